This is an optimization exercise on Yosys and OpenROAD, whose aim is small area, a short achievable clock period and few clock cycles per item, not a production implementation.
Where RTL was checked, it was by simulation tests only, not by an equivalence proof against the original.
The runs stand in the order in which they began. Some may have run side by side, so a run need not build on the results above it, and the first need not be the original design.
Some runs may be left out. An edit can pass the tests and still lose a function that they never use.
No functional check of the RTL was part of runs 1 and 2.
Power and IR drop assume default switching activity.

==> design.v <==
module sha512_core (
    input  wire         clk,
    input  wire         rst,           
    input  wire         init,          
    input  wire         sel384,        
    input  wire         in_valid,
    input  wire [63:0]  in_data,
    output wire         in_ready,
    output wire         digest_valid,
    output wire [511:0] digest
);
    localparam [1:0] S_LOAD  = 2'd0;   
    localparam [1:0] S_ROUND = 2'd1;   
    localparam [1:0] S_FINAL = 2'd2;   
    reg  [1:0]  state;
    reg         started;      
    reg         var384;       
    reg  [3:0]  wcnt;         
    reg  [6:0]  t;            
    reg  [63:0] h0, h1, h2, h3, h4, h5, h6, h7;
    reg  [63:0] a, b, c, d, e, f, g, h;
    reg  [1023:0] w;
    reg  [63:0] k_t;
    always @(*) begin
        case (t)
        7'd0: k_t = 64'h428a2f98d728ae22;
        7'd1: k_t = 64'h7137449123ef65cd;
        7'd2: k_t = 64'hb5c0fbcfec4d3b2f;
        7'd3: k_t = 64'he9b5dba58189dbbc;
        7'd4: k_t = 64'h3956c25bf348b538;
        7'd5: k_t = 64'h59f111f1b605d019;
        7'd6: k_t = 64'h923f82a4af194f9b;
        7'd7: k_t = 64'hab1c5ed5da6d8118;
        7'd8: k_t = 64'hd807aa98a3030242;
        7'd9: k_t = 64'h12835b0145706fbe;
        7'd10: k_t = 64'h243185be4ee4b28c;
        7'd11: k_t = 64'h550c7dc3d5ffb4e2;
        7'd12: k_t = 64'h72be5d74f27b896f;
        7'd13: k_t = 64'h80deb1fe3b1696b1;
        7'd14: k_t = 64'h9bdc06a725c71235;
        7'd15: k_t = 64'hc19bf174cf692694;
        7'd16: k_t = 64'he49b69c19ef14ad2;
        7'd17: k_t = 64'hefbe4786384f25e3;
        7'd18: k_t = 64'h0fc19dc68b8cd5b5;
        7'd19: k_t = 64'h240ca1cc77ac9c65;
        7'd20: k_t = 64'h2de92c6f592b0275;
        7'd21: k_t = 64'h4a7484aa6ea6e483;
        7'd22: k_t = 64'h5cb0a9dcbd41fbd4;
        7'd23: k_t = 64'h76f988da831153b5;
        7'd24: k_t = 64'h983e5152ee66dfab;
        7'd25: k_t = 64'ha831c66d2db43210;
        7'd26: k_t = 64'hb00327c898fb213f;
        7'd27: k_t = 64'hbf597fc7beef0ee4;
        7'd28: k_t = 64'hc6e00bf33da88fc2;
        7'd29: k_t = 64'hd5a79147930aa725;
        7'd30: k_t = 64'h06ca6351e003826f;
        7'd31: k_t = 64'h142929670a0e6e70;
        7'd32: k_t = 64'h27b70a8546d22ffc;
        7'd33: k_t = 64'h2e1b21385c26c926;
        7'd34: k_t = 64'h4d2c6dfc5ac42aed;
        7'd35: k_t = 64'h53380d139d95b3df;
        7'd36: k_t = 64'h650a73548baf63de;
        7'd37: k_t = 64'h766a0abb3c77b2a8;
        7'd38: k_t = 64'h81c2c92e47edaee6;
        7'd39: k_t = 64'h92722c851482353b;
        7'd40: k_t = 64'ha2bfe8a14cf10364;
        7'd41: k_t = 64'ha81a664bbc423001;
        7'd42: k_t = 64'hc24b8b70d0f89791;
        7'd43: k_t = 64'hc76c51a30654be30;
        7'd44: k_t = 64'hd192e819d6ef5218;
        7'd45: k_t = 64'hd69906245565a910;
        7'd46: k_t = 64'hf40e35855771202a;
        7'd47: k_t = 64'h106aa07032bbd1b8;
        7'd48: k_t = 64'h19a4c116b8d2d0c8;
        7'd49: k_t = 64'h1e376c085141ab53;
        7'd50: k_t = 64'h2748774cdf8eeb99;
        7'd51: k_t = 64'h34b0bcb5e19b48a8;
        7'd52: k_t = 64'h391c0cb3c5c95a63;
        7'd53: k_t = 64'h4ed8aa4ae3418acb;
        7'd54: k_t = 64'h5b9cca4f7763e373;
        7'd55: k_t = 64'h682e6ff3d6b2b8a3;
        7'd56: k_t = 64'h748f82ee5defb2fc;
        7'd57: k_t = 64'h78a5636f43172f60;
        7'd58: k_t = 64'h84c87814a1f0ab72;
        7'd59: k_t = 64'h8cc702081a6439ec;
        7'd60: k_t = 64'h90befffa23631e28;
        7'd61: k_t = 64'ha4506cebde82bde9;
        7'd62: k_t = 64'hbef9a3f7b2c67915;
        7'd63: k_t = 64'hc67178f2e372532b;
        7'd64: k_t = 64'hca273eceea26619c;
        7'd65: k_t = 64'hd186b8c721c0c207;
        7'd66: k_t = 64'heada7dd6cde0eb1e;
        7'd67: k_t = 64'hf57d4f7fee6ed178;
        7'd68: k_t = 64'h06f067aa72176fba;
        7'd69: k_t = 64'h0a637dc5a2c898a6;
        7'd70: k_t = 64'h113f9804bef90dae;
        7'd71: k_t = 64'h1b710b35131c471b;
        7'd72: k_t = 64'h28db77f523047d84;
        7'd73: k_t = 64'h32caab7b40c72493;
        7'd74: k_t = 64'h3c9ebe0a15c9bebc;
        7'd75: k_t = 64'h431d67c49c100d4c;
        7'd76: k_t = 64'h4cc5d4becb3e42b6;
        7'd77: k_t = 64'h597f299cfc657e2a;
        7'd78: k_t = 64'h5fcb6fab3ad6faec;
        7'd79: k_t = 64'h6c44198c4a475817;
        default: k_t = 64'h0;
        endcase
    end
    wire [63:0] bs1   = {e[13:0], e[63:14]} ^ {e[17:0], e[63:18]} ^ {e[40:0], e[63:41]};
    wire [63:0] bs0   = {a[27:0], a[63:28]} ^ {a[33:0], a[63:34]} ^ {a[38:0], a[63:39]};
    wire [63:0] ch    = (e & f) ^ (~e & g);
    wire [63:0] maj   = (a & b) ^ (a & c) ^ (b & c);
    wire [63:0] t1    = h + bs1 + ch + k_t + w[63:0];
    wire [63:0] t2    = bs0 + maj;
    wire [63:0] w1    = w[127:64];
    wire [63:0] w14   = w[959:896];
    wire [63:0] ss0   = {w1[0], w1[63:1]} ^ {w1[7:0], w1[63:8]} ^ {7'b0, w1[63:7]};
    wire [63:0] ss1   = {w14[18:0], w14[63:19]} ^ {w14[60:0], w14[63:61]} ^ {6'b0, w14[63:6]};
    wire [63:0] w_new = ss1 + w[639:576] + ss0 + w[63:0];
    assign in_ready     = started && (state == S_LOAD);
    assign digest_valid = started && (state == S_LOAD);
    wire accept = in_valid && in_ready;
    always @(posedge clk) begin
        if (rst) begin
            state   <= S_LOAD;
            started <= 1'b0;
            wcnt    <= 4'd0;
            t       <= 7'd0;
        end else if (init) begin
            state   <= S_LOAD;
            started <= 1'b1;
            var384  <= sel384;
            wcnt    <= 4'd0;
            t       <= 7'd0;
            if (sel384) begin
                h0 <= 64'hcbbb9d5dc1059ed8;
                h1 <= 64'h629a292a367cd507;
                h2 <= 64'h9159015a3070dd17;
                h3 <= 64'h152fecd8f70e5939;
                h4 <= 64'h67332667ffc00b31;
                h5 <= 64'h8eb44a8768581511;
                h6 <= 64'hdb0c2e0d64f98fa7;
                h7 <= 64'h47b5481dbefa4fa4;
            end else begin
                h0 <= 64'h6a09e667f3bcc908;
                h1 <= 64'hbb67ae8584caa73b;
                h2 <= 64'h3c6ef372fe94f82b;
                h3 <= 64'ha54ff53a5f1d36f1;
                h4 <= 64'h510e527fade682d1;
                h5 <= 64'h9b05688c2b3e6c1f;
                h6 <= 64'h1f83d9abfb41bd6b;
                h7 <= 64'h5be0cd19137e2179;
            end
        end else begin
            case (state)
            S_LOAD: begin
                if (accept) begin
                    w     <= {in_data, w[1023:64]};
                    wcnt  <= wcnt + 4'd1;
                    if (wcnt == 4'd15) begin
                        state <= S_ROUND;
                        t     <= 7'd0;
                        a <= h0; b <= h1; c <= h2; d <= h3;
                        e <= h4; f <= h5; g <= h6; h <= h7;
                    end
                end
            end
            S_ROUND: begin
                h <= g;
                g <= f;
                f <= e;
                e <= d + t1;
                d <= c;
                c <= b;
                b <= a;
                a <= t1 + t2;
                w <= {w_new, w[1023:64]};
                t <= t + 7'd1;
                if (t == 7'd79)
                    state <= S_FINAL;
            end
            S_FINAL: begin
                h0 <= h0 + a;
                h1 <= h1 + b;
                h2 <= h2 + c;
                h3 <= h3 + d;
                h4 <= h4 + e;
                h5 <= h5 + f;
                h6 <= h6 + g;
                h7 <= h7 + h;
                state <= S_LOAD;
            end
            default: state <= S_LOAD;
            endcase
        end
    end
    assign digest = {h0, h1, h2, h3, h4, h5,
                     var384 ? 128'd0 : {h6, h7}};
endmodule
==> run.sh <==
#!/bin/bash
# synth_recipe.tcl (not shown) runs the flow's synth.tcl, then flattens the netlist and writes it again
# the make line also repeats each setting of config.mk as NAME=value (left out here)
make -C /OpenROAD-flow-scripts/flow DESIGN_CONFIG=/design/flow/config.mk WORK_HOME=/design/flow/orfs CLKGATE_MAP_FILE= SYNTH_SCRIPT=/design/flow/synth_recipe.tcl finish
==> config.mk <==
export PLATFORM = sky130hd
export DESIGN_NAME = sha512_core
export DESIGN_NICKNAME = sha512_core
export VERILOG_FILES = /design/flow/design.v
export SDC_FILE = /design/flow/constraint.sdc
export NUM_CORES = 4
export LEC_CHECK = 0
export CAP_MARGIN = 20
export CORE_MARGIN = 2
export CORE_UTILIZATION = 40
export SLEW_MARGIN = 20
export SYNTH_MEMORY_MAX_BITS = 16384
==> constraint.sdc <==
create_clock -name core_clock -period 12.0 [get_ports {clk}]
set_input_delay 2.4000 -clock core_clock [delete_from_list [all_inputs] [get_ports {clk}]]
set_output_delay 2.4000 -clock core_clock [all_outputs]
set_load 0.01 [all_outputs]
==> results of run 1 <==
worst max path at each step:
stage          start     to  cells after the start  slack (ns)
3_3_place_gp   e[19]  a[63]                     32        2.23
2_1_floorplan   init   w[0]                      5       -6.58
6_report       e[19]  a[59]                     32        2.08
5_1_grt        h[18]  a[59]                     32        1.80
3_5_place_dp   e[19]  a[59]                     32        2.25
4_1_cts        h[18]  a[59]                     32        2.24
kinds of logic (layout without fill, tap and decap cells):
family | count (synthesis) | after routing | synth area share
other | 0 | 19 | 0
buffers and inverters | 1581 | 2138 | 0.0435
AOI/OAI and AO/OA | 3485 | 3485 | 0.159
adders and majority gates | 1212 | 1212 | 0.131
xor gates and xnor gates | 1226 | 1226 | 0.0784
DFF | 2127 | 2127 | 0.461
muxes | 73 | 73 | 0.00555
and+or+nand+nor | 3745 | 3745 | 0.122
power by group through the flow:
stage          logic (mW)  registers, mW  clock network [mW]
6_report             2.47           8.48                7.98
4_1_cts              2.42           8.47                8.08
5_1_grt              2.67           8.48                8.33
3_3_place_gp         2.42           8.63                   0
3_5_place_dp         2.40           8.62                   0
2_1_floorplan        1.52           8.58                   0
Yosys cell counts, types with 23 or more instances:
master / n
nand2_1: 2049
nand4_1: 138
maj3_1: 44
fa_1: 391
a21o_1: 522
and2_1: 66
a21boi_0: 33
or2_2: 37
a21oi_1: 927
o211ai_1: 57
nor2_1: 555
inv_1: 906
buf_1: 38
a41oi_1: 25
nand3_1: 185
o221ai_1: 23
mux2i_1: 49
nor2b_1: 242
o22ai_1: 48
a211oi_1: 96
or3_1: 28
o21ai_0: 1005
xor2_1: 483
o21a_1: 72
dfxtp_1: 78
a2111oi_0: 23
and4_1: 33
o21bai_1: 137
ha_1: 777
a311oi_1: 35
a221oi_1: 49
nand2b_1: 93
o2111ai_1: 34
and3_1: 88
a31oi_1: 137
o31ai_1: 56
nor3_1: 148
clkbuf_1: 615
xnor2_1: 743
edfxtp_1: 2049
cell type report:
cell class,instances,area share
clock inverters,159,0.0128
clock buffers,288,0.0408
multi-input cells,9741,0.436
well taps,4536,0.0363
inverters,909,0.0219
flip-flops and latches,2127,0.404
diodes,19,0.000304
repair buffers,782,0.0478
per-layer routing:
| layer | vias to the layer above | wire (um) | global-route usage | part of all wire |
|---|---|---|---|---|
| met5 | - | 405 | 0.00452 | 0.00066 |
| met4 | 25 | 39100 | 0.184 | 0.064 |
| met3 | 1161 | 63300 | 0.0758 | 0.10 |
| met2 | 6201 | 254000 | 0.493 | 0.41 |
| met1 | 55300 | 256000 | 0.482 | 0.42 |
| li1 | 48600 | - | - | - |
==> flow_summary.yaml, run 1 <==
timing:
  max-slew-margin-rel: 0.154
  fin_skew_ns: 0.126
  rsz0062_at_grt: "false"
  hold_slack_ns: 0.369
  worstMarginPinSlew_ns: 1.27
  fmax_mhz: 101
  layout_min_cycle_time_ns: 9.92
  fin_tns_setup_ns: 0
  slew_violations: 0
  fin_ws_ns: 2.08
  timing.final.crit_share: 0.826
  hold_viol_final: 0
  setup_viol: 0
final_layout:
  nFillCells: 32200
  final_util: 0.459
  instances_no_fill: 18600
  layout_commonest_cell: "edfxtp_1"
  area_growth_pct: 14.1
  drive_above_1_share: 0.0523
  design_area_um2: 156000
  regMostFlops: "w"
  fin_nets: 15000
  seqCellArea_um2: 63100
  most-common-layout-cells: "2049 x edfxtp_1, 2045 x nand2_1, 1002 x o21ai_0"
  multi_input_area_um2: 68200
  largest_reg_flops: 1024
run_status:
  outcome: "timing/DRC/antenna clean"
critical_path:
  crit_path_start_kind: "flop"
  cp_common_cell: "fa_1"
  reg2reg_slack_ns: 2.08
  crit_required_ns: 12.72
  worstPathMaxFanout: 7
  r2r-start: "e[19]"
  cp_data_arrival_time_ns: 10.63
  cp.buffers_inverters: 2
  critPathCaptureType: "flop"
  crit_type: "reg -> reg"
  rr_worst_depth: 32
  cp_slowest_cell: "a2111oi_0"
  r2r_end: "a[59]"
  crit_family: "compound AO/OA/AOI/OAI gates"
  crit_path_max_incr_delay_ns: 0.77
placement:
  placedCellCount: 18100
  placed_area_um2: 148000
  dpl.hpwl_um: 480000
  port_buffers: 582
  place.gp.congestion: 1.04
  dp_slack_ns: 2.25
cts:
  cts.sinks: 2127
  cts_tree: "built"
  h-tree-depth: 4
  cts_root_buffer: "clkbuf_16"
  clk_pin_slew_ns: 0.06
  cts_setup_buffers: 0
  clockBufferDepth: 4
  cts_resized: 0
  holdBufCountCts: 0
  clock_latency_ns: 1.03
  numCtsBuffers: 243
power:
  power_mw: 18.9
  clkPwrFrac: 0.422
  p_int_mw: 13.9
  switching_share: 0.267
  vdd_drop_max_mv: 0.144
  combPwrFrac: 0.130
  power_density_nw_per_um2: 121
  switchingPower_mw: 5.05
  power.leakage_nw: 61.9
  pwr-share-seq: 0.448
drt:
  avgViaCountPerCell: 6.00
  vias: 111000
  drtIter0Drc: 15300
  route.detailed.drc: 0
  routed_wl_um: 613000
  wl_per_cell_um: 33.0
  dr.pass1.iters: 6
  antenna_left: 0
logic_synthesis:
  async_reset_ff_frac: 0
  synth_nets: 14700
  netlist_instances: 13400
  synth_edf_count: 2049
  yosysTopAreaCell: "edfxtp_1"
  yosysWarnings: 1
  synth-seq-cells: 2127
  syn_area_um2: 137000
  synthTopCellsByArea: "edfxtp_1 45%, ha_1 7.1%, fa_1 5.7%, nand2_1 5.6%, xnor2_1 4.8%"
  ys_seq_area_frac: 0.461
  yosysUniqueCellTypes: 108
  synth_top_area_frac: 0.449
  ys.flop_type: "edfxtp_1"
  syn_area_per_cell_um2: 10.2
global_route:
  overflow: 0
  grt_pass1_vias: 104000
  grt_max_degree: 179
  grt_usage: 0.343
  grt_pass1_wl_um: 836000
  antenna_found_initial: 59
floorplanning:
  start_util: 0.402
  core_um2: 340000
  std_cell_rows: 214
  chipHeight_um: 589
  die_w_um: 589
  die_area_um2: 347000
  io_pins: 583
worst_hold_path:
  hold_start: "w[768]"
  hp-class: "reg -> reg"
  hold_end: "w[704]"
  hold_depth: 0
run:
  cap_viol_max_count: 0
==> inputs of run 2 (changes only) <==
==> design.v (replaced) <==
module sha512_core (
    input  wire         clk,
    input  wire         rst,           
    input  wire         init,          
    input  wire         sel384,        
    input  wire         in_valid,
    input  wire [63:0]  in_data,
    output wire         in_ready,
    output wire         digest_valid,
    output wire [511:0] digest
);
    reg         started;      
    reg         var384;       
    reg         busy;         
    reg         rep;          
    reg         slow;         
    reg  [6:0]  j;            
    reg  [4:0]  k;            
    reg  [3:0]  ph;           
    reg         fin;          
    reg         rdy;          
    reg         dv;           
    reg  [63:0] h0, h1, h2, h3, h4, h5, h6, h7;    
    reg  [63:0] a, b, c, d, e, f, g, h;            
    reg  [63:0] hkw;                               
    reg  [63:0] w [0:15];                          
    reg  [63:0] k_t;
    always @(*) begin
        case (j)
        7'd1: k_t = 64'h428a2f98d728ae22;
        7'd2: k_t = 64'h7137449123ef65cd;
        7'd3: k_t = 64'hb5c0fbcfec4d3b2f;
        7'd4: k_t = 64'he9b5dba58189dbbc;
        7'd5: k_t = 64'h3956c25bf348b538;
        7'd6: k_t = 64'h59f111f1b605d019;
        7'd7: k_t = 64'h923f82a4af194f9b;
        7'd8: k_t = 64'hab1c5ed5da6d8118;
        7'd9: k_t = 64'hd807aa98a3030242;
        7'd10: k_t = 64'h12835b0145706fbe;
        7'd11: k_t = 64'h243185be4ee4b28c;
        7'd12: k_t = 64'h550c7dc3d5ffb4e2;
        7'd13: k_t = 64'h72be5d74f27b896f;
        7'd14: k_t = 64'h80deb1fe3b1696b1;
        7'd15: k_t = 64'h9bdc06a725c71235;
        7'd16: k_t = 64'hc19bf174cf692694;
        7'd17: k_t = 64'he49b69c19ef14ad2;
        7'd18: k_t = 64'hefbe4786384f25e3;
        7'd19: k_t = 64'h0fc19dc68b8cd5b5;
        7'd20: k_t = 64'h240ca1cc77ac9c65;
        7'd21: k_t = 64'h2de92c6f592b0275;
        7'd22: k_t = 64'h4a7484aa6ea6e483;
        7'd23: k_t = 64'h5cb0a9dcbd41fbd4;
        7'd24: k_t = 64'h76f988da831153b5;
        7'd25: k_t = 64'h983e5152ee66dfab;
        7'd26: k_t = 64'ha831c66d2db43210;
        7'd27: k_t = 64'hb00327c898fb213f;
        7'd28: k_t = 64'hbf597fc7beef0ee4;
        7'd29: k_t = 64'hc6e00bf33da88fc2;
        7'd30: k_t = 64'hd5a79147930aa725;
        7'd31: k_t = 64'h06ca6351e003826f;
        7'd32: k_t = 64'h142929670a0e6e70;
        7'd33: k_t = 64'h27b70a8546d22ffc;
        7'd34: k_t = 64'h2e1b21385c26c926;
        7'd35: k_t = 64'h4d2c6dfc5ac42aed;
        7'd36: k_t = 64'h53380d139d95b3df;
        7'd37: k_t = 64'h650a73548baf63de;
        7'd38: k_t = 64'h766a0abb3c77b2a8;
        7'd39: k_t = 64'h81c2c92e47edaee6;
        7'd40: k_t = 64'h92722c851482353b;
        7'd41: k_t = 64'ha2bfe8a14cf10364;
        7'd42: k_t = 64'ha81a664bbc423001;
        7'd43: k_t = 64'hc24b8b70d0f89791;
        7'd44: k_t = 64'hc76c51a30654be30;
        7'd45: k_t = 64'hd192e819d6ef5218;
        7'd46: k_t = 64'hd69906245565a910;
        7'd47: k_t = 64'hf40e35855771202a;
        7'd48: k_t = 64'h106aa07032bbd1b8;
        7'd49: k_t = 64'h19a4c116b8d2d0c8;
        7'd50: k_t = 64'h1e376c085141ab53;
        7'd51: k_t = 64'h2748774cdf8eeb99;
        7'd52: k_t = 64'h34b0bcb5e19b48a8;
        7'd53: k_t = 64'h391c0cb3c5c95a63;
        7'd54: k_t = 64'h4ed8aa4ae3418acb;
        7'd55: k_t = 64'h5b9cca4f7763e373;
        7'd56: k_t = 64'h682e6ff3d6b2b8a3;
        7'd57: k_t = 64'h748f82ee5defb2fc;
        7'd58: k_t = 64'h78a5636f43172f60;
        7'd59: k_t = 64'h84c87814a1f0ab72;
        7'd60: k_t = 64'h8cc702081a6439ec;
        7'd61: k_t = 64'h90befffa23631e28;
        7'd62: k_t = 64'ha4506cebde82bde9;
        7'd63: k_t = 64'hbef9a3f7b2c67915;
        7'd64: k_t = 64'hc67178f2e372532b;
        7'd65: k_t = 64'hca273eceea26619c;
        7'd66: k_t = 64'hd186b8c721c0c207;
        7'd67: k_t = 64'heada7dd6cde0eb1e;
        7'd68: k_t = 64'hf57d4f7fee6ed178;
        7'd69: k_t = 64'h06f067aa72176fba;
        7'd70: k_t = 64'h0a637dc5a2c898a6;
        7'd71: k_t = 64'h113f9804bef90dae;
        7'd72: k_t = 64'h1b710b35131c471b;
        7'd73: k_t = 64'h28db77f523047d84;
        7'd74: k_t = 64'h32caab7b40c72493;
        7'd75: k_t = 64'h3c9ebe0a15c9bebc;
        7'd76: k_t = 64'h431d67c49c100d4c;
        7'd77: k_t = 64'h4cc5d4becb3e42b6;
        7'd78: k_t = 64'h597f299cfc657e2a;
        7'd79: k_t = 64'h5fcb6fab3ad6faec;
        7'd80: k_t = 64'h6c44198c4a475817;
        default: k_t = 64'h0;
        endcase
    end
    function [63:0] csa_s(input [63:0] x, input [63:0] y, input [63:0] z);
        csa_s = x ^ y ^ z;
    endfunction
    function [63:0] csa_c(input [63:0] x, input [63:0] y, input [63:0] z);
        csa_c = {(x[62:0] & y[62:0]) | (x[62:0] & z[62:0]) | (y[62:0] & z[62:0]), 1'b0};
    endfunction
    wire [63:0] bs1 = {e[13:0], e[63:14]} ^ {e[17:0], e[63:18]} ^ {e[40:0], e[63:41]};
    wire [63:0] bs0 = {a[27:0], a[63:28]} ^ {a[33:0], a[63:34]} ^ {a[38:0], a[63:39]};
    wire [63:0] ch  = (e & f) ^ (~e & g);
    wire [63:0] maj = (a & b) | (a & c) | (b & c);
    wire [63:0] t1s = csa_s(hkw, bs1, ch);
    wire [63:0] t1c = csa_c(hkw, bs1, ch);
    wire [63:0] as1 = csa_s(t1s, t1c, bs0);
    wire [63:0] ac1 = csa_c(t1s, t1c, bs0);
    wire [63:0] as2 = csa_s(as1, ac1, maj);
    wire [63:0] ac2 = csa_c(as1, ac1, maj);
    wire [63:0] a_rnd = as2 + ac2;
    wire [63:0] es1 = csa_s(t1s, t1c, d);
    wire [63:0] ec1 = csa_c(t1s, t1c, d);
    wire [63:0] e_rnd = es1 + ec1;
    wire [63:0] w1  = w[1];
    wire [63:0] w14 = w[14];
    wire [63:0] ss0 = {w1[0], w1[63:1]} ^ {w1[7:0], w1[63:8]} ^ {7'b0, w1[63:7]};
    wire [63:0] ss1 = {w14[18:0], w14[63:19]} ^ {w14[60:0], w14[63:61]} ^ {6'b0, w14[63:6]};
    wire [63:0] ws1 = csa_s(ss1, w[9], ss0);
    wire [63:0] wc1 = csa_c(ss1, w[9], ss0);
    wire [63:0] ws2 = csa_s(ws1, wc1, w[0]);
    wire [63:0] wc2 = csa_c(ws1, wc1, w[0]);
    wire [63:0] w_new = ws2 + wc2;
    wire accept = in_valid & rdy;
    wire idle   = ~busy & ~slow;
    wire fast   = busy & ~rep;
    wire j_load = busy & (j == 7'd1);          
    wire j_last = busy & (j == 7'd81);         
    wire sched  = busy & (j >= 7'd16);
    reg         busy_n, rep_n, slow_n, fin_n;
    reg  [6:0]  j_n;
    reg  [4:0]  k_n;
    reg  [3:0]  ph_n;
    always @(*) begin
        busy_n = busy;
        rep_n  = rep;
        slow_n = slow;
        j_n    = j + 7'd1;
        k_n    = k;
        ph_n   = ph + 4'd1;
        fin_n  = j_last;
        if (idle) begin
            if (accept) begin
                busy_n = 1'b1;
                rep_n  = 1'b0;
                j_n    = 7'd1;
            end
        end else if (slow) begin
            if (accept) begin
                k_n = k + 5'd1;
                if (k == 5'd15) begin
                    slow_n = 1'b0;
                    busy_n = 1'b1;
                    rep_n  = 1'b1;
                    j_n    = 7'd0;
                end
            end
        end else begin
            if (fast && j <= 7'd15 && !in_valid) begin
                busy_n = 1'b0;
                slow_n = 1'b1;
                k_n    = {1'b0, j[3:0]};
                ph_n   = j[3:0] + 4'd1;
            end else if (j_last) begin
                if (accept) begin
                    rep_n = 1'b0;
                    j_n   = 7'd1;
                end else begin
                    busy_n = 1'b0;
                end
            end
        end
    end
    wire upd3 = busy & (j == 7'd79);
    wire upd2 = busy & (j == 7'd80);
    wire upd1 = j_last;
    wire upd0 = fin;
    wire [63:0] hsa = upd3 ? h3 : upd2 ? h2 : upd1 ? h1 : h0;
    wire [63:0] hse = upd3 ? h7 : upd2 ? h6 : upd1 ? h5 : h4;
    wire [63:0] suma = hsa + a;
    wire [63:0] sume = hse + e;
    wire [63:0] slot_in = accept ? in_data : (sched ? w_new : w[0]);
    integer i;
    always @(posedge clk) begin
        for (i = 0; i < 15; i = i + 1)
            w[i] <= w[i + 1];
        w[15] <= slot_in;
        hkw <= (j_load ? h7 : g) + k_t + w[15];
        if (j_load) begin
            a <= fin ? suma : h0;
            b <= h1;
            c <= h2;
            d <= h3;
            e <= fin ? sume : h4;
            f <= h5;
            g <= h6;
            h <= h7;
        end else begin
            a <= a_rnd;
            b <= a;
            c <= b;
            d <= c;
            e <= e_rnd;
            f <= e;
            g <= f;
            h <= g;
        end
        if (!rst && init) begin
            if (sel384) begin
                h0 <= 64'hcbbb9d5dc1059ed8;
                h1 <= 64'h629a292a367cd507;
                h2 <= 64'h9159015a3070dd17;
                h3 <= 64'h152fecd8f70e5939;
                h4 <= 64'h67332667ffc00b31;
                h5 <= 64'h8eb44a8768581511;
                h6 <= 64'hdb0c2e0d64f98fa7;
                h7 <= 64'h47b5481dbefa4fa4;
            end else begin
                h0 <= 64'h6a09e667f3bcc908;
                h1 <= 64'hbb67ae8584caa73b;
                h2 <= 64'h3c6ef372fe94f82b;
                h3 <= 64'ha54ff53a5f1d36f1;
                h4 <= 64'h510e527fade682d1;
                h5 <= 64'h9b05688c2b3e6c1f;
                h6 <= 64'h1f83d9abfb41bd6b;
                h7 <= 64'h5be0cd19137e2179;
            end
        end else begin
            if (upd0) begin h0 <= suma; h4 <= sume; end
            if (upd1) begin h1 <= suma; h5 <= sume; end
            if (upd2) begin h2 <= suma; h6 <= sume; end
            if (upd3) begin h3 <= suma; h7 <= sume; end
        end
        if (rst) begin
            started <= 1'b0;
            busy    <= 1'b0;
            rep     <= 1'b0;
            slow    <= 1'b0;
            fin     <= 1'b0;
            rdy     <= 1'b0;
            dv      <= 1'b0;
            j       <= 7'd0;
            k       <= 5'd0;
            ph      <= 4'd0;
        end else if (init) begin
            started <= 1'b1;
            var384  <= sel384;
            busy    <= 1'b0;
            rep     <= 1'b0;
            slow    <= 1'b0;
            fin     <= 1'b0;
            rdy     <= 1'b1;
            dv      <= 1'b1;
            j       <= 7'd0;
            k       <= 5'd0;
            ph      <= 4'd0;
        end else begin
            busy <= busy_n;
            rep  <= rep_n;
            slow <= slow_n;
            fin  <= fin_n;
            j    <= j_n;
            k    <= k_n;
            ph   <= ph_n;
            rdy  <= started & ((~busy_n & ~slow_n) |
                               (busy_n & ~rep_n & (j_n <= 7'd15)) |
                               (busy_n & (j_n == 7'd81)) |
                               (slow_n & (ph_n == k_n[3:0])));
            dv   <= started & ~busy_n & ~slow_n & ~fin_n;
        end
    end
    assign in_ready     = rdy;
    assign digest_valid = dv;
    assign digest = {h0, h1, h2, h3, h4, h5,
                     var384 ? 128'd0 : {h6, h7}};
endmodule
==> run 2 against run 1 <==
Effect of this change:
- still clean
- die area is 21% lower
- final area down 20%
- area after synthesis down 21%
- worst hold slack worse by 0.10 ns
- global-route usage grew 1.8 points
- critical path type unchanged
- clock-buffer cell count grew 11
- first-iteration DRC count decreased by 41%
==> flow_summary.yaml, run 2 <==
drt:
  vias: 89900
  antenna_left: 0
  route.detailed.drc: 0
  avgViaCountPerCell: 5.69
  dr.pass1.iters: 6
  wl_per_cell_um: 32.2
  routed_wl_um: 508000
  drtIter0Drc: 9032
floorplanning:
  io_pins: 583
  core_um2: 269000
  chipHeight_um: 524
  die_area_um2: 275000
  start_util: 0.403
  std_cell_rows: 190
  die_w_um: 524
cts:
  clk_pin_slew_ns: 0.07
  cts_tree: "built"
  cts_setup_buffers: 0
  h-tree-depth: 4
  clockBufferDepth: 4
  numCtsBuffers: 231
  cts.sinks: 2136
  clock_latency_ns: 0.95
  cts_resized: 0
  holdBufCountCts: 0
  cts_root_buffer: "clkbuf_16"
critical_path:
  r2r-start: "busy"
  r2r_end: "h6[59]"
  crit_family: "compound AO/OA/AOI/OAI gates"
  rr_worst_depth: 22
  critPathCaptureType: "flop"
  crit_required_ns: 12.59
  crit_path_max_incr_delay_ns: 0.89
  reg2reg_slack_ns: 4.32
  cp_data_arrival_time_ns: 8.26
  worstPathMaxFanout: 16
  cp.buffers_inverters: 4
  cp_slowest_cell: "nor3_1"
  crit_type: "reg -> reg"
  path_cells: "inv_1, nor3_1, nand3_4, buf_4, buf_4, mux2i_1, nand2_1, o21ai_0, o21ai_0, ha_1, nand2_1, o21ai_0, a221oi_1, nor3_1, o21ai_0, buf_4, nand2_1, a21boi_1, o21ai_1, a31oi_1, xor2_1, nand2_1"
  crit_path_start_kind: "flop"
placement:
  dpl.hpwl_um: 397000
  port_buffers: 582
  place.gp.congestion: 1.06
global_route:
  use_met1: 0.457
  grt_pass1_wl_um: 697000
  grt_util_met3: 0.0567
  grt_max_degree: 157
  use_met2: 0.573
  grt_usage: 0.361
  grt_pass1_vias: 87600
  busiest_layer: "met2"
  overflow: 0
  antenna_found_initial: 26
logic_synthesis:
  yosysUniqueCellTypes: 91
  synth_nets: 12700
  netlist_instances: 11800
  synth_edf_count: 385
  ys_seq_area_frac: 0.431
  ys.flop_type: "dfxtp_1"
  synth.most_common_cell: "nand2_1"
  synth-seq-cells: 2136
  syn_area_per_cell_um2: 9.17
  yosysWarnings: 2
  yosysTopAreaCell: "dfxtp_1"
  syn_area_um2: 108000
  synth_common_cells: "1885 x nand2_1, 1751 x dfxtp_1, 903 x inv_1, 828 x a21oi_1, 778 x o21ai_0"
  synthTopCellsByArea: "dfxtp_1 32%, edfxtp_1 11%, fa_1 8.3%, nand2_1 6.5%, xnor2_1 5.0%"
  synth_top_area_frac: 0.324
  async_reset_ff_frac: 0
worst_hold_path:
  hold_depth: 0
  hold_start: "w[12][29]"
  hp-class: "reg -> reg"
  hold_end: "w[11][29]"
final_layout:
  area_growth_pct: 15.6
  layout_commonest_cell: "nand2_1"
  most-common-layout-cells: "1875 x nand2_1, 1750 x dfxtp_1, 899 x inv_1"
  regMostFlops: "w"
  fin_nets: 13000
  drive_above_1_share: 0.0580
  largest_reg_flops: 1024
timing:
  hold_viol_final: 0
  timing.final.crit_share: 0.640
  fin_skew_ns: 0.0935
  fmax_mhz: 130
  fin_tns_setup_ns: 0
  worstMarginPinSlew_ns: 1.19
  max-slew-margin-rel: 0.207
  setup_viol: 0
  rsz0062_at_grt: "false"
  slew_violations: 0
  layout_min_cycle_time_ns: 7.68
run:
  cap_viol_max_count: 0
run_status:
  outcome: "timing/DRC/antenna clean"
==> run 2: metal layers <==
metal  wire length [um]  up-vias
li1                   -    40100
met1             204000    44400
met2             228000     4380
met3              36100     1050
met4              40800       26
met5                161        -
==> run 2: layout make-up <==
cell class                      count  area [um2]
Fill cell                       25600      144000
Multi-Input combinational cell   8055       55800
Sequential cell                  2136       46600
Timing Repair Buffer              724        6990
Clock buffer                      299        6450
Tap cell                         3552        4440
Inverter                          906        3420
Clock inverter                    129        1400
Antenna cell                       10        25.0
==> run 2: how the worst max path moves through the flow <==
stage / endpoint / cells after the start / slack, ns / startpoint
floorplan: h2[0] / 5 / 5.42 / rst
global placement: k_t[61] / 14 / 4.32 / in_valid
detailed placement: k_t[61] / 14 / 4.27 / in_valid
CTS: h2[58] / 22 / 4.48 / busy
global route: h7[59] / 22 / 4.15 / busy
finish: h6[59] / 22 / 4.32 / busy
==> run 2: worst register-to-register path: cells and delay by family (launching register included) <==
family          cells  cell delay (ns)
compound gates      8             2.51
xor+xnor            1             0.32
fa+ha+maj           1             0.46
buf+inv             4             1.16
flops               1             0.51
mux                 1             0.20
simple gates        7             2.21
==> run 2: stage by stage <==
stage	instances	setup WS, ns	area, um2	util	hold slack (ns)
global route	15800	4.15	125000	0.466	0.280
CTS	15800	4.48	125000	0.466	0.273
detailed placement	15400	4.27	117000	0.436	0.312
finish	15800	4.32	125000	0.466	0.266
global placement	15400	4.32	117000	0.436	0.310
floorplan	11800	5.42	108000	-	0.310
==> run 2: kinds of logic after synthesis <==
group / synth area share
compound gates: 0.142
xor+xnor: 0.0699
fa+ha+maj: 0.135
buf+inv: 0.0558
flops: 0.431
mux: 0.0308
simple gates: 0.136
Power of run 2 is left out: the tool's default activity adds up to more than one toggle a clock period on the data nets, which glitch-free logic cannot reach.
==> inputs of run 3 (changes only) <==
--- a/design.v
+++ b/design.v
@@ -20,6 +20,8 @@
     reg         fin;          
     reg         rdy;          
     reg         dv;           
+    reg         init_q;       
+    reg         sel_q;        
     reg  [63:0] h0, h1, h2, h3, h4, h5, h6, h7;    
     reg  [63:0] a, b, c, d, e, f, g, h;            
     reg  [63:0] hkw;                               
@@ -116,6 +118,26 @@
     function [63:0] csa_c(input [63:0] x, input [63:0] y, input [63:0] z);
         csa_c = {(x[62:0] & y[62:0]) | (x[62:0] & z[62:0]) | (y[62:0] & z[62:0]), 1'b0};
     endfunction
+    function [63:0] bk_add(input [63:0] x, input [63:0] y);
+        reg [63:0] gg, pp, p0;
+        integer dd, ii;
+        begin
+            gg = x & y;
+            pp = x ^ y;
+            p0 = pp;
+            for (dd = 1; dd < 64; dd = dd * 2)
+                for (ii = 2 * dd - 1; ii < 64; ii = ii + 2 * dd) begin
+                    gg[ii] = gg[ii] | (pp[ii] & gg[ii - dd]);
+                    pp[ii] = pp[ii] & pp[ii - dd];
+                end
+            for (dd = 16; dd >= 1; dd = dd / 2)
+                for (ii = 3 * dd - 1; ii < 64; ii = ii + 2 * dd) begin
+                    gg[ii] = gg[ii] | (pp[ii] & gg[ii - dd]);
+                    pp[ii] = pp[ii] & pp[ii - dd];
+                end
+            bk_add = p0 ^ {gg[62:0], 1'b0};
+        end
+    endfunction
     wire [63:0] bs1 = {e[13:0], e[63:14]} ^ {e[17:0], e[63:18]} ^ {e[40:0], e[63:41]};
     wire [63:0] bs0 = {a[27:0], a[63:28]} ^ {a[33:0], a[63:34]} ^ {a[38:0], a[63:39]};
     wire [63:0] ch  = (e & f) ^ (~e & g);
@@ -138,13 +160,18 @@
     wire [63:0] wc1 = csa_c(ss1, w[9], ss0);
     wire [63:0] ws2 = csa_s(ws1, wc1, w[0]);
     wire [63:0] wc2 = csa_c(ws1, wc1, w[0]);
-    wire [63:0] w_new = ws2 + wc2;
+    wire [63:0] w_new = bk_add(ws2, wc2);
     wire accept = in_valid & rdy;
     wire idle   = ~busy & ~slow;
     wire fast   = busy & ~rep;
-    wire j_load = busy & (j == 7'd1);          
-    wire j_last = busy & (j == 7'd81);         
-    wire sched  = busy & (j >= 7'd16);
+    reg  ld;      
+    reg  u3;      
+    reg  u2;      
+    reg  u1;      
+    reg  sc;      
+    wire j_load = ld;
+    wire j_last = u1;
+    wire sched  = sc;
     reg         busy_n, rep_n, slow_n, fin_n;
     reg  [6:0]  j_n;
     reg  [4:0]  k_n;
@@ -189,21 +216,22 @@
             end
         end
     end
-    wire upd3 = busy & (j == 7'd79);
-    wire upd2 = busy & (j == 7'd80);
-    wire upd1 = j_last;
+    wire upd3 = u3;
+    wire upd2 = u2;
+    wire upd1 = u1;
     wire upd0 = fin;
-    wire [63:0] hsa = upd3 ? h3 : upd2 ? h2 : upd1 ? h1 : h0;
-    wire [63:0] hse = upd3 ? h7 : upd2 ? h6 : upd1 ? h5 : h4;
-    wire [63:0] suma = hsa + a;
-    wire [63:0] sume = hse + e;
+    wire [63:0] hsa = ({64{upd3}} & h3) | ({64{upd2}} & h2) | ({64{upd1}} & h1) | ({64{~(upd3 | upd2 | upd1)}} & h0);
+    wire [63:0] hse = ({64{upd3}} & h7) | ({64{upd2}} & h6) | ({64{upd1}} & h5) | ({64{~(upd3 | upd2 | upd1)}} & h4);
+    wire [63:0] suma = bk_add(hsa, a);
+    wire [63:0] sume = bk_add(hse, e);
+    wire [63:0] hsel = j_load ? h7 : g;
     wire [63:0] slot_in = accept ? in_data : (sched ? w_new : w[0]);
     integer i;
     always @(posedge clk) begin
         for (i = 0; i < 15; i = i + 1)
             w[i] <= w[i + 1];
         w[15] <= slot_in;
-        hkw <= (j_load ? h7 : g) + k_t + w[15];
+        hkw <= bk_add(csa_s(hsel, k_t, w[15]), csa_c(hsel, k_t, w[15]));
         if (j_load) begin
             a <= fin ? suma : h0;
             b <= h1;
@@ -223,8 +251,8 @@
             g <= f;
             h <= g;
         end
-        if (!rst && init) begin
-            if (sel384) begin
+        if (init_q) begin
+            if (sel_q) begin
                 h0 <= 64'hcbbb9d5dc1059ed8;
                 h1 <= 64'h629a292a367cd507;
                 h2 <= 64'h9159015a3070dd17;
@@ -249,6 +277,8 @@
             if (upd2) begin h2 <= suma; h6 <= sume; end
             if (upd3) begin h3 <= suma; h7 <= sume; end
         end
+        init_q <= init & ~rst;
+        sel_q  <= sel384;
         if (rst) begin
             started <= 1'b0;
             busy    <= 1'b0;
@@ -260,6 +290,11 @@
             j       <= 7'd0;
             k       <= 5'd0;
             ph      <= 4'd0;
+            ld      <= 1'b0;
+            u3      <= 1'b0;
+            u2      <= 1'b0;
+            u1      <= 1'b0;
+            sc      <= 1'b0;
         end else if (init) begin
             started <= 1'b1;
             var384  <= sel384;
@@ -268,11 +303,21 @@
             slow    <= 1'b0;
             fin     <= 1'b0;
             rdy     <= 1'b1;
-            dv      <= 1'b1;
+            dv      <= 1'b0;
             j       <= 7'd0;
             k       <= 5'd0;
             ph      <= 4'd0;
+            ld      <= 1'b0;
+            u3      <= 1'b0;
+            u2      <= 1'b0;
+            u1      <= 1'b0;
+            sc      <= 1'b0;
         end else begin
+            ld   <= busy_n & (j_n == 7'd1);
+            u3   <= busy & (j == 7'd78);
+            u2   <= u3;
+            u1   <= u2;
+            sc   <= busy_n & (j_n >= 7'd16) & (j_n <= 7'd79);
             busy <= busy_n;
             rep  <= rep_n;
             slow <= slow_n;
==> run 3 against run 2 <==
Effect of this change:
- utilization grew 0.46 points
- area after synthesis decreased by 7.0%
- maximum frequency fell by 6.3%
- still clean on timing, DRC and antenna
- critical endpoint is now h3[63]
- largest cell class unchanged
- wire length shrank 14%
- die area is 7.0% lower
- cell count is 16% lower
- register-to-register slack got worse by 0.52 ns
==> flow_summary.yaml, run 3 <==
run_status:
  outcome: "timing/DRC/antenna clean"
logic_synthesis:
  synthTopCellsByArea: "dfxtp_1 35%, edfxtp_1 11%, fa_1 11%, xnor2_1 5.2%, ha_1 4.9%"
  async_reset_ff_frac: 0
  synth_edf_count: 385
  ys_seq_area_frac: 0.465
  yosysTopAreaCell: "dfxtp_1"
  yosysWarnings: 2
  synth-seq-cells: 2143
  syn_area_per_cell_um2: 10.7
  synth_nets: 10400
  syn_area_um2: 101000
  synth_common_cells: "1758 x dfxtp_1, 870 x nand2_1, 603 x xnor2_1, 570 x o21ai_0"
  synth.most_common_cell: "dfxtp_1"
  netlist_instances: 9362
  ys.flop_type: "dfxtp_1"
  synth_top_area_frac: 0.350
  yosysUniqueCellTypes: 91
timing:
  max-slew-margin-rel: 0.103
  slew_violations: 0
  setup_viol: 0
  hold_slack_ns: 0.265
  worstMarginPinSlew_ns: 1.33
  hold_viol_final: 0
  layout_min_cycle_time_ns: 8.19
  timing.final.crit_share: 0.683
  rsz0062_at_grt: "false"
  fin_tns_setup_ns: 0
  fmax_mhz: 122
  fin_skew_ns: 0.106
global_route:
  grt_pass1_wl_um: 597000
  grt_max_degree: 140
  antenna_found_initial: 41
  grt_pass1_vias: 75800
  grt_usage: 0.333
  overflow: 0
cts:
  cts_tree: "built"
  numCtsBuffers: 221
  clk_pin_slew_ns: 0.07
  clock_latency_ns: 0.95
  clockBufferDepth: 3
  holdBufCountCts: 0
  h-tree-depth: 4
  cts_root_buffer: "clkbuf_16"
  cts.sinks: 2143
  cts_resized: 0
  cts_setup_buffers: 0
final_layout:
  final_util: 0.470
  most-common-layout-cells: "1751 x dfxtp_1, 864 x nand2_1, 603 x xnor2_1"
  multi_input_area_um2: 50200
  regMostFlops: "w"
  largest_reg_flops: 1024
  seqCellArea_um2: 46800
  nFillCells: 23000
  drive_above_1_share: 0.0978
  fin_nets: 10800
  layout_commonest_cell: "dfxtp_1"
  area_growth_pct: 17.2
drt:
  wl_per_cell_um: 32.6
  antenna_left: 0
  avgViaCountPerCell: 5.72
  drtIter0Drc: 9277
  routed_wl_um: 435000
  route.detailed.drc: 0
  vias: 76300
  dr.pass1.iters: 9
critical_path:
  cp_data_arrival_time_ns: 8.90
  cp_slowest_cell: "a211oi_1"
  cp.buffers_inverters: 2
  crit_path_max_incr_delay_ns: 0.84
  r2r-start: "u3"
  r2r_end: "h3[63]"
  rr_worst_depth: 23
  crit_family: "compound AO/OA/AOI/OAI gates"
  reg2reg_slack_ns: 3.81
  crit_required_ns: 12.71
  critPathCaptureType: "flop"
  crit_path_start_kind: "flop"
  worstPathMaxFanout: 68
  crit_type: "reg -> reg"
  path_cells: "nor3_2, buf_4, nand2_1, nand2_1, ha_1, inv_1, fa_1, nor2b_1, o31a_1, o21a_1, o31ai_1, a21oi_1, o21ai_0, a211oi_1, a21oi_1, o21ai_0, a31oi_1, o21a_1, fa_1, xor2_1, a21oi_1, or3_1, nand2_1"
  path_depth: 23
worst_hold_path:
  hold_end: "w[9][42]"
  hold_depth: 0
  hold_start: "w[10][42]"
  hp-class: "reg -> reg"
placement:
  port_buffers: 582
  place.gp.congestion: 1.01
  dpl.hpwl_um: 338000
floorplanning:
  core_um2: 251000
  io_pins: 583
  die_area_um2: 256000
  chipHeight_um: 506
  start_util: 0.401
  die_w_um: 506
  std_cell_rows: 184
run:
  cap_viol_max_count: 0
-- run 3: cell types whose count changed after synthesis, moves of 47 or more --
cell	change
a31oi_1	-53
a21oi_1	-283
inv_1	-449
mux2_2	+282
xor2_1	-76
a222oi_1	+131
nand3_1	-82
nand2_1	-1015
fa_1	+122
nor3_1	-47
mux2i_1	-118
nor2_1	-81
o21ai_0	-208
clkbuf_1	-180
-- run 3: worst max-delay path by stage --
stage / start / to / slack [ns]
4_1_cts: u3 / h3[63] / 4.13
3_3_place_gp: u3 / h1[63] / 4.18
5_1_grt: u3 / h3[63] / 3.59
2_1_floorplan: u1 / e[63] / 6.45
6_report: u3 / h3[63] / 3.81
3_5_place_dp: u3 / h3[63] / 4.18
-- run 3: layout make-up --
cell class,instances,share of cell area
antenna,18,0.000382
multi-input combinational,6225,0.426
clock buffer,287,0.0526
clock inverter,135,0.0154
sequential,2143,0.397
inverter,465,0.0148
timing repair buffer,723,0.0586
tap,3348,0.0355
-- run 3: metrics by stage --
stage	setup WS, ns	std cells	area (um2)
after floorplan	6.45	9362	101000
after global placement	4.18	12900	110000
after detailed placement	4.18	12900	110000
after CTS	4.13	13300	118000
after global routing	3.59	13300	118000
final	3.81	13300	118000
-- run 3: cells by family (layout without fill, tap and decap cells) --
group,after synthesis,count (layout),synth area share
AOI/OAI and AO/OA,1923,1923,0.121
xor gates and xnor gates,772,772,0.0672
adders and majority gates,1029,1029,0.169
buffers and inverters,994,1610,0.0375
DFF,2143,2143,0.465
muxes,489,489,0.0529
other,0,18,0
and+or+nand+nor,2012,2012,0.0879
-- run 3: worst reg2reg max path: stages (launching register included) --
cell and delay [ns]:
dfxtp_4 0.47, nor3_2 0.86, buf_4 0.82, nand2_1 0.18
nand2_1 0.10, ha_1 0.14, inv_1 0.06, fa_1 0.43
nor2b_1 0.17, o31a_1 0.15, o21a_1 0.22, o31ai_1 0.20
a21oi_1 0.62, o21ai_0 0.43, a211oi_1 0.84, a21oi_1 0.29
o21ai_0 0.44, a31oi_1 0.21, o21a_1 0.25, fa_1 0.40
xor2_1 0.21, a21oi_1 0.08, or3_1 0.39, nand2_1 0.11
-- run 3: metal layers --
| metal | GRT usage | share of wire | vias to the layer above |
|---|---|---|---|
| met5 | 0 | 0.00016 | - |
| met4 | 0.164 | 0.055 | 10 |
| met3 | 0.0658 | 0.088 | 740 |
| met2 | 0.499 | 0.43 | 3961 |
| met1 | 0.456 | 0.42 | 38600 |
| li1 | - | - | 33000 |
Testbench counts for the RTL of run 3, summed over its fixed seeds: cycles 90,678, blocks 1,110.
Power of run 3 is left out for the same reason.
==> inputs of run 4 (changes only) <==
--- a/config.mk
+++ b/config.mk
@@ -8,5 +8,6 @@
 export CAP_MARGIN = 20
 export CORE_MARGIN = 2
 export CORE_UTILIZATION = 40
+export SETUP_SLACK_MARGIN = 5
 export SLEW_MARGIN = 20
 export SYNTH_MEMORY_MAX_BITS = 16384
==> run 4 against run 3 <==
Effect of this change:
- still clean on timing, DRC and antenna
- first-iteration DRC count fell by 1.1%
- global-route usage barely moved
- worst hold slack improved by 0.00095 ns
- area after synthesis did not move
- wire length barely moved
- cell count barely moved
- worst setup slack improved by 1.3 ns
- sequential share of layout area barely moved
==> flow_summary.yaml, run 4 <==
run_status:
  outcome: "timing/DRC/antenna clean"
final_layout:
  largest_reg_flops: 1024
  layout_commonest_cell: "dfxtp_1"
  fin_nets: 10800
  nFillCells: 23000
  regMostFlops: "w"
  drive_above_1_share: 0.0991
  instances_no_fill: 13300
  area_growth_pct: 17.3
  most-common-layout-cells: "1749 x dfxtp_1, 864 x nand2_1, 602 x xnor2_1"
cts:
  clk_pin_slew_ns: 0.06
  cts_tree: "built"
  cts.sinks: 2143
  clockBufferDepth: 3
  holdBufCountCts: 0
  h-tree-depth: 4
  numCtsBuffers: 221
  cts_root_buffer: "clkbuf_16"
  clock_latency_ns: 0.95
logic_synthesis:
  synth.most_common_cell: "dfxtp_1"
  synth-seq-cells: 2143
  synth_common_cells: "1758 x dfxtp_1, 870 x nand2_1, 603 x xnor2_1, 570 x o21ai_0"
  yosysUniqueCellTypes: 91
  async_reset_ff_frac: 0
  yosysWarnings: 2
  syn_area_per_cell_um2: 10.7
  syn_area_um2: 101000
  synth_top_area_frac: 0.350
  ys.flop_type: "dfxtp_1"
  yosysTopAreaCell: "dfxtp_1"
  netlist_instances: 9362
  synthTopCellsByArea: "dfxtp_1 35%, edfxtp_1 11%, fa_1 11%, xnor2_1 5.2%, ha_1 4.9%"
  synth_nets: 10400
  synth_edf_count: 385
  ys_seq_area_frac: 0.465
floorplanning:
  std_cell_rows: 184
  io_pins: 583
  start_util: 0.401
  die_area_um2: 256000
  core_um2: 251000
  chipHeight_um: 506
  die_w_um: 506
placement:
  dp_slack_ns: 4.18
  place.gp.congestion: 1.01
  port_buffers: 582
  placedCellCount: 12900
  dpl.hpwl_um: 338000
critical_path:
  critPathCaptureType: "flop"
  path_cells: "buf_4, buf_4, a222oi_1, nand2_1, ha_1, nand4_1, nor2_1, o311ai_4, a2111oi_4, o2111ai_1, nand2_1, nand2b_1, o21a_1, o21ai_2, inv_2, o21ai_2, a41oi_1, a211o_1, fa_1, nand2_1, o21ai_0, nand2_1, o21ai_0, a2111oi_2"
  crit_type: "reg -> reg"
  r2r-start: "u2"
  crit_required_ns: 12.75
  crit_path_max_incr_delay_ns: 0.65
  worstPathMaxFanout: 46
  startpoint: "u2"
  cp_common_cell: "nand2_1"
  cp_slowest_cell: "buf_4"
  crit_path_start_kind: "flop"
  cp_data_arrival_time_ns: 7.67
timing:
  hold_viol_final: 0
  fmax_mhz: 145
  worstMarginPinSlew_ns: 1.28
  fin_tns_setup_ns: 0
  max-slew-margin-rel: 0.142
  timing.final.crit_share: 0.577
  slew_violations: 0
  setup_viol: 0
  rsz0062_at_grt: "true"
  fin_skew_ns: 0.102
  layout_min_cycle_time_ns: 6.92
  fin_ws_ns: 5.08
global_route:
  grt_max_degree: 140
  grt_usage: 0.333
  grt_pass1_wl_um: 597000
  busiest_layer: "met2"
  use_met2: 0.499
  antenna_found_initial: 43
  overflow: 0
  grt_util_met3: 0.0660
  use_met1: 0.456
  grt_pass1_vias: 75900
drt:
  antenna_left: 0
  vias: 76600
  wl_per_cell_um: 32.6
  route.detailed.drc: 0
  dr.pass1.iters: 9
  avgViaCountPerCell: 5.74
  drtIter0Drc: 9176
  routed_wl_um: 436000
run:
  cap_viol_max_count: 0
worst_hold_path:
  hp-class: "reg -> reg"
  hold_start: "w[10][42]"
run 4: layout make-up:
type	instances	area (um2)	area share
tap	3348	4190	0.0355
inverter	465	1750	0.0149
antenna	17	42.5	0.000360
clock buffer	287	6200	0.0526
multi-input combinational	6225	50300	0.426
timing repair buffer	726	6970	0.0591
clock inverter	135	1810	0.0154
sequential	2143	46800	0.396
run 4: path summary, 6_finish.rpt:
check                           slack [ns]  cells past startpoint  endpoint
worst min register to register        0.27                      0  w[9][42]
worst max-delay path                  5.08                     24     e[62]
worst min-delay path                  0.27                      0  w[9][42]
worst max register to register        5.08                     24     e[62]
run 4: repair_timing:
| action | 4_1_cts | 5_1_grt |
|---|---|---|
| setup buffers | 0 | 3 |
| resized for setup | 6 | 14 |
| pin swaps | 1 | 1 |
| setup endpoints to repair | 52 | 16 |
run 4: cell families (layout without fill, tap and decap cells):
kind of cell    after synthesis  count (layout)  synth area share
other cells                   0              17                 0
mux                         489             489            0.0529
xor+xnor                    772             772            0.0672
compound gates             1923            1923             0.121
fa+ha+maj                  1029            1029             0.169
simple gates               2012            2012            0.0879
flops                      2143            2143             0.465
buf+inv                     994            1613            0.0375
run 4: layer usage:
| metal | part of all wire | vias to the layer above |
|---|---|---|
| met3 | 0.088 | 757 |
| met5 | 0.00023 | - |
| met4 | 0.055 | 14 |
| li1 | - | 33000 |
| met1 | 0.42 | 38800 |
| met2 | 0.43 | 3987 |
run 4: metrics by stage:
stage,hold slack (ns),util,instance area [um2]
global placement,0.310,0.438,110000
CTS,0.256,0.470,118000
floorplan,0.310,-,101000
global route,0.269,0.471,118000
finish,0.266,0.471,118000
detailed placement,0.312,0.438,110000
run 4: critical path, delay by kind of cell, from the launching register on:
family	cells	cell delay, ns
flops	1	0.56
compound gates	12	3.15
fa+ha+maj	2	0.72
buf+inv	3	1.22
simple gates	7	1.07
Power of run 4 is left out for the same reason.
==> inputs of run 5 (changes only) <==
--- a/design.v
+++ b/design.v
@@ -169,6 +169,7 @@
     reg  u2;      
     reg  u1;      
     reg  sc;      
+    reg  u0;      
     wire j_load = ld;
     wire j_last = u1;
     wire sched  = sc;
@@ -220,8 +221,8 @@
     wire upd2 = u2;
     wire upd1 = u1;
     wire upd0 = fin;
-    wire [63:0] hsa = ({64{upd3}} & h3) | ({64{upd2}} & h2) | ({64{upd1}} & h1) | ({64{~(upd3 | upd2 | upd1)}} & h0);
-    wire [63:0] hse = ({64{upd3}} & h7) | ({64{upd2}} & h6) | ({64{upd1}} & h5) | ({64{~(upd3 | upd2 | upd1)}} & h4);
+    wire [63:0] hsa = ({64{upd3}} & h3) | ({64{upd2}} & h2) | ({64{upd1}} & h1) | ({64{u0}} & h0);
+    wire [63:0] hse = ({64{upd3}} & h7) | ({64{upd2}} & h6) | ({64{upd1}} & h5) | ({64{u0}} & h4);
     wire [63:0] suma = bk_add(hsa, a);
     wire [63:0] sume = bk_add(hse, e);
     wire [63:0] hsel = j_load ? h7 : g;
@@ -295,6 +296,7 @@
             u2      <= 1'b0;
             u1      <= 1'b0;
             sc      <= 1'b0;
+            u0      <= 1'b1;
         end else if (init) begin
             started <= 1'b1;
             var384  <= sel384;
@@ -312,7 +314,9 @@
             u2      <= 1'b0;
             u1      <= 1'b0;
             sc      <= 1'b0;
+            u0      <= 1'b1;
         end else begin
+            u0   <= ~(busy & (j == 7'd78)) & ~u3 & ~u2;
             ld   <= busy_n & (j_n == 7'd1);
             u3   <= busy & (j == 7'd78);
             u2   <= u3;
==> flow/run.sh (new file) <==
#!/bin/bash
set -euo pipefail
bash standard.sh synth > synth_make.log 2>&1
SETUP_SLACK_MARGIN=7 bash standard.sh finish > layout_make.log 2>&1
==> standard.sh (new file) <==
#!/bin/bash
# synth_recipe.tcl (not shown) runs the flow's synth.tcl, then flattens the netlist and writes it again
# the make line also repeats each setting of config.mk as NAME=value (left out here)
make -C /OpenROAD-flow-scripts/flow DESIGN_CONFIG=/design/flow/config.mk WORK_HOME=/design/flow/orfs CLKGATE_MAP_FILE= SYNTH_SCRIPT=/design/flow/synth_recipe.tcl "${@:-finish}"
--- a/config.mk
+++ b/config.mk
@@ -5,9 +5,9 @@
 export SDC_FILE = /design/flow/constraint.sdc
 export NUM_CORES = 4
 export LEC_CHECK = 0
+export ABC_AREA = 1
 export CAP_MARGIN = 20
 export CORE_MARGIN = 2
 export CORE_UTILIZATION = 40
-export SETUP_SLACK_MARGIN = 5
 export SLEW_MARGIN = 20
 export SYNTH_MEMORY_MAX_BITS = 16384
removed: run.sh
==> run 5 against run 4 <==
Effect of this change:
- critical path type unchanged
- area after synthesis grew 3.5%
- critical path depth shrank 7
- via count grew 13%
- worst setup slack gained 1.9 ns
- wire length grew 20%
==> flow_summary.yaml, run 5 <==
run_status:
  outcome: "timing/DRC/antenna clean"
logic_synthesis:
  async_reset_ff_frac: 0
  syn_area_per_cell_um2: 8.88
  syn_area_um2: 104000
  yosysWarnings: 2
  synthTopCellsByArea: "dfxtp_1 34%, edfxtp_1 11%, fa_1 11%, nand2_1 9.2%, inv_1 4.9%"
  synth.most_common_cell: "nand2_1"
  yosysUniqueCellTypes: 57
  yosysTopAreaCell: "dfxtp_1"
  synth-seq-cells: 2144
  synth_nets: 12800
  netlist_instances: 11700
  ys.flop_type: "dfxtp_1"
  ys_seq_area_frac: 0.449
  synth_edf_count: 385
  synth_common_cells: "2552 x nand2_1, 1759 x dfxtp_1, 1347 x inv_1, 959 x o21ai_0, 849 x nor2_1"
  synth_top_area_frac: 0.338
cts:
  numCtsBuffers: 227
  clk_pin_slew_ns: 0.06
  clock_latency_ns: 0.97
  h-tree-depth: 4
  cts_tree: "built"
  cts.sinks: 2144
  clockBufferDepth: 4
  cts_root_buffer: "clkbuf_16"
timing:
  slew_violations: 0
  fmax_mhz: 200
  timing.final.crit_share: 0.417
  setup_viol: 0
  hold_viol_final: 0
  rsz0062_at_grt: "true"
  max-slew-margin-rel: 0.0854
  layout_min_cycle_time_ns: 5.00
  fin_tns_setup_ns: 0
  worstMarginPinSlew_ns: 1.37
  fin_skew_ns: 0.112
critical_path:
  crit_path_end: "a[50]"
  crit_path_max_incr_delay_ns: 0.58
  crit_required_ns: 12.78
  worstPathMaxFanout: 7
  path_cells: "buf_4, xnor2_2, xor2_2, fa_1, inv_2, fa_1, fa_1, ha_1, nand2_1, nor2_1, nand2_1, o21ai_2, nand3_1, nand3_1, nand2_1, nand3_1, nand2_1"
  cp_data_arrival_time_ns: 5.78
  startpoint: "e[53]"
  r2r-start: "e[53]"
  crit_path_start_kind: "flop"
  cp_common_cell: "nand2_1"
  cp_slowest_cell: "o21ai_2"
  reg2reg_slack_ns: 7.00
  crit_type: "reg -> reg"
  cp.buffers_inverters: 2
  path_depth: 17
  critPathCaptureType: "flop"
  crit_family: "adder cells"
  rr_worst_depth: 17
  r2r_end: "a[50]"
drt:
  avgViaCountPerCell: 5.45
  antenna_left: 0
  routed_wl_um: 522000
  wl_per_cell_um: 32.9
  vias: 86500
  drtIter0Drc: 8834
  route.detailed.drc: 0
  dr.pass1.iters: 6
global_route:
  grt_pass1_vias: 85400
  grt_pass1_wl_um: 699000
  overflow: 0
  grt_usage: 0.384
  grt_max_degree: 149
  antenna_found_initial: 28
floorplanning:
  die_area_um2: 264000
  start_util: 0.402
  io_pins: 583
  core_um2: 259000
  chipHeight_um: 514
  die_w_um: 514
  std_cell_rows: 187
final_layout:
  regMostFlops: "w"
  largest_reg_flops: 1024
  area_growth_pct: 20.5
  drive_above_1_share: 0.103
  most-common-layout-cells: "2474 x nand2_1, 1614 x dfxtp_1, 1312 x inv_1"
  layout_commonest_cell: "nand2_1"
  nFillCells: 24400
  fin_nets: 13300
placement:
  place.gp.congestion: 1.10
  dpl.hpwl_um: 415000
  port_buffers: 582
run:
  cap_viol_max_count: 0
worst_hold_path:
  hp-class: "reg -> reg"
run 5: cell types whose count changed in the layout (fill, tap and decap cells not counted), sizes merged, moves of 179 or more:
cell	before	now
inv	471	1379
nor2	571	869
o21ai	583	979
nand2	871	2562
xnor2	603	320
mux2	344	0
xor2	169	348
nand3	66	563
run 5: cell type report:
cell class,count,area [um2],area share
sequential,2144,47100,0.375
timing repair inverter,3,28.8,0.000229
inverter,1358,5200,0.0415
multi-input combinational,7712,52900,0.422
antenna,24,60.1,0.000479
timing repair buffer,788,8080,0.0644
clock inverter,115,1330,0.0106
tap,3402,4260,0.0339
clock buffer,305,6470,0.0516
run 5: logic make-up (layout without fill, tap and decap cells):
| kind of cell | after synthesis | after routing | share of synthesized area |
|---|---|---|---|
| AO/OA/AOI/OAI | 1791 | 1791 | 0.0962 |
| XOR/XNOR | 668 | 668 | 0.0562 |
| adder cells (fa/ha/maj) | 1026 | 1026 | 0.163 |
| buffers and inverters | 1876 | 2569 | 0.0691 |
| flip-flops | 2144 | 2144 | 0.449 |
| multiplexers | 20 | 20 | 0.00192 |
| other | 0 | 24 | 0 |
| AND/OR/NAND/NOR | 4206 | 4207 | 0.165 |
run 5: metal layers:
metal,vias up,GRT usage,part of all wire
li1,38700,-,-
met1,42600,0.461,0.38
met2,4169,0.613,0.45
met3,1046,0.0591,0.070
met4,4,0.308,0.10
met5,-,0,0.000052
run 5: how the worst min path moves through the flow:
stage / startpoint / end / cells after the start
6_report: w[11][15] / w[10][15] / 0
5_1_grt: w[13][20] / w[12][20] / 0
4_1_cts: w[10][34] / w[9][34] / 0
3_5_place_dp: w[11][32] / w[10][32] / 0
3_3_place_gp: w[5][12] / w[4][12] / 0
2_1_floorplan: w[11][0] / w[10][0] / 0
run 5: worst reg2reg max path, cell delays in order, from the launching register on:
cell and delay [ns]:
dfxtp_1 0.30, buf_4 0.20, xnor2_2 0.24, xor2_2 0.34
fa_1 0.51, inv_2 0.19, fa_1 0.49, fa_1 0.45
ha_1 0.39, nand2_1 0.19, nor2_1 0.35, nand2_1 0.17
o21ai_2 0.58, nand3_1 0.22, nand3_1 0.12, nand2_1 0.06
nand3_1 0.07, nand2_1 0.06
run 5: stage by stage:
stage / utilization / instances / hold slack [ns] / worst slack (ns) / cell area [um2]
3_5_place_dp: 0.437 / 15300 / 0.312 / 4.70 / 113000
2_1_floorplan: - / 11700 / 0.310 / 7.37 / 104000
6_report: 0.484 / 15900 / 0.305 / 7.00 / 125000
4_1_cts: 0.478 / 15800 / 0.302 / 6.82 / 124000
5_1_grt: 0.484 / 15800 / 0.305 / 6.86 / 125000
3_3_place_gp: 0.436 / 15300 / 0.309 / 4.70 / 113000
run 5: timing repair:
action | CTS | global route
pin swaps | 43 | 46
cloned | 7 | 8
setup buffers | 49 | 38
setup endpoints to repair | 600 | 204
resized for setup | 645 | 298
hold buffers | 0 | 0
Testbench counts for the RTL of run 5, summed over its fixed seeds: cycles 90,678, blocks 1,110.
Power of run 5 is left out for the same reason.
==> inputs of run 6 (changes only) <==
--- a/design.v
+++ b/design.v
@@ -26,90 +26,92 @@
     reg  [63:0] a, b, c, d, e, f, g, h;            
     reg  [63:0] hkw;                               
     reg  [63:0] w [0:15];                          
-    reg  [63:0] k_t;
+    reg  [63:0] k_j;
+    reg  [63:0] kreg;
     always @(*) begin
         case (j)
-        7'd1: k_t = 64'h428a2f98d728ae22;
-        7'd2: k_t = 64'h7137449123ef65cd;
-        7'd3: k_t = 64'hb5c0fbcfec4d3b2f;
-        7'd4: k_t = 64'he9b5dba58189dbbc;
-        7'd5: k_t = 64'h3956c25bf348b538;
-        7'd6: k_t = 64'h59f111f1b605d019;
-        7'd7: k_t = 64'h923f82a4af194f9b;
-        7'd8: k_t = 64'hab1c5ed5da6d8118;
-        7'd9: k_t = 64'hd807aa98a3030242;
-        7'd10: k_t = 64'h12835b0145706fbe;
-        7'd11: k_t = 64'h243185be4ee4b28c;
-        7'd12: k_t = 64'h550c7dc3d5ffb4e2;
-        7'd13: k_t = 64'h72be5d74f27b896f;
-        7'd14: k_t = 64'h80deb1fe3b1696b1;
-        7'd15: k_t = 64'h9bdc06a725c71235;
-        7'd16: k_t = 64'hc19bf174cf692694;
-        7'd17: k_t = 64'he49b69c19ef14ad2;
-        7'd18: k_t = 64'hefbe4786384f25e3;
-        7'd19: k_t = 64'h0fc19dc68b8cd5b5;
-        7'd20: k_t = 64'h240ca1cc77ac9c65;
-        7'd21: k_t = 64'h2de92c6f592b0275;
-        7'd22: k_t = 64'h4a7484aa6ea6e483;
-        7'd23: k_t = 64'h5cb0a9dcbd41fbd4;
-        7'd24: k_t = 64'h76f988da831153b5;
-        7'd25: k_t = 64'h983e5152ee66dfab;
-        7'd26: k_t = 64'ha831c66d2db43210;
-        7'd27: k_t = 64'hb00327c898fb213f;
-        7'd28: k_t = 64'hbf597fc7beef0ee4;
-        7'd29: k_t = 64'hc6e00bf33da88fc2;
-        7'd30: k_t = 64'hd5a79147930aa725;
-        7'd31: k_t = 64'h06ca6351e003826f;
-        7'd32: k_t = 64'h142929670a0e6e70;
-        7'd33: k_t = 64'h27b70a8546d22ffc;
-        7'd34: k_t = 64'h2e1b21385c26c926;
-        7'd35: k_t = 64'h4d2c6dfc5ac42aed;
-        7'd36: k_t = 64'h53380d139d95b3df;
-        7'd37: k_t = 64'h650a73548baf63de;
-        7'd38: k_t = 64'h766a0abb3c77b2a8;
-        7'd39: k_t = 64'h81c2c92e47edaee6;
-        7'd40: k_t = 64'h92722c851482353b;
-        7'd41: k_t = 64'ha2bfe8a14cf10364;
-        7'd42: k_t = 64'ha81a664bbc423001;
-        7'd43: k_t = 64'hc24b8b70d0f89791;
-        7'd44: k_t = 64'hc76c51a30654be30;
-        7'd45: k_t = 64'hd192e819d6ef5218;
-        7'd46: k_t = 64'hd69906245565a910;
-        7'd47: k_t = 64'hf40e35855771202a;
-        7'd48: k_t = 64'h106aa07032bbd1b8;
-        7'd49: k_t = 64'h19a4c116b8d2d0c8;
-        7'd50: k_t = 64'h1e376c085141ab53;
-        7'd51: k_t = 64'h2748774cdf8eeb99;
-        7'd52: k_t = 64'h34b0bcb5e19b48a8;
-        7'd53: k_t = 64'h391c0cb3c5c95a63;
-        7'd54: k_t = 64'h4ed8aa4ae3418acb;
-        7'd55: k_t = 64'h5b9cca4f7763e373;
-        7'd56: k_t = 64'h682e6ff3d6b2b8a3;
-        7'd57: k_t = 64'h748f82ee5defb2fc;
-        7'd58: k_t = 64'h78a5636f43172f60;
-        7'd59: k_t = 64'h84c87814a1f0ab72;
-        7'd60: k_t = 64'h8cc702081a6439ec;
-        7'd61: k_t = 64'h90befffa23631e28;
-        7'd62: k_t = 64'ha4506cebde82bde9;
-        7'd63: k_t = 64'hbef9a3f7b2c67915;
-        7'd64: k_t = 64'hc67178f2e372532b;
-        7'd65: k_t = 64'hca273eceea26619c;
-        7'd66: k_t = 64'hd186b8c721c0c207;
-        7'd67: k_t = 64'heada7dd6cde0eb1e;
-        7'd68: k_t = 64'hf57d4f7fee6ed178;
-        7'd69: k_t = 64'h06f067aa72176fba;
-        7'd70: k_t = 64'h0a637dc5a2c898a6;
-        7'd71: k_t = 64'h113f9804bef90dae;
-        7'd72: k_t = 64'h1b710b35131c471b;
-        7'd73: k_t = 64'h28db77f523047d84;
-        7'd74: k_t = 64'h32caab7b40c72493;
-        7'd75: k_t = 64'h3c9ebe0a15c9bebc;
-        7'd76: k_t = 64'h431d67c49c100d4c;
-        7'd77: k_t = 64'h4cc5d4becb3e42b6;
-        7'd78: k_t = 64'h597f299cfc657e2a;
-        7'd79: k_t = 64'h5fcb6fab3ad6faec;
-        7'd80: k_t = 64'h6c44198c4a475817;
-        default: k_t = 64'h0;
+        7'd0: k_j = 64'h428a2f98d728ae22;
+        7'd1: k_j = 64'h7137449123ef65cd;
+        7'd2: k_j = 64'hb5c0fbcfec4d3b2f;
+        7'd3: k_j = 64'he9b5dba58189dbbc;
+        7'd4: k_j = 64'h3956c25bf348b538;
+        7'd5: k_j = 64'h59f111f1b605d019;
+        7'd6: k_j = 64'h923f82a4af194f9b;
+        7'd7: k_j = 64'hab1c5ed5da6d8118;
+        7'd8: k_j = 64'hd807aa98a3030242;
+        7'd9: k_j = 64'h12835b0145706fbe;
+        7'd10: k_j = 64'h243185be4ee4b28c;
+        7'd11: k_j = 64'h550c7dc3d5ffb4e2;
+        7'd12: k_j = 64'h72be5d74f27b896f;
+        7'd13: k_j = 64'h80deb1fe3b1696b1;
+        7'd14: k_j = 64'h9bdc06a725c71235;
+        7'd15: k_j = 64'hc19bf174cf692694;
+        7'd16: k_j = 64'he49b69c19ef14ad2;
+        7'd17: k_j = 64'hefbe4786384f25e3;
+        7'd18: k_j = 64'h0fc19dc68b8cd5b5;
+        7'd19: k_j = 64'h240ca1cc77ac9c65;
+        7'd20: k_j = 64'h2de92c6f592b0275;
+        7'd21: k_j = 64'h4a7484aa6ea6e483;
+        7'd22: k_j = 64'h5cb0a9dcbd41fbd4;
+        7'd23: k_j = 64'h76f988da831153b5;
+        7'd24: k_j = 64'h983e5152ee66dfab;
+        7'd25: k_j = 64'ha831c66d2db43210;
+        7'd26: k_j = 64'hb00327c898fb213f;
+        7'd27: k_j = 64'hbf597fc7beef0ee4;
+        7'd28: k_j = 64'hc6e00bf33da88fc2;
+        7'd29: k_j = 64'hd5a79147930aa725;
+        7'd30: k_j = 64'h06ca6351e003826f;
+        7'd31: k_j = 64'h142929670a0e6e70;
+        7'd32: k_j = 64'h27b70a8546d22ffc;
+        7'd33: k_j = 64'h2e1b21385c26c926;
+        7'd34: k_j = 64'h4d2c6dfc5ac42aed;
+        7'd35: k_j = 64'h53380d139d95b3df;
+        7'd36: k_j = 64'h650a73548baf63de;
+        7'd37: k_j = 64'h766a0abb3c77b2a8;
+        7'd38: k_j = 64'h81c2c92e47edaee6;
+        7'd39: k_j = 64'h92722c851482353b;
+        7'd40: k_j = 64'ha2bfe8a14cf10364;
+        7'd41: k_j = 64'ha81a664bbc423001;
+        7'd42: k_j = 64'hc24b8b70d0f89791;
+        7'd43: k_j = 64'hc76c51a30654be30;
+        7'd44: k_j = 64'hd192e819d6ef5218;
+        7'd45: k_j = 64'hd69906245565a910;
+        7'd46: k_j = 64'hf40e35855771202a;
+        7'd47: k_j = 64'h106aa07032bbd1b8;
+        7'd48: k_j = 64'h19a4c116b8d2d0c8;
+        7'd49: k_j = 64'h1e376c085141ab53;
+        7'd50: k_j = 64'h2748774cdf8eeb99;
+        7'd51: k_j = 64'h34b0bcb5e19b48a8;
+        7'd52: k_j = 64'h391c0cb3c5c95a63;
+        7'd53: k_j = 64'h4ed8aa4ae3418acb;
+        7'd54: k_j = 64'h5b9cca4f7763e373;
+        7'd55: k_j = 64'h682e6ff3d6b2b8a3;
+        7'd56: k_j = 64'h748f82ee5defb2fc;
+        7'd57: k_j = 64'h78a5636f43172f60;
+        7'd58: k_j = 64'h84c87814a1f0ab72;
+        7'd59: k_j = 64'h8cc702081a6439ec;
+        7'd60: k_j = 64'h90befffa23631e28;
+        7'd61: k_j = 64'ha4506cebde82bde9;
+        7'd62: k_j = 64'hbef9a3f7b2c67915;
+        7'd63: k_j = 64'hc67178f2e372532b;
+        7'd64: k_j = 64'hca273eceea26619c;
+        7'd65: k_j = 64'hd186b8c721c0c207;
+        7'd66: k_j = 64'heada7dd6cde0eb1e;
+        7'd67: k_j = 64'hf57d4f7fee6ed178;
+        7'd68: k_j = 64'h06f067aa72176fba;
+        7'd69: k_j = 64'h0a637dc5a2c898a6;
+        7'd70: k_j = 64'h113f9804bef90dae;
+        7'd71: k_j = 64'h1b710b35131c471b;
+        7'd72: k_j = 64'h28db77f523047d84;
+        7'd73: k_j = 64'h32caab7b40c72493;
+        7'd74: k_j = 64'h3c9ebe0a15c9bebc;
+        7'd75: k_j = 64'h431d67c49c100d4c;
+        7'd76: k_j = 64'h4cc5d4becb3e42b6;
+        7'd77: k_j = 64'h597f299cfc657e2a;
+        7'd78: k_j = 64'h5fcb6fab3ad6faec;
+        7'd79: k_j = 64'h6c44198c4a475817;
+        7'd81: k_j = 64'h428a2f98d728ae22;
+        default: k_j = 64'h0;
         endcase
     end
     function [63:0] csa_s(input [63:0] x, input [63:0] y, input [63:0] z);
@@ -144,10 +146,12 @@
     wire [63:0] maj = (a & b) | (a & c) | (b & c);
     wire [63:0] t1s = csa_s(hkw, bs1, ch);
     wire [63:0] t1c = csa_c(hkw, bs1, ch);
-    wire [63:0] as1 = csa_s(t1s, t1c, bs0);
-    wire [63:0] ac1 = csa_c(t1s, t1c, bs0);
-    wire [63:0] as2 = csa_s(as1, ac1, maj);
-    wire [63:0] ac2 = csa_c(as1, ac1, maj);
+    wire [63:0] as0 = csa_s(hkw, ch, maj);
+    wire [63:0] ac0 = csa_c(hkw, ch, maj);
+    wire [63:0] as1 = csa_s(as0, bs1, bs0);
+    wire [63:0] ac1 = csa_c(as0, bs1, bs0);
+    wire [63:0] as2 = csa_s(as1, ac1, ac0);
+    wire [63:0] ac2 = csa_c(as1, ac1, ac0);
     wire [63:0] a_rnd = as2 + ac2;
     wire [63:0] es1 = csa_s(t1s, t1c, d);
     wire [63:0] ec1 = csa_c(t1s, t1c, d);
@@ -170,6 +174,7 @@
     reg  u1;      
     reg  sc;      
     reg  u0;      
+    reg  pre;     
     wire j_load = ld;
     wire j_last = u1;
     wire sched  = sc;
@@ -186,6 +191,7 @@
         ph_n   = ph + 4'd1;
         fin_n  = j_last;
         if (idle) begin
+            j_n = 7'd0;
             if (accept) begin
                 busy_n = 1'b1;
                 rep_n  = 1'b0;
@@ -213,6 +219,7 @@
                     j_n   = 7'd1;
                 end else begin
                     busy_n = 1'b0;
+                    j_n    = 7'd0;
                 end
             end
         end
@@ -225,14 +232,15 @@
     wire [63:0] hse = ({64{upd3}} & h7) | ({64{upd2}} & h6) | ({64{upd1}} & h5) | ({64{u0}} & h4);
     wire [63:0] suma = bk_add(hsa, a);
     wire [63:0] sume = bk_add(hse, e);
-    wire [63:0] hsel = j_load ? h7 : g;
-    wire [63:0] slot_in = accept ? in_data : (sched ? w_new : w[0]);
+    wire [63:0] h7_nx = init_q ? (sel_q ? 64'h47b5481dbefa4fa4 : 64'h5be0cd19137e2179) : h7;
+    wire [63:0] slot_in = sched ? w_new : (accept ? in_data : w[0]);
     integer i;
     always @(posedge clk) begin
         for (i = 0; i < 15; i = i + 1)
             w[i] <= w[i + 1];
         w[15] <= slot_in;
-        hkw <= bk_add(csa_s(hsel, k_t, w[15]), csa_c(hsel, k_t, w[15]));
+        kreg <= k_j;
+        hkw <= bk_add(csa_s(g, kreg, w[15]), csa_c(g, kreg, w[15]));
         if (j_load) begin
             a <= fin ? suma : h0;
             b <= h1;
@@ -249,7 +257,7 @@
             d <= c;
             e <= e_rnd;
             f <= e;
-            g <= f;
+            g <= pre ? h7_nx : f;    
             h <= g;
         end
         if (init_q) begin
@@ -297,6 +305,7 @@
             u1      <= 1'b0;
             sc      <= 1'b0;
             u0      <= 1'b1;
+            pre     <= 1'b1;
         end else if (init) begin
             started <= 1'b1;
             var384  <= sel384;
@@ -315,7 +324,9 @@
             u1      <= 1'b0;
             sc      <= 1'b0;
             u0      <= 1'b1;
+            pre     <= 1'b1;
         end else begin
+            pre  <= ~busy_n | (j_n == 7'd0) | (j_n == 7'd81);
             u0   <= ~(busy & (j == 7'd78)) & ~u3 & ~u2;
             ld   <= busy_n & (j_n == 7'd1);
             u3   <= busy & (j == 7'd78);
==> flow/run.sh (replaced) <==
#!/bin/bash
set -euo pipefail
bash standard.sh synth > synth_make.log 2>&1
SETUP_SLACK_MARGIN=7.5 bash standard.sh finish > layout_make.log 2>&1
--- a/config.mk
+++ b/config.mk
@@ -9,5 +9,7 @@
 export CAP_MARGIN = 20
 export CORE_MARGIN = 2
 export CORE_UTILIZATION = 40
+export CTS_CLUSTER_DIAMETER = 60
+export CTS_CLUSTER_SIZE = 25
 export SLEW_MARGIN = 20
 export SYNTH_MEMORY_MAX_BITS = 16384
==> run 6 against run 5 <==
Effect of this change:
- worst hold slack lost 0.00075 ns
- critical path depth shrank 8
- sequential cell count grew 1
==> flow_summary.yaml, run 6 <==
run_status:
  outcome: "timing/DRC/antenna clean"
timing:
  fin_skew_ns: 0.118
  worstMarginPinSlew_ns: 1.22
  slew_violations: 0
  setup_viol: 0
  hold_viol_final: 0
  fin_tns_setup_ns: 0
  rsz0062_at_grt: "true"
  fmax_mhz: 207
  max-slew-margin-rel: 0.180
  layout_min_cycle_time_ns: 4.84
  fin_ws_ns: 7.16
  hold_slack_ns: 0.304
  timing.final.crit_share: 0.403
logic_synthesis:
  yosysWarnings: 2
  async_reset_ff_frac: 0
  yosysUniqueCellTypes: 66
  netlist_instances: 11600
  synth_nets: 12700
  syn_area_um2: 105000
  syn_area_per_cell_um2: 9.08
  ys_seq_area_frac: 0.445
  synth.most_common_cell: "nand2_1"
  synth-simple-area-share: 0.135
  synth_xor_area_frac: 0.0575
  muxShareOfSynthArea: 0.00599
  synth_top_area_frac: 0.335
  ys.flop_type: "dfxtp_1"
  synth_edf_count: 385
  synth_fa_ha_area_frac: 0.167
  synth_common_cells: "2009 x nand2_1, 1760 x dfxtp_1, 1633 x inv_1, 1158 x o21ai_0, 841 x nor2_1"
  synth_compound_area_frac: 0.114
  synthTopCellsByArea: "dfxtp_1 33%, fa_1 12%, edfxtp_1 11%, nand2_1 7.2%, inv_1 5.8%"
  synth_comb_area_leader: "adder cells"
  synth-seq-cells: 2145
  yosysTopAreaCell: "dfxtp_1"
critical_path:
  cp_slowest_cell: "o21ai_0"
  cp_data_arrival_time_ns: 5.47
  path_cells: "buf_4, buf_4, buf_4, nand2_1, clkinvlp_4, nand3_1, a31oi_1, o21ai_0, o21ai_0"
  crit_required_ns: 12.64
  crit_type: "reg -> reg"
  cp.buffers_inverters: 4
  cp_common_cell: "buf_4"
  path_depth: 9
  worstPathMaxFanout: 39
  crit_family: "buffers and inverters"
  crit_path_start_kind: "flop"
  crit_path_max_incr_delay_ns: 0.72
  critPathCaptureType: "flop"
  rr_worst_depth: 9
cts:
  numCtsBuffers: 172
  holdBufCountCts: 0
  cts_root_buffer: "clkbuf_16"
  clk_pin_slew_ns: 0.09
  cts.sinks: 2145
  clockBufferDepth: 4
  h-tree-depth: 4
  clock_latency_ns: 0.94
  cts_tree: "built"
final_layout:
  layout_commonest_cell: "nand2_1"
  area_growth_pct: 24.2
  most-common-layout-cells: "1887 x nand2_1, 1593 x inv_1, 1481 x dfxtp_1"
  nFillCells: 24500
  largest_reg_flops: 1024
  drive_above_1_share: 0.173
  regMostFlops: "w"
  fin_nets: 13500
  final_util: 0.499
placement:
  place.gp.congestion: 1.08
  dp_slack_ns: 4.94
  dpl.hpwl_um: 438000
  port_buffers: 582
global_route:
  grt_max_degree: 132
  grt_usage: 0.400
  grt_pass1_vias: 86600
  grt_pass1_wl_um: 730000
  overflow: 0
  antenna_found_initial: 52
drt:
  avgViaCountPerCell: 5.66
  antenna_left: 0
  route.detailed.drc: 0
  drtIter0Drc: 12200
  routed_wl_um: 552000
  dr.pass1.iters: 9
  vias: 90900
  wl_per_cell_um: 34.3
floorplanning:
  core_um2: 262000
  die_area_um2: 267000
  chipHeight_um: 517
  die_w_um: 517
  start_util: 0.402
  io_pins: 583
  std_cell_rows: 188
worst_hold_path:
  hp-class: "reg -> reg"
  hold_depth: 0
run:
  cap_viol_max_count: 0
run 6: cell count changes after synthesis, moves of 43 or more:
cell      before   now
nand2_1     2552  2009
inv_1       1347  1633
nand3_1      560   315
o21ai_0      959  1158
fa_1         568   633
maj3_1        61     0
xor2_1       348   408
clkbuf_1     402   352
o211ai_1      12    62
mux2i_1       20    63
run 6: metrics by stage:
stage               cells  cell area (um2)
CTS                 15900           126000
finish              16100           131000
global route        16000           131000
floorplan           11600           105000
global placement    15400           115000
detailed placement  15400           115000
run 6: final cells by class:
cell class | count | area [um2] | share of cell area
diodes | 34 | 85.1 | 0.000651
repair buffers | 1044 | 10200 | 0.0783
inverters | 1651 | 6310 | 0.0483
well taps | 3515 | 4400 | 0.0337
clock buffers | 187 | 4470 | 0.0342
flip-flops and latches | 2145 | 47500 | 0.364
repair inverters | 2 | 32.5 | 0.000249
clock inverters | 115 | 1590 | 0.0122
multi-input cells | 7369 | 56100 | 0.429
run 6: path summary, 6_finish.rpt:
check	start	endpoint	slack [ns]
setup / recovery	j[3]	kreg[46]	7.16
hold / removal	w[11][42]	w[10][42]	0.30
setup reg to reg	j[3]	kreg[46]	7.16
hold reg to reg	w[11][42]	w[10][42]	0.30
run 6: per-layer routing:
metal  routed length, um  part of all wire  track usage
met3               58500              0.11       0.0982
met4               31300             0.057        0.183
met5                 406           0.00074            0
met2              232000              0.42        0.589
met1              229000              0.42        0.551
run 6: what timing repair did:
item,4_1_cts,5_1_grt
gates cloned,17,8
gates resized for setup,1400,960
pin swaps,88,167
setup buffers,151,141
setup endpoints to repair,846,279
run 6: kinds of logic after synthesis:
logic type	count (synthesis)
multiplexers	63
XOR/XNOR	691
buffers and inverters	2075
flip-flops	2145
AO/OA/AOI/OAI	2115
AND/OR/NAND/NOR	3473
adder cells (fa/ha/maj)	1027
Testbench counts for the RTL of run 6, summed over its fixed seeds: cycles 90,678, blocks 1,110.
Power of run 6 is left out for the same reason.
==> inputs of run 7 (changes only) <==
--- a/config.mk
+++ b/config.mk
@@ -8,8 +8,6 @@
 export ABC_AREA = 1
 export CAP_MARGIN = 20
 export CORE_MARGIN = 2
-export CORE_UTILIZATION = 40
-export CTS_CLUSTER_DIAMETER = 60
-export CTS_CLUSTER_SIZE = 25
+export CORE_UTILIZATION = 55
 export SLEW_MARGIN = 20
 export SYNTH_MEMORY_MAX_BITS = 16384
==> run 7 against run 6 <==
Effect of this change:
- the run now fails in 5_1_grt
- area after synthesis is the same
- synthesized cell count unchanged
==> flow_summary.yaml, run 7 <==
logic_synthesis:
  netlist_instances: 11600
  synthTopCellsByArea: "dfxtp_1 33%, fa_1 12%, edfxtp_1 11%, nand2_1 7.2%, inv_1 5.8%"
  synth_common_cells: "2009 x nand2_1, 1760 x dfxtp_1, 1633 x inv_1, 1158 x o21ai_0, 841 x nor2_1"
  async_reset_ff_frac: 0
  syn_area_um2: 105000
  synth-seq-cells: 2145
  yosysWarnings: 2
  syn_area_per_cell_um2: 9.08
  synth.most_common_cell: "nand2_1"
  ys_seq_area_frac: 0.445
  synth_nets: 12700
  ys.flop_type: "dfxtp_1"
  synth_edf_count: 385
  yosysTopAreaCell: "dfxtp_1"
  yosysUniqueCellTypes: 66
  synth_top_area_frac: 0.335
global_route:
  grt_max_degree: 212
  overflow: 247
  grt_pass1_wl_um: 976000
  grt_pass1_vias: 113000
  grt_usage: 0.729
floorplanning:
  io_pins: 583
  start_util: 0.553
  die_w_um: 441
  chipHeight_um: 441
  std_cell_rows: 160
run_status:
  lastStage: "5_1_grt"
  firstError: "[ERROR GRT-0116] Global routing finished with congestion. Check the congestion regions in the DRC Viewer."
  outcome: "aborted with a tool error"
cts:
  h-tree-depth: 4
  cts_root_buffer: "clkbuf_16"
  clockBufferDepth: 3
  cts.sinks: 2145
  numCtsBuffers: 208
placement:
  place.gp.congestion: 1.17
  dpl.hpwl_um: 412000
  port_buffers: 582
==> run 7: cell counts after synthesis <==
Identical to the previous run, type by type.
==> run 7: timing repair <==
item / CTS
setup buffers: 143
pin swaps: 135
setup endpoints to repair: 713
resized for setup: 1841
gates cloned: 16
hold buffers: 0
endpoints found under the hold margin: 0
==> run 7: worst min-delay path by stage <==
stage	cells after the start	endpoint	slack, ns
after floorplan	0	w[10][0]	0.31
after global placement	0	w[11][9]	0.31
after detailed placement	0	w[1][38]	0.31
after CTS	0	w[10][3]	0.22
==> run 7: cells by family after synthesis <==
kind of cell,share of synthesized area
mux,0.00599
buf+inv,0.0746
flops,0.445
compound gates,0.114
fa+ha+maj,0.167
simple gates,0.135
xor+xnor,0.0575
==> run 7: routing by layer <==
metal / GRT usage / overflow
met3: 0.585 / 30
met2: 0.869 / 95
met1: 0.785 / 40
met4: 0.621 / 79
met5: 0.265 / 3
==> run 7: per-stage QoR <==
stage	cell area, um2	setup WS [ns]	hold WS (ns)	std cells
2_1_floorplan	105000	7.59	0.310	11600
3_3_place_gp	113000	5.72	0.310	14400
3_5_place_dp	114000	5.71	0.312	14400
4_1_cts	127000	6.99	0.224	14900
==> inputs of run 8 (changes only) <==
==> flow/run.sh (replaced) <==
#!/bin/bash
# The standard layout (standard.sh), run with two settings of its own:
#  - timing repair aims for extra setup slack (SETUP_SLACK_MARGIN),
set -euo pipefail
bash standard.sh synth > synth_make.log 2>&1
export BUFFER_PORTS_ARGS="-buffer_cell sky130_fd_sc_hd__buf_1"
SETUP_SLACK_MARGIN=7.5 bash standard.sh finish > layout_make.log 2>&1
--- a/config.mk
+++ b/config.mk
@@ -8,6 +8,8 @@
 export ABC_AREA = 1
 export CAP_MARGIN = 20
 export CORE_MARGIN = 2
-export CORE_UTILIZATION = 55
+export CORE_UTILIZATION = 40
+export CTS_CLUSTER_DIAMETER = 60
+export CTS_CLUSTER_SIZE = 25
 export SLEW_MARGIN = 20
 export SYNTH_MEMORY_MAX_BITS = 16384
==> run 8 against run 7 <==
Effect of this change:
- now clean on timing, DRC and antenna
- area after synthesis stayed put
- synthesized cell count stayed put
==> flow_summary.yaml, run 8 <==
drt:
  wl_per_cell_um: 32.1
  route.top_layer_used: "met5"
  routed_wl_um: 511000
  antenna_left: 0
  route.detailed.drc: 0
  wl_met1_um: 210000
  vias: 88800
  drtIter0Drc: 11000
  met2WireLength_um: 213000
  avgViaCountPerCell: 5.57
  met3_wirelength_um: 55400
  dr.pass1.iters: 10
cts:
  holdBufCountCts: 0
  cts.sinks: 2145
  clock_latency_ns: 0.92
  h-tree-depth: 4
  cts_tree: "built"
  clk_pin_slew_ns: 0.09
  clockBufferDepth: 4
  numCtsBuffers: 167
  cts_root_buffer: "clkbuf_16"
critical_path:
  crit_path_start_kind: "flop"
  critPathCaptureType: "output pin"
  crit_family: "buffers and inverters"
  path_cells: "buf_6, buf_16, buf_16, buf_4, nor2_4, buf_1"
  cp_data_arrival_time_ns: 2.35
  cp_slowest_cell: "edfxtp_1"
  crit_type: "reg -> out"
  worstPathMaxFanout: 7
  crit_path_max_incr_delay_ns: 0.40
  cp.buffers_inverters: 5
  crit_required_ns: 9.60
  cp_common_cell: "buf_16"
logic_synthesis:
  yosysTopAreaCell: "dfxtp_1"
  yosysWarnings: 2
  synth_nets: 12700
  synth.most_common_cell: "nand2_1"
  synth_edf_count: 385
  synth-seq-cells: 2145
  ys.flop_type: "dfxtp_1"
  synth_top_area_frac: 0.335
  synth_common_cells: "2009 x nand2_1, 1760 x dfxtp_1, 1633 x inv_1, 1158 x o21ai_0, 841 x nor2_1"
  syn_area_um2: 105000
  syn_area_per_cell_um2: 9.08
  async_reset_ff_frac: 0
  synthTopCellsByArea: "dfxtp_1 33%, fa_1 12%, edfxtp_1 11%, nand2_1 7.2%, inv_1 5.8%"
  yosysUniqueCellTypes: 66
  ys_seq_area_frac: 0.445
  netlist_instances: 11600
timing:
  worstMarginPinSlew_ns: 1.18
  fin_tns_setup_ns: 0
  setup_viol: 0
  fin_skew_ns: 0.0972
  fmax_mhz: 210
  timing.final.crit_share: 0.396
  rsz0062_at_grt: "true"
  slew_violations: 0
  layout_min_cycle_time_ns: 4.75
  hold_viol_final: 0
  max-slew-margin-rel: 0.207
final_layout:
  fin_nets: 13400
  area_growth_pct: 19.3
  regMostFlops: "w"
  largest_reg_flops: 1024
  final_util: 0.479
  drive_above_1_share: 0.153
  most-common-layout-cells: "1918 x nand2_1, 1614 x inv_1, 1498 x dfxtp_1"
  layout_commonest_cell: "nand2_1"
global_route:
  grt_usage: 0.370
  overflow: 0
  grt_pass1_vias: 82900
  grt_max_degree: 191
  antenna_found_initial: 45
  grt_pass1_wl_um: 681000
worst_hold_path:
  hp-class: "reg -> reg"
placement:
  port_buffers: 582
  dpl.hpwl_um: 403000
  place.gp.congestion: 1.13
floorplanning:
  die_area_um2: 267000
  die_w_um: 517
  std_cell_rows: 188
  chipHeight_um: 517
  io_pins: 583
  core_um2: 262000
  start_util: 0.402
run:
  cap_viol_max_count: 0
run_status:
  outcome: "timing/DRC/antenna clean"
-- run 8: layout make-up --
type                       count  area (um2)
multi-input combinational   7369       54900
fill                       25300      137000
inverter                    1651        6250
clock buffer                 187        4400
clock inverter                96        1300
sequential                  2145       47500
tap                         3515        4400
antenna                       20        50.0
timing repair buffer         968        6750
-- run 8: worst reg2reg max path, cell delays in order, from the launching register on --
cell and delay (ns):
dfxtp_2 0.31, buf_4 0.39, inv_1 0.20, buf_4 0.28, ha_4 0.50, nand2_1 0.37, buf_4 0.36, a21oi_1 0.79
inv_1 0.15, nand2_1 0.12, nand2_1 0.08, o211ai_1 0.23, a32o_1 0.70
-- run 8: logic make-up (layout without fill, tap and decap cells) --
kind of cell	after synthesis	after routing	share of synthesized area
mux	63	63	0.00599
xor+xnor	691	691	0.0575
buf+inv	2075	2902	0.0746
flops	2145	2145	0.445
fa+ha+maj	1027	1027	0.167
compound gates	2115	2115	0.114
simple gates	3473	3473	0.135
other cells	0	20	0
-- run 8: stage by stage --
step	setup WS [ns]	cell area [um2]	cells	hold slack (ns)
2_1_floorplan	7.59	105000	11600	0.310
3_3_place_gp	5.03	111000	15400	0.310
3_5_place_dp	5.01	111000	15400	0.312
4_1_cts	7.30	121000	15800	0.267
5_1_grt	7.19	125000	15900	0.283
6_report	7.25	126000	16000	0.287
-- run 8: per-layer routing --
layer	vias up	global-route usage
met3	1019	0.0855
met2	5052	0.537
met1	43900	0.511
met4	28	0.192
li1	38800	-
met5	-	0
-- run 8: repair_timing --
item	in CTS	in global routing
cloned	12	12
pin swaps	94	132
setup endpoints to repair	762	257
resized for setup	1011	744
setup buffers	91	142
-- run 8: path summary, 6_finish.rpt --
kind	from	endpoint	slack (ns)	cells past startpoint
worst max register to register	j[0]	kreg[53]	7.35	12
worst max-delay path	var384	digest[94]	7.25	6
worst min register to register	w[3][6]	w[2][6]	0.29	0
worst min-delay path	w[3][6]	w[2][6]	0.29	0
Power of run 8 is left out for the same reason.
==> inputs of run 9 (changes only) <==
--- a/design.v
+++ b/design.v
@@ -11,6 +11,7 @@
 );
     reg         started;      
     reg         var384;       
+    reg         var384b;      
     reg         busy;         
     reg         rep;          
     reg         slow;         
@@ -288,6 +289,8 @@
         end
         init_q <= init & ~rst;
         sel_q  <= sel384;
+        if (init_q)
+            var384b <= sel_q;
         if (rst) begin
             started <= 1'b0;
             busy    <= 1'b0;
@@ -350,5 +353,5 @@
     assign in_ready     = rdy;
     assign digest_valid = dv;
     assign digest = {h0, h1, h2, h3, h4, h5,
-                     var384 ? 128'd0 : {h6, h7}};
+                     var384 ? 64'd0 : h6, var384b ? 64'd0 : h7};
 endmodule
==> run 9 against run 8 <==
Effect of this change:
- still clean
- clock skew increased by 0.0033 ns
- utilization about the same
- first-iteration DRC count increased by 4.9%
- register-to-register slack got worse by 0.08 ns
- synthesized cell count increased by 0.12%
- maximum frequency increased by 0.48%
- critical path type is now reg -> reg
==> flow_summary.yaml, run 9 <==
placement:
  dpl.hpwl_um: 399000
  place.gp.congestion: 1.16
  port_buffers: 582
  dp_slack_ns: 6.30
logic_synthesis:
  ys_seq_area_frac: 0.445
  synth_top_area_frac: 0.335
  synth_common_cells: "2003 x nand2_1, 1760 x dfxtp_1, 1631 x inv_1, 1132 x o21ai_0, 863 x nor2_1"
  synth_nets: 12700
  ys.flop_type: "dfxtp_1"
  async_reset_ff_frac: 0
  yosysWarnings: 2
  syn_area_um2: 105000
  synth_edf_count: 386
  synth-seq-cells: 2146
  yosysTopAreaCell: "dfxtp_1"
  yosysUniqueCellTypes: 69
  netlist_instances: 11600
  syn_area_per_cell_um2: 9.07
  synthTopCellsByArea: "dfxtp_1 33%, fa_1 12%, edfxtp_1 11%, nand2_1 7.1%, inv_1 5.8%"
  synth.most_common_cell: "nand2_1"
timing:
  slew_violations: 0
  hold_slack_ns: 0.264
  rsz0062_at_grt: "true"
  fmax_mhz: 211
  timing.final.crit_share: 0.394
  setup_viol: 0
  max-slew-margin-rel: 0.181
  fin_tns_setup_ns: 0
  hold_viol_final: 0
  fin_ws_ns: 7.27
  fin_skew_ns: 0.100
  worstMarginPinSlew_ns: 1.23
  layout_min_cycle_time_ns: 4.73
final_layout:
  layout_commonest_cell: "nand2_1"
  final_util: 0.479
  fin_nets: 13400
  nFillCells: 25400
  area_growth_pct: 19.1
  most-common-layout-cells: "1907 x nand2_1, 1606 x inv_1, 1506 x dfxtp_1"
  drive_above_1_share: 0.147
  regMostFlops: "w"
  largest_reg_flops: 1024
cts:
  numCtsBuffers: 165
  clockBufferDepth: 4
  clk_pin_slew_ns: 0.09
  cts.sinks: 2146
  clock_latency_ns: 0.92
  h-tree-depth: 4
  holdBufCountCts: 0
  cts_tree: "built"
  cts_root_buffer: "clkbuf_16"
critical_path:
  crit_path_start_kind: "flop"
  cp.buffers_inverters: 4
  worstPathMaxFanout: 20
  crit_type: "reg -> reg"
  critPathCaptureType: "flop"
  path_cells: "buf_4, inv_1, buf_4, ha_2, nor2_2, nand2_1, inv_1, nor2_1, nand3_1, a32oi_1, o21ai_1"
  cp_data_arrival_time_ns: 5.40
  crit_family: "buffers and inverters"
  crit_required_ns: 12.67
  cp_slowest_cell: "inv_1"
  crit_path_max_incr_delay_ns: 0.80
drt:
  met3_wirelength_um: 55800
  avgViaCountPerCell: 5.58
  wl_per_cell_um: 31.8
  dr.pass1.iters: 6
  drtIter0Drc: 11600
  route.top_layer_used: "met5"
  vias: 89000
  route.detailed.drc: 0
  met2WireLength_um: 208000
  routed_wl_um: 507000
  antenna_left: 0
  wl_met1_um: 207000
global_route:
  grt_max_degree: 124
  grt_pass1_wl_um: 677000
  overflow: 0
  grt_pass1_vias: 83900
  grt_usage: 0.367
  antenna_found_initial: 33
floorplanning:
  die_w_um: 517
  std_cell_rows: 188
  io_pins: 583
  start_util: 0.402
  core_um2: 262000
  chipHeight_um: 517
  die_area_um2: 267000
worst_hold_path:
  hp-class: "reg -> reg"
run_status:
  outcome: "timing/DRC/antenna clean"
run:
  cap_viol_max_count: 0
-- run 9: cell count changes after synthesis, moves of 7 or more --
cell | before | now
nand3_1 | 315 | 353
o21ai_0 | 1158 | 1132
nor2_1 | 841 | 863
or2_2 | 68 | 81
or2_1 | 12 | 1
o211ai_1 | 62 | 52
nand4_1 | 96 | 105
nor3_1 | 55 | 64
a32o_1 | 8 | 15
-- run 9: what timing repair did --
item,4_1_cts,5_1_grt
endpoints found under the setup margin,590,175
pin swaps,72,126
cloned,14,8
resized for setup,968,686
setup buffers,94,132
-- run 9: through the flow --
stage          std cells  cell area [um2]
5_1_grt            15900           125000
6_report           15900           125000
3_3_place_gp       15400           111000
2_1_floorplan      11600           105000
3_5_place_dp       15400           111000
4_1_cts            15800           121000
-- run 9: layer usage --
metal	vias up	GRT usage
met3	1058	0.0939
li1	38800	-
met1	44000	0.499
met4	10	0.212
met2	5171	0.527
met5	-	0
-- run 9: path summary, 6_finish.rpt --
path / start / to / slack (ns) / cells past startpoint
hold / removal: w[12][58] / w[11][58] / 0.26 / 0
setup reg to reg: j[0] / kreg[12] / 7.27 / 11
setup / recovery: j[0] / kreg[12] / 7.27 / 11
hold reg to reg: w[12][58] / w[11][58] / 0.26 / 0
-- run 9: logic make-up (layout without fill, tap and decap cells) --
logic type      Yosys count  after routing  share of synthesized area
compound gates         2075           2075                      0.112
xor+xnor                689            689                     0.0573
fa+ha+maj              1027           1027                      0.167
buf+inv                2068           2868                     0.0743
flops                  2146           2146                      0.445
mux                      65             65                    0.00618
other cells               0             18                          0
simple gates           3533           3533                      0.138
-- run 9: cell type report --
class / instances / area, um2 / area share
clock inverters: 97 / 1360 / 0.0108
inverters: 1643 / 6240 / 0.0498
flip-flops and latches: 2146 / 47500 / 0.379
clock buffers: 175 / 4260 / 0.0340
repair buffers: 953 / 6230 / 0.0497
diodes: 18 / 45.0 / 0.000359
well taps: 3515 / 4400 / 0.0351
multi-input cells: 7389 / 55400 / 0.441
-- run 9: worst register-to-register path, cell delays in order (launching register included) --
cell	delay, ns
dfxtp_1	0.31
buf_4	0.38
inv_1	0.27
buf_4	0.29
ha_2	0.48
nor2_2	0.30
nand2_1	0.43
inv_1	0.80
nor2_1	0.26
nand3_1	0.13
a32oi_1	0.21
o21ai_1	0.68
Testbench counts for the RTL of run 9, summed over its fixed seeds: cycles 90,678, blocks 1,110.
Power of run 9 is left out for the same reason.
==> inputs of run 10 (changes only) <==
--- a/design.v
+++ b/design.v
@@ -11,7 +11,6 @@
 );
     reg         started;      
     reg         var384;       
-    reg         var384b;      
     reg         busy;         
     reg         rep;          
     reg         slow;         
@@ -289,8 +288,6 @@
         end
         init_q <= init & ~rst;
         sel_q  <= sel384;
-        if (init_q)
-            var384b <= sel_q;
         if (rst) begin
             started <= 1'b0;
             busy    <= 1'b0;
@@ -353,5 +350,5 @@
     assign in_ready     = rdy;
     assign digest_valid = dv;
     assign digest = {h0, h1, h2, h3, h4, h5,
-                     var384 ? 64'd0 : h6, var384b ? 64'd0 : h7};
+                     var384 ? 128'd0 : {h6, h7}};
 endmodule
--- a/config.mk
+++ b/config.mk
@@ -9,7 +9,5 @@
 export CAP_MARGIN = 20
 export CORE_MARGIN = 2
 export CORE_UTILIZATION = 40
-export CTS_CLUSTER_DIAMETER = 60
-export CTS_CLUSTER_SIZE = 25
 export SLEW_MARGIN = 20
 export SYNTH_MEMORY_MAX_BITS = 16384
==> run 10 against run 9 <==
Effect of this change:
- utilization grew 1.1 points
- highest routed layer unchanged
- worst hold slack lost 0.0013 ns
- synthesized cell count shrank 0.12%
- via count grew 0.41%
- sequential share of layout area shrank 0.89 points
- clock-buffer cell count grew 121
- maximum frequency shrank 0.33%
==> flow_summary.yaml, run 10 <==
logic_synthesis:
  syn_area_per_cell_um2: 9.08
  netlist_instances: 11600
  syn_area_um2: 105000
  synth-seq-cells: 2145
  synth_fa_ha_area_frac: 0.167
  synth_comb_area_leader: "adder cells"
  synth_nets: 12700
  async_reset_ff_frac: 0
  synth_common_cells: "2009 x nand2_1, 1760 x dfxtp_1, 1633 x inv_1, 1158 x o21ai_0, 841 x nor2_1"
  muxShareOfSynthArea: 0.00599
  synth_compound_area_frac: 0.114
  yosysTopAreaCell: "dfxtp_1"
  ys.flop_type: "dfxtp_1"
  synth_edf_count: 385
  synth.most_common_cell: "nand2_1"
  synth_top_area_frac: 0.335
  synth-simple-area-share: 0.135
  synthTopCellsByArea: "dfxtp_1 33%, fa_1 12%, edfxtp_1 11%, nand2_1 7.2%, inv_1 5.8%"
  synth_xor_area_frac: 0.0575
  yosysUniqueCellTypes: 66
  yosysWarnings: 2
  ys_seq_area_frac: 0.445
timing:
  setup_viol: 0
  timing.final.crit_share: 0.396
  worstMarginPinSlew_ns: 1.15
  fin_tns_setup_ns: 0
  fmax_mhz: 211
  slew_violations: 0
  max-slew-margin-rel: 0.223
  hold_viol_final: 0
  rsz0062_at_grt: "true"
  layout_min_cycle_time_ns: 4.75
  fin_skew_ns: 0.133
floorplanning:
  chipHeight_um: 517
  core_um2: 262000
  io_pins: 583
  start_util: 0.402
  die_area_um2: 267000
  die_w_um: 517
  std_cell_rows: 188
worst_hold_path:
  hp-class: "reg -> reg"
drt:
  routed_wl_um: 515000
  route.detailed.drc: 0
  antenna_left: 0
  wl_per_cell_um: 32.0
  drtIter0Drc: 11300
  dr.pass1.iters: 5
  avgViaCountPerCell: 5.56
  vias: 89300
final_layout:
  nFillCells: 25000
  most-common-layout-cells: "1922 x nand2_1, 1615 x inv_1, 1506 x dfxtp_1"
  drive_above_1_share: 0.159
  area_growth_pct: 21.9
  regMostFlops: "w"
  layout_commonest_cell: "nand2_1"
  largest_reg_flops: 1024
  fin_nets: 13500
run:
  cap_viol_max_count: 0
critical_path:
  cp_data_arrival_time_ns: 5.57
  crit_path_max_incr_delay_ns: 0.63
  crit_type: "reg -> reg"
  cp_slowest_cell: "xnor2_1"
  cp_common_cell: "nand2_1"
  worstPathMaxFanout: 4
  crit_family: "adder cells"
  critPathCaptureType: "flop"
  crit_required_ns: 12.82
  crit_path_start_kind: "flop"
  path_cells: "xnor2_1, xor2_1, inv_1, fa_1, fa_1, ha_1, a21oi_1, o221a_2, nand2_4, nand2_2, nand2_2, nand2_1, nand2_1, fa_2, xor2_2, xor2_1, xnor2_1, nand2_1, o21ai_1"
  cp.buffers_inverters: 1
cts:
  holdBufCountCts: 0
  numCtsBuffers: 225
  cts_root_buffer: "clkbuf_16"
  cts_tree: "built"
  clk_pin_slew_ns: 0.07
  clockBufferDepth: 4
  h-tree-depth: 4
  cts.sinks: 2145
  clock_latency_ns: 0.95
placement:
  dpl.hpwl_um: 403000
  place.gp.congestion: 1.13
  port_buffers: 582
global_route:
  grt_pass1_vias: 84100
  grt_usage: 0.373
  antenna_found_initial: 52
  overflow: 0
  grt_pass1_wl_um: 687000
  grt_max_degree: 191
run_status:
  outcome: "timing/DRC/antenna clean"
## run 10: cell count changes after synthesis, sizes merged, moves of 9 or more
cell / previous run / this run
o21ai: 1151 / 1177
nor2: 872 / 852
o211ai: 52 / 62
nand3: 356 / 317
nand4: 106 / 96
nor3: 65 / 56
## run 10: final cells by class
class                   instances  area, um2  area share
repair buffers                971       7140      0.0556
clock buffers                 296       6320      0.0492
flip-flops and latches       2145      47500       0.370
well taps                    3515       4400      0.0343
diodes                         22       55.1    0.000429
multi-input cells            7369      55300       0.431
clock inverters               110       1370      0.0106
inverters                    1651       6270      0.0489
## run 10: routing by layer
| metal | part of all wire | global-route usage | wire length, um | vias up |
|---|---|---|---|---|
| met5 | 0.00026 | 0 | 136 | - |
| met4 | 0.065 | 0.197 | 33600 | 20 |
| met3 | 0.11 | 0.0881 | 56100 | 1026 |
| met2 | 0.42 | 0.541 | 214000 | 5145 |
| met1 | 0.41 | 0.512 | 211000 | 44200 |
| li1 | - | - | - | 38900 |
## run 10: cells by family (layout without fill, tap and decap cells)
| logic type | after synthesis | count (layout) |
|---|---|---|
| AND/OR/NAND/NOR | 3473 | 3473 |
| flip-flops | 2145 | 2145 |
| AO/OA/AOI/OAI | 2115 | 2115 |
| buffers and inverters | 2075 | 3028 |
| adder cells (fa/ha/maj) | 1027 | 1027 |
| XOR/XNOR | 691 | 691 |
| multiplexers | 63 | 63 |
| other | 0 | 22 |
## run 10: worst paths after layout
kind	startpoint	end	slack (ns)	cells past startpoint
setup / recovery	w[14][50]	w[15][63]	7.25	19
setup reg to reg	w[14][50]	w[15][63]	7.25	19
hold reg to reg	w[10][18]	w[9][18]	0.26	0
hold / removal	w[10][18]	w[9][18]	0.26	0
## run 10: metrics by stage
| stage | area (um2) | instances | worst slack, ns | util | hold slack [ns] |
|---|---|---|---|---|---|
| global route | 128000 | 16100 | 7.10 | 0.490 | 0.251 |
| detailed placement | 111000 | 15400 | 5.01 | 0.425 | 0.312 |
| CTS | 124000 | 15900 | 7.25 | 0.473 | 0.246 |
| finish | 128000 | 16100 | 7.25 | 0.490 | 0.263 |
| global placement | 111000 | 15400 | 5.03 | 0.425 | 0.310 |
| floorplan | 105000 | 11600 | 7.59 | - | 0.310 |
## run 10: worst register-to-register path, stage by stage, from the launching register on
cell     delay (ns)
dfxtp_2        0.40
xnor2_1        0.64
xor2_1         0.34
inv_1          0.11
fa_1           0.53
fa_1           0.42
ha_1           0.35
a21oi_1        0.24
o221a_2        0.25
nand2_4        0.06
nand2_2        0.06
nand2_2        0.05
nand2_1        0.07
nand2_1        0.07
fa_2           0.36
xor2_2         0.19
xor2_1         0.22
xnor2_1        0.16
nand2_1        0.07
o21ai_1        0.08
## run 10: what timing repair did
item	in CTS	in global routing
setup buffers	91	142
endpoints found under the setup margin	761	253
pin swaps	86	168
resized for setup	1053	812
cloned	19	8
Testbench counts for the RTL of run 10, summed over its fixed seeds: cycles 90,678, blocks 1,110.
Power of run 10 is left out for the same reason.
==> inputs of run 11 (changes only) <==
--- a/config.mk
+++ b/config.mk
@@ -8,6 +8,9 @@
 export ABC_AREA = 1
 export CAP_MARGIN = 20
 export CORE_MARGIN = 2
-export CORE_UTILIZATION = 40
+export CORE_UTILIZATION = 45
+export CTS_CLUSTER_DIAMETER = 60
+export CTS_CLUSTER_SIZE = 25
+export PLACE_DENSITY = 0.68
 export SLEW_MARGIN = 20
 export SYNTH_MEMORY_MAX_BITS = 16384
==> run 11 against run 10 <==
Effect of this change:
- non-clock buffer count is 88 lower
- critical endpoint is now kreg[56]
- first-iteration DRC count is 4.0% higher
- register-to-register slack better by 0.05 ns
- worst setup slack better by 0.050 ns
- final area is 3.9% lower
- clock skew is 0.069 ns lower
- still clean
- critical path depth is 7 lower
- cell count is 4.3% lower
- maximum frequency is 1.1% higher
- wire length is 5.1% lower
==> flow_summary.yaml, run 11 <==
run_status:
  outcome: "timing/DRC/antenna clean"
drt:
  wl_per_cell_um: 31.8
  routed_wl_um: 489000
  antenna_left: 0
  dr.pass1.iters: 8
  avgViaCountPerCell: 5.78
  vias: 89000
  drtIter0Drc: 11700
  route.detailed.drc: 0
logic_synthesis:
  synth_edf_count: 385
  yosysUniqueCellTypes: 66
  ys_seq_area_frac: 0.445
  synth-seq-cells: 2145
  yosysWarnings: 2
  syn_area_um2: 105000
  syn_area_per_cell_um2: 9.08
  yosysTopAreaCell: "dfxtp_1"
  synth_nets: 12700
  synth_common_cells: "2009 x nand2_1, 1760 x dfxtp_1, 1633 x inv_1, 1158 x o21ai_0, 841 x nor2_1"
  netlist_instances: 11600
  synthTopCellsByArea: "dfxtp_1 33%, fa_1 12%, edfxtp_1 11%, nand2_1 7.2%, inv_1 5.8%"
  synth_top_area_frac: 0.335
  async_reset_ff_frac: 0
  synth.most_common_cell: "nand2_1"
  ys.flop_type: "dfxtp_1"
cts:
  h-tree-depth: 4
  cts.sinks: 2145
  clock_latency_ns: 0.88
  cts_tree: "built"
  clk_pin_slew_ns: 0.10
  cts_root_buffer: "clkbuf_16"
  numCtsBuffers: 155
  clockBufferDepth: 3
final_layout:
  instances_no_fill: 15400
  area_growth_pct: 17.2
  layout_commonest_cell: "nand2_1"
  drive_above_1_share: 0.138
  nFillCells: 21200
  fin_nets: 13300
  regMostFlops: "w"
  most-common-layout-cells: "1919 x nand2_1, 1618 x inv_1, 1500 x dfxtp_1"
  largest_reg_flops: 1024
placement:
  port_buffers: 582
  place.gp.congestion: 1.15
  dpl.hpwl_um: 389000
  placedCellCount: 14900
floorplanning:
  std_cell_rows: 177
  die_area_um2: 238000
  die_w_um: 488
  core_um2: 233000
  io_pins: 583
  start_util: 0.452
  chipHeight_um: 488
timing:
  worstMarginPinSlew_ns: 1.32
  max-slew-margin-rel: 0.114
  hold_viol_final: 0
  fin_skew_ns: 0.0648
  timing.final.crit_share: 0.391
  fin_tns_setup_ns: 0
  slew_violations: 0
  layout_min_cycle_time_ns: 4.70
  setup_viol: 0
  fmax_mhz: 213
  rsz0062_at_grt: "true"
global_route:
  grt_max_degree: 173
  grt_usage: 0.400
  grt_pass1_vias: 83300
  grt_pass1_wl_um: 661000
  overflow: 0
  antenna_found_initial: 40
critical_path:
  crit_required_ns: 12.70
  crit_type: "reg -> reg"
  cp_data_arrival_time_ns: 5.40
  worstPathMaxFanout: 20
  critPathCaptureType: "flop"
  crit_path_start_kind: "flop"
worst_hold_path:
  hp-class: "reg -> reg"
run:
  cap_viol_max_count: 0
-- run 11: cell counts after synthesis --
Identical to the previous run, type by type.
-- run 11: cell families (layout without fill, tap and decap cells) --
kind of cell | after synthesis | in the layout | synth area share
AND/OR/NAND/NOR | 3473 | 3473 | 0.135
flip-flops | 2145 | 2145 | 0.445
AO/OA/AOI/OAI | 2115 | 2115 | 0.114
buffers and inverters | 2075 | 2802 | 0.0746
adder cells (fa/ha/maj) | 1027 | 1027 | 0.167
XOR/XNOR | 691 | 691 | 0.0575
multiplexers | 63 | 63 | 0.00599
other | 0 | 26 | 0
-- run 11: what timing repair did --
action                                  4_1_cts  5_1_grt
gates cloned                                 10        8
setup buffers                                51      115
pin swaps                                    64       64
endpoints found under the setup margin      533      270
hold buffers                                  0        0
resized for setup                           913      649
hold endpoints to repair                      0        0
-- run 11: metrics by stage --
| stage | setup WS, ns | util | hold slack [ns] | area, um2 |
|---|---|---|---|---|
| floorplan | 7.59 | - | 0.310 | 105000 |
| global placement | 6.20 | 0.476 | 0.310 | 111000 |
| detailed placement | 6.18 | 0.476 | 0.312 | 111000 |
| CTS | 7.37 | 0.516 | 0.290 | 120000 |
| global route | 7.22 | 0.530 | 0.297 | 123000 |
| finish | 7.30 | 0.530 | 0.292 | 123000 |
-- run 11: worst max-delay path: stages, from the launching register on --
cell,delay [ns]
dfxtp_2,0.31
buf_4,0.39
inv_1,0.24
buf_4,0.28
ha_1,0.28
inv_1,0.43
nor2_1,0.08
buf_4,0.24
nor2_2,0.60
o21ai_0,0.43
o221ai_1,0.62
o211ai_1,0.19
a32o_1,0.39
-- run 11: worst paths after layout --
check	to	startpoint	cells past startpoint	slack, ns
worst min register to register	w[9][12]	w[10][12]	0	0.29
worst max register to register	kreg[56]	j[0]	12	7.30
worst min-delay path	w[9][12]	w[10][12]	0	0.29
worst max-delay path	kreg[56]	j[0]	12	7.30
-- run 11: routing by layer --
layer | up-vias | global-route usage | part of all wire
li1 | 38600 | - | -
met1 | 43700 | 0.541 | 0.40
met2 | 5587 | 0.569 | 0.41
met3 | 1097 | 0.113 | 0.12
met4 | 26 | 0.231 | 0.070
met5 | - | 0.00204 | 0.00045
-- run 11: area by class of cell --
type,instances,area [um2],share of cell area
inverter,1651,6270,0.0508
clock inverter,102,1520,0.0123
tap,3043,3810,0.0309
clock buffer,166,3980,0.0323
multi-input combinational,7369,54700,0.444
antenna,26,65.1,0.000528
timing repair buffer,883,5480,0.0445
sequential,2145,47500,0.385
Power of run 11 is left out for the same reason.
==> inputs of run 12 (changes only) <==
--- a/design.v
+++ b/design.v
@@ -11,6 +11,7 @@
 );
     reg         started;      
     reg         var384;       
+    reg         var384b;      
     reg         busy;         
     reg         rep;          
     reg         slow;         
@@ -288,6 +289,8 @@
         end
         init_q <= init & ~rst;
         sel_q  <= sel384;
+        if (init_q)
+            var384b <= sel_q;
         if (rst) begin
             started <= 1'b0;
             busy    <= 1'b0;
@@ -350,5 +353,5 @@
     assign in_ready     = rdy;
     assign digest_valid = dv;
     assign digest = {h0, h1, h2, h3, h4, h5,
-                     var384 ? 128'd0 : {h6, h7}};
+                     var384 ? 64'd0 : h6, var384b ? 64'd0 : h7};
 endmodule
==> run 12 against run 11 <==
Effect of this change:
- area after synthesis is essentially flat
- critical path depth grew 2
- die area is essentially flat
- utilization grew 0.92 points
- wire length grew 8.7%
- critical path type unchanged
- critical endpoint is now kreg[27]
==> flow_summary.yaml, run 12 <==
worst_hold_path:
  hp-class: "reg -> reg"
  hold_depth: 0
critical_path:
  crit_required_ns: 12.64
  crit_type: "reg -> reg"
  crit_path_start_kind: "flop"
  critPathCaptureType: "flop"
  rr_worst_depth: 14
  cp_data_arrival_time_ns: 5.42
  worstPathMaxFanout: 20
placement:
  port_buffers: 582
  placed_area_um2: 111000
  placedCellCount: 14900
  place.gp.congestion: 1.09
  dpl.hpwl_um: 421000
cts:
  h-tree-depth: 4
  cts.sinks: 2146
  clock_latency_ns: 0.91
  holdBufCountCts: 0
  clockBufferDepth: 3
  cts_root_buffer: "clkbuf_16"
  cts_tree: "built"
  numCtsBuffers: 159
  clk_pin_slew_ns: 0.09
logic_synthesis:
  yosysWarnings: 2
  synth_edf_count: 386
  synth_common_cells: "2003 x nand2_1, 1760 x dfxtp_1, 1631 x inv_1, 1132 x o21ai_0, 863 x nor2_1"
  synthTopCellsByArea: "dfxtp_1 33%, fa_1 12%, edfxtp_1 11%, nand2_1 7.1%, inv_1 5.8%"
  syn_area_um2: 105000
  ys_seq_area_frac: 0.445
  synth_nets: 12700
  ys.flop_type: "dfxtp_1"
  synth.most_common_cell: "nand2_1"
  async_reset_ff_frac: 0
  syn_area_per_cell_um2: 9.07
  synth-seq-cells: 2146
  netlist_instances: 11600
  synth_top_area_frac: 0.335
  yosysTopAreaCell: "dfxtp_1"
  yosysUniqueCellTypes: 69
floorplanning:
  die_area_um2: 238000
  start_util: 0.453
  chipHeight_um: 488
  die_w_um: 488
  io_pins: 583
  core_um2: 233000
  std_cell_rows: 177
final_layout:
  seqCellArea_um2: 47500
  layout_commonest_cell: "nand2_1"
  drive_above_1_share: 0.153
  most-common-layout-cells: "1890 x nand2_1, 1597 x inv_1, 1502 x dfxtp_1"
  largest_reg_flops: 1024
  nFillCells: 21000
  instances_no_fill: 15500
  multi_input_area_um2: 56100
  design_area_um2: 125000
  regMostFlops: "w"
  area_growth_pct: 19.2
  final_util: 0.540
  fin_nets: 13400
global_route:
  overflow: 0
  grt_pass1_wl_um: 705000
  grt_max_degree: 178
  grt_pass1_vias: 84500
  grt_usage: 0.434
  antenna_found_initial: 33
timing:
  hold_viol_final: 0
  timing.final.crit_share: 0.398
  fmax_mhz: 209
  max-slew-margin-rel: 0.113
  fin_tns_setup_ns: 0
  slew_violations: 0
  rsz0062_at_grt: "true"
  worstMarginPinSlew_ns: 1.32
  layout_min_cycle_time_ns: 4.78
  fin_skew_ns: 0.117
  setup_viol: 0
drt:
  antenna_left: 0
  wl_met1_um: 222000
  routed_wl_um: 531000
  wl_per_cell_um: 34.3
  drtIter0Drc: 11900
  vias: 90400
  met2WireLength_um: 217000
  avgViaCountPerCell: 5.85
  route.detailed.drc: 0
  dr.pass1.iters: 10
  met3_wirelength_um: 64800
  route.top_layer_used: "met5"
run:
  cap_viol_max_count: 0
run_status:
  outcome: "timing/DRC/antenna clean"
==> run 12: cells by family after synthesis <==
kind of cell / share of synthesized area
AO/OA/AOI/OAI: 0.112
XOR/XNOR: 0.0573
adder cells (fa/ha/maj): 0.167
buffers and inverters: 0.0743
flip-flops: 0.445
multiplexers: 0.00618
AND/OR/NAND/NOR: 0.138
==> run 12: layer usage <==
layer | up-vias | GRT usage
li1 | 38800 | -
met1 | 45200 | 0.616
met2 | 5502 | 0.619
met3 | 920 | 0.121
met4 | 16 | 0.176
met5 | - | 0
==> run 12: cell type report <==
cell class | instances | area share
Sequential cell | 2146 | 0.379
Multi-Input combinational cell | 7389 | 0.447
Timing Repair Buffer | 957 | 0.0484
Tap cell | 3043 | 0.0303
Clock inverter | 99 | 0.0124
Inverter | 1643 | 0.0495
Antenna cell | 17 | 0.000339
Clock buffer | 179 | 0.0329
==> run 12: worst max-delay path: stages (launching register included) <==
cell and delay, ns:
dfxtp_2 0.31, buf_4 0.28, inv_1 0.10, buf_4 0.37
ha_1 0.50, nor2_1 0.28, inv_1 0.34, nor2_1 0.08
buf_4 0.19, inv_1 0.47, o211ai_1 0.34, o21ai_0 0.75
a31oi_1 0.12, nor3_1 0.21, o22ai_1 0.15
==> run 12: worst paths after layout <==
check             end  startpoint  slack (ns)
max          kreg[27]        j[0]        7.22
min          w[4][58]    w[5][58]        0.30
max reg2reg  kreg[27]        j[0]        7.22
min reg2reg  w[4][58]    w[5][58]        0.30
==> run 12: through the flow <==
stage	hold slack, ns	setup slack, ns
after global routing	0.302	7.21
after floorplan	0.310	7.60
after CTS	0.290	7.38
after global placement	0.310	6.06
final	0.302	7.22
after detailed placement	0.312	6.03
==> run 12: repair_timing <==
item                       4_1_cts  5_1_grt
pin swaps                       57      119
cloned                           8        5
gates resized for setup       1093      652
setup buffers                   95      142
setup endpoints to repair      618      142
Testbench counts for the RTL of run 12, summed over its fixed seeds: cycles 90,678, blocks 1,110.
Power of run 12 is left out for the same reason.

## static timing again, ports no longer ideal
The flow's constraints put no driver on any port. The routed layouts listed below were extracted and timed again, unchanged, in two steps.
Step 1: set_driving_cell puts a clkbuf_16 on clk and a buf_2 on each other input, an assumption about the parent block.
Step 2, shift: input delay + t, output delay - t, t = (earliest + latest rising clock arrival at the registers) / 2. This alone moves slack from input paths to output paths.
Three values: ideal ports, drivers, drivers and shift; two values: the first two.
| run | t (ns) | slack for setup (ns) | worst setup path after step 2 | clock arrival spread, ns |
|---|---|---|---|---|
| run 1 | 1.073 | 2.083 / 2.083 / 2.083 | register to register | 0.126 / 0.126 |
| run 2 | 1.002 | 4.324 / 4.324 / 4.003 | input to register | 0.093 / 0.093 |
| run 3 | 0.993 | 3.805 / 3.805 / 3.805 | register to register | 0.115 / 0.116 |
| run 4 | 0.994 | 5.080 / 5.080 / 4.223 | input to register | 0.109 / 0.109 |
| run 5 | 1.032 | 7.001 / 6.891 / 6.179 | input to register | 0.113 / 0.112 |
| run 6 | 0.981 | 7.161 / 7.161 / 6.961 | input to register | 0.118 / 0.118 |
| run 8 | 0.969 | 7.246 / 7.149 / 6.863 | input to register | 0.102 / 0.102 |
| run 9 | 0.982 | 7.269 / 7.269 / 7.112 | input to register | 0.100 / 0.101 |
| run 10 | 0.983 | 7.253 / 7.183 / 6.832 | input to register | 0.138 / 0.138 |
| run 11 | 0.941 | 7.303 / 7.267 / 6.764 | input to register | 0.066 / 0.066 |
| run 12 | 0.948 | 7.222 / 7.222 / 6.696 | input to register | 0.117 / 0.117 |
After both steps setup and hold are still met in every run listed. The setup slack of run 4, which loses most, moves by 0.000 ns with the drivers and by -0.857 ns with both steps.
